Background: an optimization exercise with open tools, aiming at small area, a short achievable clock period and few clock cycles. Do not read the settings as production practice.
In this exercise RTL edits were held to simulation tests only and were not proved equivalent to the original.
The runs stand in the order in which they began. Some may have run side by side, so a run need not build on the results above it, and the first need not be the original design.
Some runs may be left out. An edit can pass the tests and still lose a function that they never use.
No activity file was given, so power comes from the tool's default toggle rates.

$ cat flow/design.v
module rustvm_muldiv (
  input  wire        clk,
  input  wire        rst,
  input  wire        start,
  input  wire        is_div,
  input  wire [63:0] a,         
  input  wire [63:0] b,         
  output wire        done,
  output wire [63:0] result
);
  reg        busy;
  reg        div_mode;
  reg  [5:0] cnt;
  reg [63:0] x;      
  reg [63:0] y;      
  reg [63:0] acc;    
  wire [63:0] mul_acc_next = y[0] ? acc + x : acc;
  wire [64:0] rem_sh   = {acc, x[63]};
  wire        rem_ge   = rem_sh >= {1'b0, y};
  wire [64:0] rem_diff = rem_sh - {1'b0, y};
  wire [63:0] div_rem_next = rem_ge ? rem_diff[63:0] : rem_sh[63:0];
  wire [63:0] div_quo_next = {x[62:0], rem_ge};
  assign done   = busy && (cnt == 6'd63);
  assign result = div_mode ? div_quo_next : mul_acc_next;
  always @(posedge clk) begin
    if (rst) begin
      busy <= 1'b0;
      cnt  <= 6'd0;
    end else if (start) begin
      busy     <= 1'b1;
      div_mode <= is_div;
      cnt      <= 6'd0;
      x        <= a;
      y        <= b;
      acc      <= 64'd0;
    end else if (busy) begin
      cnt <= cnt + 6'd1;
      if (cnt == 6'd63)
        busy <= 1'b0;
      if (div_mode) begin
        acc <= div_rem_next;
        x   <= div_quo_next;
      end else begin
        acc <= mul_acc_next;
        x   <= {x[62:0], 1'b0};
        y   <= {1'b0, y[63:1]};
      end
    end
  end
endmodule
module rustvm_core (
  input  wire        clk,
  input  wire        rst,           
  input  wire        run_start,
  input  wire [15:0] prog_len,
  output wire [15:0] imem_addr,
  input  wire [71:0] imem_data,
  output reg         out_valid,
  input  wire        out_ready,
  output reg  [1:0]  out_kind,
  output reg  [63:0] out_data,
  output reg  [2:0]  status,
  output reg  [3:0]  cause,
  output reg  [63:0] exit_code,
  output wire [15:0] pc_o,
  output wire [4:0]  sp_o,
  input  wire [3:0]  stk_addr,
  output wire [63:0] stk_data
);
  localparam DEPTH = 16;
  localparam [2:0] ST_IDLE    = 3'd0;
  localparam [2:0] ST_RUNNING = 3'd1;
  localparam [2:0] ST_ENDED   = 3'd2;
  localparam [2:0] ST_HALTED  = 3'd3;
  localparam [2:0] ST_FAULTED = 3'd4;
  localparam [3:0] C_NONE      = 4'd0;
  localparam [3:0] C_OVERFLOW  = 4'd1;
  localparam [3:0] C_UNDERFLOW = 4'd2;
  localparam [3:0] C_DIVZERO   = 4'd3;
  localparam [3:0] C_ILLMEM    = 4'd4;
  localparam [7:0] OP_PUSH  = 8'd0;
  localparam [7:0] OP_ADD   = 8'd1;
  localparam [7:0] OP_SUB   = 8'd2;
  localparam [7:0] OP_MUL   = 8'd3;
  localparam [7:0] OP_DIV   = 8'd4;
  localparam [7:0] OP_DUP   = 8'd5;
  localparam [7:0] OP_DUMP  = 8'd6;
  localparam [7:0] OP_PRINT = 8'd7;
  localparam [7:0] OP_JMP   = 8'd8;
  localparam [7:0] OP_EQ    = 8'd9;
  localparam [7:0] OP_JNZ   = 8'd10;
  localparam [7:0] OP_HALT  = 8'd11;
  localparam [7:0] OP_BLIND = 8'd12;
  localparam [7:0] OP_NEQ   = 8'd13;
  localparam [1:0] K_PRINT = 2'd0;
  localparam [1:0] K_DHEAD = 2'd1;
  localparam [1:0] K_DELEM = 2'd2;
  localparam [2:0] PH_FETCH  = 3'd0;
  localparam [2:0] PH_EXEC   = 3'd1;
  localparam [2:0] PH_MULDIV = 3'd2;
  localparam [2:0] PH_OUT    = 3'd3;
  reg [15:0] pc;
  reg  [4:0] sp;
  reg  [2:0] phase;
  reg        dumping;
  reg  [4:0] dump_idx;
  reg [63:0] stk [0:DEPTH-1];
  assign imem_addr = pc;
  assign pc_o      = pc;
  assign sp_o      = sp;
  assign stk_data  = stk[stk_addr];
  wire [7:0]  opc = imem_data[71:64];
  wire [63:0] opd = imem_data[63:0];
  wire [3:0]  top_idx = sp[3:0] - 4'd1;
  wire [3:0]  nos_idx = sp[3:0] - 4'd2;
  wire [3:0]  dup_idx = sp[3:0] - 4'd1 - opd[3:0];
  wire [63:0] tos     = stk[top_idx];
  wire [63:0] nos     = stk[nos_idx];
  wire [63:0] dup_val = stk[dup_idx];
  wire [63:0] dump_val = stk[dump_idx[3:0]];
  wire sp_empty  = (sp == 5'd0);
  wire sp_lt2    = (sp < 5'd2);
  wire sp_full   = (sp == DEPTH);
  wire tgt_bad   = (opd >= {48'd0, prog_len});
  wire dup_under = (opd >= {59'd0, sp});
  reg         md_start;
  reg         md_is_div;
  wire        md_done;
  wire [63:0] md_result;
  rustvm_muldiv u_muldiv (
    .clk    (clk),
    .rst    (rst),
    .start  (md_start),
    .is_div (md_is_div),
    .a      (nos),
    .b      (tos),
    .done   (md_done),
    .result (md_result)
  );
  always @(*) begin
    md_start  = 1'b0;
    md_is_div = (opc == OP_DIV);
    if (status == ST_RUNNING && phase == PH_EXEC) begin
      if (opc == OP_MUL && !sp_lt2)
        md_start = 1'b1;
      if (opc == OP_DIV && !sp_lt2 && nos != 64'd0 && tos != 64'd0)
        md_start = 1'b1;
    end
  end
  task automatic fault(input [3:0] c);
    begin
      status    <= ST_FAULTED;
      cause     <= c;
      exit_code <= 64'd202;
    end
  endtask
  always @(posedge clk) begin
    if (rst) begin
      status    <= ST_IDLE;
      cause     <= C_NONE;
      exit_code <= 64'd0;
      pc        <= 16'd0;
      sp        <= 5'd0;
      phase     <= PH_FETCH;
      out_valid <= 1'b0;
      out_kind  <= K_PRINT;
      out_data  <= 64'd0;
      dumping   <= 1'b0;
      dump_idx  <= 5'd0;
    end else begin
      case (status)
        ST_IDLE, ST_ENDED: begin
          if (run_start) begin
            status <= ST_RUNNING;
            phase  <= PH_FETCH;
          end
        end
        ST_RUNNING: begin
          case (phase)
            PH_FETCH: begin
              if (pc == prog_len) begin
                status    <= ST_ENDED;
                exit_code <= 64'd0;
              end else begin
                phase <= PH_EXEC;
              end
            end
            PH_EXEC: begin
              phase <= PH_FETCH;
              case (opc)
                OP_PUSH: begin
                  if (sp_full) fault(C_OVERFLOW);
                  else begin
                    stk[sp[3:0]] <= opd;
                    sp <= sp + 5'd1;
                    pc <= pc + 16'd1;
                  end
                end
                OP_ADD, OP_SUB, OP_EQ, OP_NEQ: begin
                  if (sp_lt2) fault(C_UNDERFLOW);
                  else begin
                    case (opc)
                      OP_ADD:  stk[nos_idx] <= nos + tos;
                      OP_SUB:  stk[nos_idx] <= nos - tos;
                      OP_EQ:   stk[nos_idx] <= {63'd0, nos == tos};
                      default: stk[nos_idx] <= {63'd0, nos != tos};
                    endcase
                    sp <= sp - 5'd1;
                    pc <= pc + 16'd1;
                  end
                end
                OP_MUL: begin
                  if (sp_lt2) fault(C_UNDERFLOW);
                  else phase <= PH_MULDIV;
                end
                OP_DIV: begin
                  if (sp_lt2) fault(C_UNDERFLOW);
                  else if (nos == 64'd0 || tos == 64'd0) fault(C_DIVZERO);
                  else phase <= PH_MULDIV;
                end
                OP_DUP: begin
                  if (dup_under) fault(C_UNDERFLOW);
                  else if (sp_full) fault(C_OVERFLOW);
                  else begin
                    stk[sp[3:0]] <= dup_val;
                    sp <= sp + 5'd1;
                    pc <= pc + 16'd1;
                  end
                end
                OP_DUMP: begin
                  out_valid <= 1'b1;
                  out_kind  <= K_DHEAD;
                  out_data  <= {59'd0, sp};
                  dumping   <= 1'b1;
                  dump_idx  <= 5'd0;
                  pc        <= pc + 16'd1;
                  phase     <= PH_OUT;
                end
                OP_PRINT: begin
                  if (sp_empty) fault(C_UNDERFLOW);
                  else begin
                    out_valid <= 1'b1;
                    out_kind  <= K_PRINT;
                    out_data  <= tos;
                    pc        <= pc + 16'd1;
                    phase     <= PH_OUT;
                  end
                end
                OP_JMP: begin
                  if (tgt_bad) fault(C_ILLMEM);
                  else pc <= opd[15:0];
                end
                OP_JNZ: begin
                  if (tgt_bad) fault(C_ILLMEM);
                  else if (sp_empty) fault(C_UNDERFLOW);
                  else if (tos == 64'd1) begin
                    sp <= sp - 5'd1;
                    pc <= opd[15:0];
                  end else begin
                    pc <= pc + 16'd1;
                  end
                end
                OP_HALT: begin
                  if (sp_empty) fault(C_UNDERFLOW);
                  else begin
                    sp        <= sp - 5'd1;
                    exit_code <= tos;
                    status    <= ST_HALTED;
                  end
                end
                default: begin   
                  pc <= pc + 16'd1;
                end
              endcase
            end
            PH_MULDIV: begin
              if (md_done) begin
                stk[nos_idx] <= md_result;
                sp    <= sp - 5'd1;
                pc    <= pc + 16'd1;
                phase <= PH_FETCH;
              end
            end
            default: begin   
              if (out_ready) begin
                if (dumping && dump_idx != sp) begin
                  out_kind <= K_DELEM;
                  out_data <= dump_val;
                  dump_idx <= dump_idx + 5'd1;
                end else begin
                  out_valid <= 1'b0;
                  dumping   <= 1'b0;
                  phase     <= PH_FETCH;
                end
              end
            end
          endcase
        end
        default: ;   
      endcase
    end
  end
endmodule
$ cat flow/run.sh
#!/bin/bash
# synth_recipe.tcl (not shown) runs the flow's synth.tcl, then flattens the netlist and writes it again
# the make line also repeats each setting of config.mk as NAME=value (left out here)
make -C /OpenROAD-flow-scripts/flow DESIGN_CONFIG=/design/flow/config.mk WORK_HOME=/design/flow/orfs CLKGATE_MAP_FILE= SYNTH_SCRIPT=/design/flow/synth_recipe.tcl finish
$ cat flow/config.mk
export PLATFORM = sky130hd
export DESIGN_NAME = rustvm_core
export DESIGN_NICKNAME = rustvm_core
export VERILOG_FILES = /design/flow/design.v
export SDC_FILE = /design/flow/constraint.sdc
export NUM_CORES = 4
export LEC_CHECK = 0
export CAP_MARGIN = 20
export CORE_MARGIN = 2
export CORE_UTILIZATION = 40
export PLACE_DENSITY = 0.6
export SLEW_MARGIN = 20
$ cat flow/constraint.sdc
create_clock -name core_clock -period 10.0 [get_ports {clk}]
set_input_delay 2.0000 -clock core_clock [delete_from_list [all_inputs] [get_ports {clk}]]
set_output_delay 2.0000 -clock core_clock [all_outputs]
set_load 0.01 [all_outputs]
==> impl_metrics.csv, run 1 <==
group,metric,value,unit
synthesis,synthDistinctLibCells,106,
routing,detail_route.iter0.violations,14400,
min_path,worstHoldPathType,"register to register",
floorplanning,io-pin-count,335,
worst_setup_path,critical_path_required,10.56,ns
synthesis,post_synth_net_total,8285,
run,cap_violations,0,
routing,viasPerCell,7.26,
cts,cts_hold_repair.buffers,0,
global_route,gr-usage-all-layers,0.337,
floorplanning,die_w,518,um
synthesis,synth.avg_cell_area,13.3,um^2
place,portBuffers,334,
cts,clock_tree.buffer_depth,3,
synthesis,share_of_flip_flops_with_an_asynchronous_set_or_reset,0,
timing,relSlewSlack,0.182,
power_and_ir_drop,totalPowerFinal,18.3,mW
finish,utilization,0.453,
synthesis,synth_largest_area_cell,"sky130_fd_sc_hd__edfxtp_1",
synthesis,syn-cell-area,0.106,mm^2
timing,final_min_period_over_clock_period,0.868,
synthesis,postSynthRegisterBits,1395,
floorplanning,std_cell_rows,188,
timing,worstMarginPinSlew,1.20,ns
worst_setup_path,crit_path_end_kind,"register",
cts,cts.clk_slew.worst_paths,0.06,ns
timing,rsz_0062_raised_after_global_routing,"no",
routing,antenna_left,0,
floorplanning,initial_utilization,0.402,
place,place_congestion,1.07,
power_and_ir_drop,share_seq_of_total_power,0.344,
routing,number_of_detailed_route_iterations_in_the_first_pass,7,
timing,max_freq,115,MHz
global_route,grt_first_pass_wirelength,642,mm
floorplanning,design.die.area,0.268,mm^2
power_and_ir_drop,cellInternalPower,12.1,mW
power_and_ir_drop,power.leakage,38.4,nW
global_route,grt_start_max_net_pins,129,
worst_setup_path,crit_type,"register to register",
timing,finalCriticalPeriod,8.68,ns
synthesis,synth_top_area_share,0.346,
finish,area_growth_syn_to_layout,12.7,%
cts,cts.sinks,1395,
power_and_ir_drop,portion_of_total_power_attributed_to_the_clock_network,0.349,
worst_setup_path,cp_num_buf_inv,6,
worst_setup_path,critPathMaxFanout,91,
cts,tritoncts,"done",
cts,number_of_buffers_created_by_cts,160,
synthesis,synth-edff-count,1217,
global_route,grt_pass1_vias,80700,
worst_setup_path,crit_path_slowest_cell,"sky130_fd_sc_hd__ha_4",
routing,finalWirelength,464,mm
synthesis,syn_inst,7923,
synthesis,yosys-top-cells-area,"sky130_fd_sc_hd__edfxtp_1, sky130_fd_sc_hd__mux4_2, sky130_fd_sc_hd__dfxtp_1",
timing,timing_max_transition_violations_final,0,
global_route,initial_antenna_violation_count,28,
power_and_ir_drop,power_switching_share,0.342,
power_and_ir_drop,comb_power_share,0.306,
worst_setup_path,worstPathArrival,9.23,ns
worst_setup_path,crit_family,"simple AND/OR/NAND/NOR gates",
synthesis,synth_ff_type,"sky130_fd_sc_hd__edfxtp_1",
timing,fin_worst_skew,0.0357,ns
synthesis,synth_commonest_cells,"sky130_fd_sc_hd__mux4_2, sky130_fd_sc_hd__edfxtp_1, sky130_fd_sc_hd__nand2_1",
power_and_ir_drop,ir_drop_worst_case_vdd,224,uV
cts,postCtsSetupRepairBufs,0,
cts,clock_insertion_delay_worst_skew,0.88,ns
worst_setup_path,crit_path_max_incr_delay,0.93,ns
synthesis,synthesis.yosys.warnings,2,
worst_setup_path,crit_path_start_kind,"register",
worst_setup_path,worstPathCellList,"inv_1, ha_4, buf_12, buf_12, mux4_1, mux2i_1, mux2_2, inv_1, nor4_2, nand4_1, nor4_1, nand4_1, nor2_1, nor3_1, o21ai_4, inv_6, buf_4, nand2_1, o21ai_0",
floorplanning,core_area,0.263,mm^2
cts,ctsResizeCount,0,
power_and_ir_drop,power.switching,6.27,mW
finish,fraction_of_final_layout_cells_with_drive_strength_greater_than_1,0.256,
timing,finalSetupViolations,0,
synthesis,post-synth-top-count-cell,"sky130_fd_sc_hd__mux4_2",
synthesis,proportion_of_synthesized_chip_area_in_sequential_cells,0.380,
cts,htree_num_levels,4,
routing,detail_route.wl_per_cell,39.7,um
routing,detailroute.via_count,84900,
cts,cts_root_buf,"sky130_fd_sc_hd__clkbuf_16",
outcome,status,"timing/DRC/antenna clean",
global_route,globalRoute.totalOverflow,0,
finish,n_fill_cell,23300,
finish,finish.net_count,8396,
power_and_ir_drop,power-per-cell-area,154,mW/mm^2
place,dpl.hpwl,321,mm
routing,drc,0,
floorplanning,die_h,518,um
timing,hold_viol_final,0,
==> power by group through the flow <==
stage / sequential, mW / combinational, mW / clock (mW)
global route: 6.31 / 5.77 / 6.66
global placement: 6.44 / 5.43 / 0
CTS: 6.32 / 5.42 / 6.45
finish: 6.32 / 5.62 / 6.41
detailed placement: 6.44 / 5.40 / 0
floorplan: 6.44 / 3.43 / 0
==> final cells by class <==
class                      instances  area (um^2)  share of cell area
clock buffer                     211         4340              0.0364
antenna                            5         12.5            0.000105
timing repair buffer             612         6110              0.0513
inverter                         243          917             0.00771
sequential                      1395        40100               0.337
clock inverter                    89         1270              0.0107
multi-input combinational       5622        61800               0.520
tap                             3515         4400              0.0370
==> kinds of logic (layout without fill, tap and decap cells) <==
logic type / Yosys count / count (layout) / synth area share
other cells: 0 / 5 / 0
mux: 1654 / 1654 / 0.345
xor+xnor: 262 / 262 / 0.0220
simple gates: 1657 / 1657 / 0.0742
buf+inv: 906 / 1155 / 0.0398
flops: 1395 / 1395 / 0.380
fa+ha+maj: 270 / 270 / 0.0321
compound gates: 1779 / 1779 / 0.107
==> flip-flops by register name, summed over array words and instances (netlist names), 2 cells and up, named ones only <==
register / count
u_muldiv.y: 64
cause: 4
out_data: 64
u_muldiv.acc: 64
exit_code: 64
status: 3
phase: 2
dump_idx: 5
stk: 1024
u_muldiv.x: 64
u_muldiv.cnt: 6
sp: 5
out_kind: 2
pc: 16
==> cell usage in the layout (no fill, tap or decap), types with 47 or more instances in the layout <==
cell	count
sky130_fd_sc_hd__buf_12	52
sky130_fd_sc_hd__o21ai_0	371
sky130_fd_sc_hd__mux4_2	1403
sky130_fd_sc_hd__xor2_1	84
sky130_fd_sc_hd__buf_4	223
sky130_fd_sc_hd__a21o_1	121
sky130_fd_sc_hd__nand3_1	76
sky130_fd_sc_hd__a31oi_1	47
sky130_fd_sc_hd__mux4_1	134
sky130_fd_sc_hd__mux2i_1	92
sky130_fd_sc_hd__nand2b_1	71
sky130_fd_sc_hd__ha_1	260
sky130_fd_sc_hd__a211oi_1	111
sky130_fd_sc_hd__nor2b_1	116
sky130_fd_sc_hd__nand2_1	630
sky130_fd_sc_hd__nor4_1	72
sky130_fd_sc_hd__clkdlybuf4s50_1	329
sky130_fd_sc_hd__a311oi_1	52
sky130_fd_sc_hd__xnor2_1	169
sky130_fd_sc_hd__nor2_1	350
sky130_fd_sc_hd__a22o_1	61
sky130_fd_sc_hd__dfxtp_1	172
sky130_fd_sc_hd__nor3_1	64
sky130_fd_sc_hd__o21bai_1	59
sky130_fd_sc_hd__clkbuf_16	161
sky130_fd_sc_hd__nand4_1	68
sky130_fd_sc_hd__a21oi_1	575
sky130_fd_sc_hd__inv_1	238
sky130_fd_sc_hd__edfxtp_1	1217
==> through the flow <==
step	setup TNS (ns)	hold WS, ns	cell area (um^2)	setup WS [ns]	cells
after floorplan	0	0.451	106000	0.310	7923
after global placement	-23.88	0.453	113000	-1.05	11400
after detailed placement	0	0.468	113000	1.43	11400
after CTS	0	0.485	119000	1.41	11700
after global routing	0	0.491	119000	1.30	11700
final	0	0.486	119000	1.32	11700
==> worst reg2reg max path, cell delays in order (launching register included) <==
cell and delay, ns:
sky130_fd_sc_hd__dfxtp_4 0.62, sky130_fd_sc_hd__inv_1 0.28, sky130_fd_sc_hd__ha_4 0.93, sky130_fd_sc_hd__buf_12 0.36, sky130_fd_sc_hd__buf_12 0.39, sky130_fd_sc_hd__mux4_1 0.67
sky130_fd_sc_hd__mux2i_1 0.24, sky130_fd_sc_hd__mux2_2 0.42, sky130_fd_sc_hd__inv_1 0.32, sky130_fd_sc_hd__nor4_2 0.72, sky130_fd_sc_hd__nand4_1 0.61, sky130_fd_sc_hd__nor4_1 0.51
sky130_fd_sc_hd__nand4_1 0.30, sky130_fd_sc_hd__nor2_1 0.28, sky130_fd_sc_hd__nor3_1 0.16, sky130_fd_sc_hd__o21ai_4 0.44, sky130_fd_sc_hd__inv_6 0.04, sky130_fd_sc_hd__buf_4 0.44
sky130_fd_sc_hd__nand2_1 0.45, sky130_fd_sc_hd__o21ai_0 0.16
==> path summary, 6_finish.rpt <==
| check | from | end | slack (ns) | cells past startpoint |
|---|---|---|---|---|
| worst max-delay path | sp[1]$_SDFFE_PP0P_ | u_muldiv.y[18]$_DFFE_PP_ | 1.32 | 19 |
| worst min-delay path | exit_code[42]$_SDFFE_PP0P_ | exit_code[42]$_SDFFE_PP0P_ | 0.49 | 1 |
| worst max register to register | sp[1]$_SDFFE_PP0P_ | u_muldiv.y[18]$_DFFE_PP_ | 1.32 | 19 |
| worst min register to register | exit_code[42]$_SDFFE_PP0P_ | exit_code[42]$_SDFFE_PP0P_ | 0.49 | 1 |
==> routing by layer <==
| layer | part of all wire | routed length, um | up-vias | global-route usage |
|---|---|---|---|---|
| li1 | - | - | 32900 | - |
| met1 | 0.35 | 164000 | 43100 | 0.440 |
| met2 | 0.44 | 203000 | 7615 | 0.500 |
| met3 | 0.14 | 66900 | 1265 | 0.108 |
| met4 | 0.064 | 29700 | 32 | 0.177 |
| met5 | 0.00046 | 212 | - | 0 |
Testbench counts, summed over its fixed seeds: cycles 389,245.
==> inputs of run 2 (changes only) <==
==> flow/design.v (replaced) <==
module rustvm_muldiv #(
  parameter R = 4
) (
  input  wire        clk,
  input  wire        start,
  input  wire        first,
  input  wire        is_div,
  input  wire [63:0] a,         
  input  wire [63:0] b,         
  output wire        done,
  output wire [63:0] result
);
  localparam W = 67;            
  reg         div_mode;
  reg   [4:0] cnt;              
  reg   [1:0] e;                
  reg [W-1:0] x;                
  reg [W-1:0] y;                
  reg [W-1:0] s;                
  reg [W-1:0] c;                
  reg  [63:0] d;                
  wire [5:0]  nz;
  wire [63:0] b5 = nz[5] ? {b[31:0], 32'd0}  : b;
  wire [63:0] b4 = nz[4] ? {b5[47:0], 16'd0} : b5;
  wire [63:0] b3 = nz[3] ? {b4[55:0], 8'd0}  : b4;
  wire [63:0] b2 = nz[2] ? {b3[59:0], 4'd0}  : b3;
  wire [63:0] b1 = nz[1] ? {b2[61:0], 2'd0}  : b2;
  wire [63:0] b0 = nz[0] ? {b1[62:0], 1'd0}  : b1;
  assign nz[5] = (b[63:32]  == 32'd0);
  assign nz[4] = (b5[63:48] == 16'd0);
  assign nz[3] = (b4[63:56] == 8'd0);
  assign nz[2] = (b3[63:60] == 4'd0);
  assign nz[1] = (b2[63:62] == 2'd0);
  assign nz[0] = !b1[63];
  wire [6:0] ndig  = {1'b0, nz} + 7'd1;           
  wire [6:0] niter = (ndig + R - 1) / R;
  wire [6:0] nextra = niter * R - ndig;
  function automatic [63:0] csa_s(input [63:0] p, input [63:0] q, input [63:0] r);
    csa_s = p ^ q ^ r;
  endfunction
  function automatic [63:0] csa_c(input [63:0] p, input [63:0] q, input [63:0] r);
    csa_c = {((p & q) | (p & r) | (q & r)), 1'b0};
  endfunction
  wire [63:0] mx  = first ? a : x[63:0];
  wire [63:0] my  = first ? b : y[63:0];
  wire [63:0] ms  = first ? 64'd0 : s[63:0];
  wire [63:0] mc  = first ? 64'd0 : c[63:0];
  wire [63:0] pp0 = my[0] ? mx        : 64'd0;
  wire [63:0] pp1 = my[1] ? mx << 1   : 64'd0;
  wire [63:0] pp2 = my[2] ? mx << 2   : 64'd0;
  wire [63:0] pp3 = my[3] ? mx << 3   : 64'd0;
  wire [63:0] pp4 = my[4] ? mx << 4   : 64'd0;
  wire [63:0] pp5 = my[5] ? mx << 5   : 64'd0;
  wire [63:0] pp6 = my[6] ? mx << 6   : 64'd0;
  wire [63:0] pp7 = my[7] ? mx << 7   : 64'd0;
  wire [63:0] s1 = csa_s(pp0, pp1, pp2);
  wire [63:0] c1 = csa_c(pp0, pp1, pp2);
  wire [63:0] s2 = csa_s(pp3, pp4, pp5);
  wire [63:0] c2 = csa_c(pp3, pp4, pp5);
  wire [63:0] s3 = csa_s(pp6, pp7, ms);
  wire [63:0] c3 = csa_c(pp6, pp7, ms);
  wire [63:0] s4 = csa_s(s1, c1, s2);
  wire [63:0] c4 = csa_c(s1, c1, s2);
  wire [63:0] s5 = csa_s(c2, s3, c3);
  wire [63:0] c5 = csa_c(c2, s3, c3);
  wire [63:0] s6 = csa_s(s4, c4, s5);
  wire [63:0] c6 = csa_c(s4, c4, s5);
  wire [63:0] s7 = csa_s(s6, c6, c5);
  wire [63:0] c7 = csa_c(s6, c6, c5);
  wire [63:0] s8 = csa_s(s7, c7, mc);
  wire [63:0] c8 = csa_c(s7, c7, mc);
  function automatic [1:0] qsel(input [3:0] ts, input [3:0] tc);
    reg [3:0] p, g;
    reg       c3;
    begin
      p = ts ^ tc;
      g = ts & tc;
      c3 = g[2] | (p[2] & g[1]) | (p[2] & p[1] & g[0]);
      qsel = {!(p[3] ^ c3), (p[3] ^ c3) && !(&p)};    
    end
  endfunction
  function automatic [1:0] qnext(input [4:0] bs, input [4:0] bc, input [4:0] bt);
    reg [4:0] ns, nm;
    begin
      ns = bs ^ bc ^ bt;
      nm = (bs & bc) | (bs & bt) | (bc & bt);
      qnext = qsel(ns[4:1], nm[3:0]);
    end
  endfunction
  wire [W:0] twod = {{(W-64){1'b0}}, d, 1'b0};
  reg  [W-1:0] ws_n, wc_n;
  reg  [W:0]   s2w, c2w, tw;
  reg          qpos, qneg;
  reg  [1:0]   cp, cz, cm;
  reg  [R-1:0] qb, qmb, qb_t;
  reg          qsrc, qmsrc, qsrc_t;
  integer i;
  always @(*) begin
    ws_n = s; wc_n = c;
    qsrc = 1'b0; qb = {R{1'b0}};      
    qmsrc = 1'b1; qmb = {R{1'b0}};    
    {qpos, qneg} = qsel(s[W-1:W-4], c[W-1:W-4]);
    for (i = 0; i < R; i = i + 1) begin
      s2w  = {ws_n, 1'b0};
      c2w  = {wc_n, 1'b0};
      cp   = qnext(s2w[W-1:W-5], c2w[W-1:W-5], ~twod[W-1:W-5]);
      cz   = qnext(s2w[W-1:W-5], c2w[W-1:W-5], 5'd0);
      cm   = qnext(s2w[W-1:W-5], c2w[W-1:W-5], twod[W-1:W-5]);
      tw   = qpos ? ~twod : (qneg ? twod : {(W+1){1'b0}});
      ws_n = s2w ^ c2w ^ tw;
      wc_n = {((s2w & c2w) | (s2w & tw) | (c2w & tw)), qpos};
      qsrc_t = qsrc; qb_t = qb;
      if (qpos) begin
        qb    = {qb_t, 1'b1};
        qmsrc = qsrc_t; qmb = {qb_t, 1'b0};
      end else if (qneg) begin
        qsrc  = qmsrc; qb = {qmb, 1'b1};
        qmb   = {qmb, 1'b0};
      end else begin
        qb    = {qb_t, 1'b0};
        qmb   = {qmb, 1'b1};
      end
      {qpos, qneg} = qpos ? cp : (qneg ? cm : cz);
    end
  end
  wire [W-1:0] q_n  = {(qsrc  ? y : x), qb};
  wire [W-1:0] qm_n = {(qmsrc ? y : x), qmb};
  wire [W-1:0] acc;
  rustvm_add #(.N(W)) u_acc (.a(s), .b(c), .cin(1'b0), .sum(acc), .cout());
  wire [W-1:0] qfin  = acc[W-1] ? y : x;         
  wire [W-1:0] qshr  = qfin >> e;
  wire mul_busy = (y[63:0] != 64'd0);
  assign done   = div_mode ? (cnt == 5'd0) : !mul_busy;
  assign result = div_mode ? qshr[63:0] : acc[63:0];
  always @(posedge clk) begin
    if (start) begin
      div_mode <= is_div;
      cnt      <= niter[4:0];
      e        <= nextra[1:0];
      d        <= b0;
      x        <= is_div ? {W{1'b0}} : {{(W-64){1'b0}}, a[55:0], 8'd0};
      y        <= is_div ? {W{1'b1}} : {{(W-64){1'b0}}, 8'd0, b[63:8]};
      s        <= is_div ? {{(W-64){1'b0}}, a} : {{(W-64){1'b0}}, s8};
      c        <= is_div ? {W{1'b0}} : {{(W-64){1'b0}}, c8};
    end else if (div_mode) begin
      if (cnt != 5'd0) begin
        cnt <= cnt - 5'd1;
        s   <= ws_n;
        c   <= wc_n;
        x   <= q_n;
        y   <= qm_n;
      end
    end else if (mul_busy) begin
      s[63:0] <= s8;
      c[63:0] <= c8;
      x[63:0] <= {mx[55:0], 8'd0};
      y[63:0] <= {8'd0, y[63:8]};
    end
  end
endmodule
module rustvm_add #(
  parameter N = 64
) (
  input  wire [N-1:0] a,
  input  wire [N-1:0] b,
  input  wire         cin,
  output wire [N-1:0] sum,
  output wire         cout
);
  localparam L = (N > 64) ? 7 : (N > 32) ? 6 : (N > 16) ? 5 : (N > 8) ? 4 : 3;
  wire [N-1:0] p0 = a ^ b;
  wire [N-1:0] gl [0:L];
  wire [N-1:0] pl [0:L];
  assign gl[0] = {(a[N-1:1] & b[N-1:1]), (a[0] & b[0]) | (p0[0] & cin)};
  assign pl[0] = p0;
  genvar l, i;
  generate
    for (l = 0; l < L; l = l + 1) begin : lvl
      for (i = 0; i < N; i = i + 1) begin : bit_
        if ((i >> l) & 1) begin : comb
          localparam integer J = ((i >> l) << l) - 1;
          assign gl[l+1][i] = gl[l][i] | (pl[l][i] & gl[l][J]);
          assign pl[l+1][i] = pl[l][i] & pl[l][J];
        end else begin : pass
          assign gl[l+1][i] = gl[l][i];
          assign pl[l+1][i] = pl[l][i];
        end
      end
    end
  endgenerate
  assign sum  = p0 ^ {gl[L][N-2:0], cin};
  assign cout = gl[L][N-1];
endmodule
module rustvm_core (
  input  wire        clk,
  input  wire        rst,           
  input  wire        run_start,
  input  wire [15:0] prog_len,
  output wire [15:0] imem_addr,
  input  wire [71:0] imem_data,
  output reg         out_valid,
  input  wire        out_ready,
  output reg  [1:0]  out_kind,
  output reg  [63:0] out_data,
  output reg  [2:0]  status,
  output reg  [3:0]  cause,
  output wire [63:0] exit_code,
  output wire [15:0] pc_o,
  output wire [4:0]  sp_o,
  input  wire [3:0]  stk_addr,
  output wire [63:0] stk_data
);
  localparam [2:0] ST_IDLE    = 3'd0;
  localparam [2:0] ST_RUNNING = 3'd1;
  localparam [2:0] ST_ENDED   = 3'd2;
  localparam [2:0] ST_HALTED  = 3'd3;
  localparam [2:0] ST_FAULTED = 3'd4;
  localparam [3:0] C_NONE      = 4'd0;
  localparam [3:0] C_OVERFLOW  = 4'd1;
  localparam [3:0] C_UNDERFLOW = 4'd2;
  localparam [3:0] C_DIVZERO   = 4'd3;
  localparam [3:0] C_ILLMEM    = 4'd4;
  localparam [3:0] OP_PUSH  = 4'd0;
  localparam [3:0] OP_ADD   = 4'd1;
  localparam [3:0] OP_SUB   = 4'd2;
  localparam [3:0] OP_MUL   = 4'd3;
  localparam [3:0] OP_DIV   = 4'd4;
  localparam [3:0] OP_DUP   = 4'd5;
  localparam [3:0] OP_DUMP  = 4'd6;
  localparam [3:0] OP_PRINT = 4'd7;
  localparam [3:0] OP_JMP   = 4'd8;
  localparam [3:0] OP_EQ    = 4'd9;
  localparam [3:0] OP_JNZ   = 4'd10;
  localparam [3:0] OP_HALT  = 4'd11;
  localparam [3:0] OP_NEQ   = 4'd13;
  localparam [1:0] K_PRINT = 2'd0;
  localparam [1:0] K_DHEAD = 2'd1;
  localparam [1:0] K_DELEM = 2'd2;
  localparam [1:0] PH_EXEC = 2'd0;   
  localparam [1:0] PH_MD   = 2'd1;   
  localparam [1:0] PH_OUT  = 2'd2;   
  reg [15:0] pc;
  reg  [4:0] sp;
  reg [63:0] tos;                  
  reg [63:0] nos;                  
  reg [63:0] arr [0:15];           
  reg        pend;                 
  reg  [3:0] pidx;
  reg  [1:0] ph;
  reg        dumping;
  reg  [4:0] didx;
  wire running = (status == ST_RUNNING);
  reg  bubble;                     
  wire exec    = running && (ph == PH_EXEC) && !bubble;
  wire [3:0]  op  = imem_data[67:64];
  wire [63:0] opd = imem_data[63:0];
  wire [15:0] pc1      = pc + 16'd1;
  wire        at_end   = (pc == prog_len);
  wire        end_next = (pc1 == prog_len);
  wire [4:0] didx1 = didx + 5'd1;
  wire [3:0] spm1 = sp[3:0] - 4'd1;
  wire [3:0] spm2 = sp[3:0] - 4'd2;
  wire [3:0] spm3 = sp[3:0] - 4'd3;
  wire sp0    = (sp == 5'd0);
  wire sp_lt2 = (sp < 5'd2);
  wire sp16   = sp[4];
  wire tos1   = (tos == 64'd1);
  wire tos0   = (tos == 64'd0);
  wire nos0   = (nos == 64'd0);
  wire tgt_ge;     
  rustvm_add #(.N(16)) u_tgt (.a(opd[15:0]), .b(~prog_len), .cin(1'b1), .sum(), .cout(tgt_ge));
  wire tgt_bad = (|opd[63:16]) || tgt_ge;
  wire dup_bad = (|opd[63:5]) || (opd[4:0] >= sp);
  wire take_jump = (op == OP_JMP) || (op == OP_JNZ);
  assign imem_addr = exec ? (take_jump ? opd[15:0] : pc1) : pc;
  assign pc_o = pc;
  assign sp_o = sp;
  wire [3:0]  dup_addr  = spm1 - opd[3:0];
  wire [3:0]  base_addr = (ph == PH_OUT) ? didx1[3:0] : spm3;
  wire [3:0]  rd_addr   = (ph == PH_EXEC && op == OP_DUP) ? dup_addr : base_addr;
  wire [63:0] rd        = arr[rd_addr];
  wire [63:0] dup_val  = (opd[3:0] == 4'd0) ? tos : rd;
  wire [63:0] dump_val = rd;
  wire        halted = (status == ST_HALTED);
  assign stk_data  = arr[stk_addr];
  assign exit_code = halted ? tos : (status == ST_FAULTED) ? 64'd202 : 64'd0;
  wire [63:0] sum, diff;
  rustvm_add #(.N(64)) u_add (.a(nos), .b(tos),  .cin(1'b0), .sum(sum),  .cout());
  rustvm_add #(.N(64)) u_sub (.a(nos), .b(~tos), .cin(1'b1), .sum(diff), .cout());
  wire        eq   = (diff == 64'd0);
  wire        md_start = exec && !at_end && !sp_lt2 &&
                         ((op == OP_MUL) || (op == OP_DIV && !nos0 && !tos0));
  wire        md_done;
  wire [63:0] md_result;
  rustvm_muldiv u_muldiv (
    .clk    (clk),
    .start  (md_start),
    .first  (exec),
    .is_div (op == OP_DIV),
    .a      (nos),
    .b      (tos),
    .done   (md_done),
    .result (md_result)
  );
  task automatic fault(input [3:0] c);
    begin
      status    <= ST_FAULTED;
      cause     <= c;
    end
  endtask
  task automatic push(input [63:0] v);
    begin
      nos  <= tos;
      tos  <= v;
      sp   <= sp + 5'd1;
      pend <= 1'b1;
      pidx <= sp[3:0];
    end
  endtask
  task automatic binop(input [63:0] v);
    begin
      tos  <= v;
      nos  <= rd;
      sp   <= sp - 5'd1;
      pend <= 1'b1;
      pidx <= spm2;
    end
  endtask
  task automatic next;
    begin
      pc <= pc1;
      if (end_next) status <= ST_ENDED;
    end
  endtask
  always @(posedge clk) begin
    if (pend) arr[pidx] <= tos;
  end
  always @(posedge clk) begin
    pend   <= 1'b0;
    bubble <= 1'b0;
    if (rst) begin
      status    <= ST_IDLE;
      cause     <= C_NONE;
      pc        <= 16'd0;
      sp        <= 5'd0;
      ph        <= PH_EXEC;
      out_valid <= 1'b0;
      out_kind  <= K_PRINT;
      out_data  <= 64'd0;
      dumping   <= 1'b0;
      didx      <= 5'd0;
    end else begin
      case (status)
        ST_IDLE, ST_ENDED: begin
          if (run_start) begin
            status <= ST_RUNNING;
            ph     <= PH_EXEC;
          end
        end
        ST_RUNNING: begin
          case (ph)
            PH_EXEC: begin
              if (bubble) begin
              end else if (at_end) begin
                status    <= ST_ENDED;
              end else begin
                case (op)
                  OP_PUSH: begin
                    if (sp16) fault(C_OVERFLOW);
                    else begin push(opd); pc <= pc1; end
                  end
                  OP_ADD, OP_SUB, OP_EQ, OP_NEQ: begin
                    if (sp_lt2) fault(C_UNDERFLOW);
                    else begin
                      case (op)
                        OP_ADD:  binop(sum);
                        OP_SUB:  binop(diff);
                        OP_EQ:   binop({63'd0, eq});
                        default: binop({63'd0, !eq});
                      endcase
                      pc <= pc1;
                    end
                  end
                  OP_MUL: begin
                    if (sp_lt2) fault(C_UNDERFLOW);
                    else begin pc <= pc1; ph <= PH_MD; end
                  end
                  OP_DIV: begin
                    if (sp_lt2) fault(C_UNDERFLOW);
                    else if (nos0 || tos0) fault(C_DIVZERO);
                    else begin pc <= pc1; ph <= PH_MD; end
                  end
                  OP_DUP: begin
                    if (dup_bad) fault(C_UNDERFLOW);
                    else if (sp16) fault(C_OVERFLOW);
                    else begin push(dup_val); pc <= pc1; end
                  end
                  OP_DUMP: begin
                    out_valid <= 1'b1;
                    out_kind  <= K_DHEAD;
                    out_data  <= {59'd0, sp};
                    dumping   <= 1'b1;
                    didx      <= 5'h1F;          
                    pc        <= pc1;
                    ph        <= PH_OUT;
                  end
                  OP_PRINT: begin
                    if (sp0) fault(C_UNDERFLOW);
                    else begin
                      out_valid <= 1'b1;
                      out_kind  <= K_PRINT;
                      out_data  <= tos;
                      pc        <= pc1;
                      ph        <= PH_OUT;
                    end
                  end
                  OP_JMP: begin
                    if (tgt_bad) fault(C_ILLMEM);
                    else pc <= opd[15:0];
                  end
                  OP_JNZ: begin
                    if (tgt_bad) fault(C_ILLMEM);
                    else if (sp0) fault(C_UNDERFLOW);
                    else if (tos1) begin
                      tos <= nos;
                      nos <= rd;
                      sp  <= sp - 5'd1;
                      pc  <= opd[15:0];
                    end else begin
                      next;
                      bubble <= 1'b1;
                    end
                  end
                  OP_HALT: begin
                    if (sp0) fault(C_UNDERFLOW);
                    else begin
                      sp        <= sp - 5'd1;    
                      status    <= ST_HALTED;
                    end
                  end
                  default: next;   
                endcase
              end
            end
            PH_MD: begin
              if (md_done) begin
                binop(md_result);
                ph <= PH_EXEC;
              end
            end
            default: begin   
              if (out_ready) begin
                if (dumping && didx1 != sp) begin
                  out_kind <= K_DELEM;
                  out_data <= dump_val;
                  didx     <= didx1;
                end else begin
                  out_valid <= 1'b0;
                  dumping   <= 1'b0;
                  ph        <= PH_EXEC;
                  if (at_end) status <= ST_ENDED;
                end
              end
            end
          endcase
        end
        default: ;   
      endcase
    end
  end
endmodule
--- a/flow/config.mk
+++ b/flow/config.mk
@@ -11,2 +11,4 @@
 export PLACE_DENSITY = 0.6
+export SETUP_SLACK_MARGIN = 3.5
 export SLEW_MARGIN = 20
+export TNS_END_PERCENT = 100
==> impl_metrics.csv, run 2 <==
group,metric,value,unit
timing,worstMarginPinSlew,1.34,ns
timing,finalSetupViolations,0,
synthesis,synth_largest_area_cell,"sky130_fd_sc_hd__edfxtp_1",
timing,finalCriticalPeriod,6.76,ns
finish,top_register,"arr",
worst_setup_path,crit_path_start_kind,"register",
worst_setup_path,worstPathArrival,7.34,ns
finish,largest_register_ffs,1024,
cts,number_of_buffers_created_by_cts,186,
floorplanning,initial_utilization,0.401,
place,portBuffers,330,
floorplanning,die_h,549,um
synthesis,yosys-top-cells-area,"sky130_fd_sc_hd__edfxtp_1, sky130_fd_sc_hd__fa_1, sky130_fd_sc_hd__mux4_2",
global_route,grt_first_pass_wirelength,708,mm
worst_setup_path,crit_type,"register to register",
global_route,grt_pass1_vias,95100,
timing,rsz_0062_raised_after_global_routing,"yes",
timing,tns,0,ns
global_route,initial_antenna_violation_count,43,
cts,tritoncts,"done",
finish,fraction_of_final_layout_cells_with_drive_strength_greater_than_1,0.178,
routing,number_of_detailed_route_iterations_in_the_first_pass,9,
routing,drc,0,
place,place_congestion,1.03,
timing,fin_worst_skew,0.0831,ns
worst_setup_path,crit_path_end_kind,"register",
outcome,status,"timing/DRC/antenna clean",
synthesis,synth_commonest_cells,"sky130_fd_sc_hd__edfxtp_1, sky130_fd_sc_hd__nand2_1, sky130_fd_sc_hd__nor2_1",
routing,finalWirelength,502,mm
floorplanning,core_area,0.296,mm^2
synthesis,syn_inst,10600,
synthesis,proportion_of_synthesized_chip_area_in_sequential_cells,0.396,
global_route,globalRoute.totalOverflow,0,
finish,finish.net_count,12000,
worst_setup_path,worst_path_most_repeated_cell,"sky130_fd_sc_hd__a21o_1",
synthesis,postSynthRegisterBits,1601,
synthesis,post-synth-top-count-cell,"sky130_fd_sc_hd__edfxtp_1",
routing,antenna_left,0,
routing,detail_route.iter0.violations,12700,
worst_setup_path,crit_path_max_incr_delay,0.51,ns
cts,clock_insertion_delay_worst_skew,0.91,ns
synthesis,synthesis.yosys.warnings,5,
synthesis,share_of_flip_flops_with_an_asynchronous_set_or_reset,0,
floorplanning,io-pin-count,335,
synthesis,post_synth_net_total,11700,
synthesis,syn-cell-area,0.119,mm^2
cts,cts.clk_slew.worst_paths,0.06,ns
global_route,grt_start_max_net_pins,132,
finish,layout.cells.most_common_list,"sky130_fd_sc_hd__edfxtp_1, sky130_fd_sc_hd__nand2_1, sky130_fd_sc_hd__nor2_1, sky130_fd_sc_hd__inv_1, sky130_fd_sc_hd__fa_1",
worst_setup_path,critical_path_required,10.58,ns
synthesis,synthDistinctLibCells,100,
timing,timing_max_transition_violations_final,0,
floorplanning,std_cell_rows,200,
synthesis,synth.avg_cell_area,11.3,um^2
synthesis,synth_top_area_share,0.378,
cts,htree_num_levels,4,
synthesis,synth_ff_type,"sky130_fd_sc_hd__edfxtp_1",
routing,viasPerCell,6.42,
finish,area_growth_syn_to_layout,15.8,%
min_path,worstHoldPathType,"register to register",
timing,hold_ws,0.501,ns
run,cap_violations,0,
place,dpl.hpwl,344,mm
worst_setup_path,setup.reg_to_reg.worst_slack,3.24,ns
timing,hold_viol_final,0,
cts,clock_tree.buffer_depth,4,
floorplanning,die_w,549,um
cts,cts_root_buf,"sky130_fd_sc_hd__clkbuf_16",
cts,cts.sinks,1601,
finish,n_fill_cell,26700,
floorplanning,design.die.area,0.301,mm^2
global_route,gr-usage-all-layers,0.328,
routing,detail_route.wl_per_cell,33.5,um
routing,detailroute.via_count,96100,
worst_setup_path,crit_path_slowest_cell,"sky130_fd_sc_hd__fa_1",
timing,relSlewSlack,0.0993,
worst_setup_path,critPathMaxFanout,8,
timing,max_freq,148,MHz
synthesis,synth-edff-count,1496,
finish,layout_commonest_cell,"sky130_fd_sc_hd__edfxtp_1",
timing,final_min_period_over_clock_period,0.676,
run 2: cell count changes in the layout (fill, tap and decap cells not counted), sizes merged, moves of 205 or more:
cell | previous run | this run
inv | 249 | 884
o21ai | 389 | 683
mux2i | 98 | 433
nor2 | 369 | 1021
edfxtp | 1217 | 1496
fa | 3 | 753
mux4 | 1547 | 579
buf | 283 | 488
nand2 | 632 | 1076
run 2: cell families after synthesis:
group           Yosys count  synth area share
mux                    1139             0.158
buf+inv                1613            0.0529
simple gates           2896             0.107
fa+ha+maj              1033             0.156
xor+xnor                202            0.0151
compound gates         2066             0.114
flops                  1601             0.396
run 2: area by class of cell:
cell class	instances	area, um^2	area share
repair inverters	5	91.3	0.000664
clock inverters	105	1120	0.00811
repair buffers	827	8390	0.0610
flip-flops and latches	1601	47000	0.342
diodes	25	62.6	0.000455
well taps	3939	4930	0.0358
clock buffers	227	4880	0.0355
inverters	887	3400	0.0247
multi-input cells	7342	67700	0.492
run 2: worst paths after layout:
check,start,endpoint,cells past startpoint
worst max-delay path,u_muldiv.d[62]$_DFFE_PP_,u_muldiv.s[47]$_DFFE_PP_,32
worst min-delay path,didx[4]$_SDFFE_PP0P_,didx[4]$_SDFFE_PP0P_,1
worst max register to register,u_muldiv.d[62]$_DFFE_PP_,u_muldiv.s[47]$_DFFE_PP_,32
worst min register to register,didx[4]$_SDFFE_PP0P_,didx[4]$_SDFFE_PP0P_,1
run 2: per-stage QoR:
stage	cells	utilization	instance area, um^2	setup WS (ns)
after global routing	14900	0.465	138000	3.04
after global placement	14500	0.431	128000	1.30
after detailed placement	14500	0.431	128000	1.14
final	15000	0.465	138000	3.24
after CTS	14900	0.461	136000	3.17
after floorplan	10600	-	119000	3.10
run 2: per-layer routing:
metal  global-route usage  vias to the layer above  part of all wire
met1                0.412                    49000              0.36
met5                    0                        -           0.00027
met4                0.206                       20             0.079
li1                     -                    39100                 -
met3               0.0911                     1491              0.12
met2                0.500                     6483              0.44
run 2: what timing repair did:
action / in CTS / in global routing
hold buffers: 0 / 0
setup buffers: 78 / 35
gates resized for setup: 281 / 175
pin swaps: 131 / 67
setup endpoints to repair: 597 / 446
gates cloned: 30 / 3
run 2: critical path: cells and delay by family (launching register included):
kind | cells | cell delay (ns)
AO/OA/AOI/OAI | 7 | 1.15
XOR/XNOR | 1 | 0.25
adder cells (fa/ha/maj) | 6 | 2.19
buffers and inverters | 9 | 1.17
flip-flops | 1 | 0.36
multiplexers | 1 | 0.11
AND/OR/NAND/NOR | 8 | 1.19
Testbench counts for the RTL of run 2, summed over its fixed seeds: cycles 83,626.
Power of run 2 is not shown: default switching activity piles up to over one toggle a cycle in this logic, so the estimate is an artifact.
==> inputs of run 3 (changes only) <==
--- a/flow/design.v
+++ b/flow/design.v
@@ -12,3 +12,3 @@
 );
-  localparam W = 67;            
+  localparam W = 68;            
   reg         div_mode;
@@ -16,4 +16,5 @@
   reg   [1:0] e;                
-  reg [W-1:0] x;                
-  reg [W-1:0] y;                
+  reg   [1:0] qd;               
+  reg  [66:0] x;                
+  reg  [66:0] y;                
   reg [W-1:0] s;                
@@ -34,5 +35,5 @@
   assign nz[0] = !b1[63];
-  wire [6:0] ndig  = {1'b0, nz} + 7'd1;           
-  wire [6:0] niter = (ndig + R - 1) / R;
-  wire [6:0] nextra = niter * R - ndig;
+  wire [6:0] ndig   = {1'b0, nz} + 7'd1;           
+  wire [6:0] niter  = (ndig + 7'd3) >> 2;          
+  wire [6:0] nextra = {niter[4:0], 2'b00} - ndig;
   function automatic [63:0] csa_s(input [63:0] p, input [63:0] q, input [63:0] r);
@@ -89,5 +90,17 @@
   endfunction
-  wire [W:0] twod = {{(W-64){1'b0}}, d, 1'b0};
+  wire [W-1:0] fourd = {{(W-66){1'b0}}, d, 2'b00};
+  function automatic [2*W-1:0] step(input [W-1:0] sv, input [W-1:0] cv, input qp, input qn,
+                                    input [W-1:0] fd);
+    reg [W-1:0] s2v, c2v, tv, mj;
+    begin
+      s2v  = {sv[W-2:0], 1'b0};
+      c2v  = {cv[W-2:0], 1'b0};
+      tv   = qp ? ~fd : (qn ? fd : {W{1'b0}});
+      mj   = (s2v & c2v) | (s2v & tv) | (c2v & tv);
+      step = {s2v ^ c2v ^ tv, mj[W-2:0], qp};
+    end
+  endfunction
+  reg  [W-1:0] sa, ca;          
   reg  [W-1:0] ws_n, wc_n;
-  reg  [W:0]   s2w, c2w, tw;
+  reg  [W-1:0] s2w, c2w;
   reg          qpos, qneg;
@@ -97,21 +110,9 @@
   integer i;
-  always @(*) begin
-    ws_n = s; wc_n = c;
-    qsrc = 1'b0; qb = {R{1'b0}};      
-    qmsrc = 1'b1; qmb = {R{1'b0}};    
-    {qpos, qneg} = qsel(s[W-1:W-4], c[W-1:W-4]);
-    for (i = 0; i < R; i = i + 1) begin
-      s2w  = {ws_n, 1'b0};
-      c2w  = {wc_n, 1'b0};
-      cp   = qnext(s2w[W-1:W-5], c2w[W-1:W-5], ~twod[W-1:W-5]);
-      cz   = qnext(s2w[W-1:W-5], c2w[W-1:W-5], 5'd0);
-      cm   = qnext(s2w[W-1:W-5], c2w[W-1:W-5], twod[W-1:W-5]);
-      tw   = qpos ? ~twod : (qneg ? twod : {(W+1){1'b0}});
-      ws_n = s2w ^ c2w ^ tw;
-      wc_n = {((s2w & c2w) | (s2w & tw) | (c2w & tw)), qpos};
+  task automatic conv(input pos, input neg);
+    begin
       qsrc_t = qsrc; qb_t = qb;
-      if (qpos) begin
+      if (pos) begin
         qb    = {qb_t, 1'b1};
         qmsrc = qsrc_t; qmb = {qb_t, 1'b0};
-      end else if (qneg) begin
+      end else if (neg) begin
         qsrc  = qmsrc; qb = {qmb, 1'b1};
@@ -122,2 +123,24 @@
       end
+    end
+  endtask
+  always @(*) begin
+    {sa, ca} = step(s, c, qd[1], qd[0], fourd);
+    qsrc = 1'b0; qb = {R{1'b0}};
+    qmsrc = 1'b1; qmb = {R{1'b0}};
+    conv(qd[1], qd[0]);
+    s2w  = {s[W-2:0], 1'b0};
+    c2w  = {c[W-2:0], 1'b0};
+    cp   = qnext(s2w[W-1:W-5], c2w[W-1:W-5], ~fourd[W-1:W-5]);
+    cz   = qnext(s2w[W-1:W-5], c2w[W-1:W-5], 5'd0);
+    cm   = qnext(s2w[W-1:W-5], c2w[W-1:W-5], fourd[W-1:W-5]);
+    {qpos, qneg} = qd[1] ? cp : (qd[0] ? cm : cz);
+    ws_n = sa; wc_n = ca;
+    for (i = 0; i < R - 1; i = i + 1) begin
+      conv(qpos, qneg);
+      s2w  = {ws_n[W-2:0], 1'b0};
+      c2w  = {wc_n[W-2:0], 1'b0};
+      cp   = qnext(s2w[W-1:W-5], c2w[W-1:W-5], ~fourd[W-1:W-5]);
+      cz   = qnext(s2w[W-1:W-5], c2w[W-1:W-5], 5'd0);
+      cm   = qnext(s2w[W-1:W-5], c2w[W-1:W-5], fourd[W-1:W-5]);
+      {ws_n, wc_n} = step(ws_n, wc_n, qpos, qneg, fourd);
       {qpos, qneg} = qpos ? cp : (qneg ? cm : cz);
@@ -125,11 +148,13 @@
   end
-  wire [W-1:0] q_n  = {(qsrc  ? y : x), qb};
-  wire [W-1:0] qm_n = {(qmsrc ? y : x), qmb};
-  wire [W-1:0] acc;
-  rustvm_add #(.N(W)) u_acc (.a(s), .b(c), .cin(1'b0), .sum(acc), .cout());
-  wire [W-1:0] qfin  = acc[W-1] ? y : x;         
-  wire [W-1:0] qshr  = qfin >> e;
+  wire [66:0] q_n  = {(qsrc  ? y : x), qb};
+  wire [66:0] qm_n = {(qmsrc ? y : x), qmb};
+  wire [W-1:0] acc;             
+  rustvm_add #(.N(W)) u_acc (.a(sa), .b(ca), .cin(1'b0), .sum(acc), .cout());
+  wire [66:0] qlast  = qd[0] ? {y[65:0], 1'b1} : {x[65:0], qd[1]};
+  wire [66:0] qmlast = qd[1] ? {x[65:0], 1'b0} : {y[65:0], !qd[0]};
+  wire [66:0] qfin   = acc[W-1] ? qmlast : qlast;
+  wire [66:0] qshr  = qfin >> e;
   wire mul_busy = (y[63:0] != 64'd0);
   assign done   = div_mode ? (cnt == 5'd0) : !mul_busy;
-  assign result = div_mode ? qshr[63:0] : acc[63:0];
+  assign result = div_mode ? qshr[63:0] : acc[64:1];
   always @(posedge clk) begin
@@ -140,4 +165,5 @@
       d        <= b0;
-      x        <= is_div ? {W{1'b0}} : {{(W-64){1'b0}}, a[55:0], 8'd0};
-      y        <= is_div ? {W{1'b1}} : {{(W-64){1'b0}}, 8'd0, b[63:8]};
+      qd       <= 2'b00;
+      x        <= is_div ? {67{1'b0}} : {3'd0, a[55:0], 8'd0};
+      y        <= is_div ? {67{1'b1}} : {3'd0, 8'd0, b[63:8]};
       s        <= is_div ? {{(W-64){1'b0}}, a} : {{(W-64){1'b0}}, s8};
@@ -149,2 +175,3 @@
         c   <= wc_n;
+        qd  <= {qpos, qneg};
         x   <= q_n;
==> flow/flow/run.sh (new file) <==
#!/bin/bash
# Layout: the standard flow (standard.sh), unchanged except that the port
# buffers placed at global placement are plain buffers (buf_4, which timing
# repair may resize within the buf family) instead of the flow's default pick,
# a delay buffer (clkdlybuf4s50_1), which adds about half a nanosecond to every
# path from an input or to an output.
# Each step's full output goes to a log of its own in this folder.
set -euo pipefail
bash standard.sh synth > synth.log 2>&1
export BUFFER_PORTS_ARGS="-buffer_cell sky130_fd_sc_hd__buf_4"
bash standard.sh floorplan > floorplan.log 2>&1
bash standard.sh place > place.log 2>&1
bash standard.sh cts > cts.log 2>&1
bash standard.sh route > route.log 2>&1
bash standard.sh finish > finish.log 2>&1
==> flow/standard.sh (new file) <==
#!/bin/bash
# synth_recipe.tcl (not shown) runs the flow's synth.tcl, then flattens the netlist and writes it again
# the make line also repeats each setting of config.mk as NAME=value (left out here)
make -C /OpenROAD-flow-scripts/flow DESIGN_CONFIG=/design/flow/config.mk WORK_HOME=/design/flow/orfs CLKGATE_MAP_FILE= SYNTH_SCRIPT=/design/flow/synth_recipe.tcl "${@:-finish}"
removed: flow/run.sh
==> impl_metrics.csv, run 3 <==
group,metric,value,unit
outcome,status,"failed layout checks",
outcome,check.faults,"slew limit",
routing,antenna_left,0,
cts,clock_insertion_delay_worst_skew,0.91,ns
floorplanning,die_h,548,um
synthesis,synthDistinctLibCells,95,
synthesis,syn-cell-area,0.118,mm^2
floorplanning,design.die.area,0.301,mm^2
finish,layout.cells.most_common_list,"sky130_fd_sc_hd__edfxtp_1, sky130_fd_sc_hd__nand2_1, sky130_fd_sc_hd__nor2_1, sky130_fd_sc_hd__inv_1, sky130_fd_sc_hd__buf_4",
timing,hold_viol_final,0,
worst_setup_path,crit_path_end_kind,"register",
timing,timing_max_transition_violations_final,2,
worst_setup_path,worstReg2RegEnd,"u_muldiv.x[54]$_DFFE_PP_",
synthesis,synth_commonest_cells,"sky130_fd_sc_hd__edfxtp_1, sky130_fd_sc_hd__nand2_1, sky130_fd_sc_hd__nor2_1",
finish,n_fill_cell,26600,
timing,final_min_period_over_clock_period,0.676,
timing,tns,0,ns
synthesis,syn_inst,10500,
synthesis,share_of_flip_flops_with_an_asynchronous_set_or_reset,0,
place,placed_area,0.127,mm^2
timing,max_freq,148,MHz
synthesis,post_synth_net_total,11700,
floorplanning,die_w,548,um
routing,number_of_detailed_route_iterations_in_the_first_pass,9,
routing,viasPerCell,6.38,
synthesis,synthesis.yosys.warnings,5,
timing,worstMarginPinSlew,1.79,ns
timing,fin_worst_skew,0.0919,ns
global_route,initial_antenna_violation_count,29,
worst_setup_path,cp-startpoint,"u_muldiv.d[62]$_DFFE_PP_",
synthesis,postSynthRegisterBits,1601,
synthesis,synth.avg_cell_area,11.3,um^2
cts,cts.sinks,1601,
worst_setup_path,critPathMaxFanout,6,
timing,rsz_0062_raised_after_global_routing,"yes",
global_route,grt_first_pass_wirelength,692,mm
run,cap_violations,0,
worst_setup_path,cp-endpoint,"u_muldiv.x[54]$_DFFE_PP_",
worst_setup_path,worstRegToRegCells,33,
worst_setup_path,worstSetupPathDepth,33,
cts,tritoncts,"done",
finish,fin_area,0.137,mm^2
global_route,grt_pass1_vias,94200,
worst_setup_path,crit_path_max_incr_delay,0.63,ns
finish,area_growth_syn_to_layout,15.4,%
cts,htree_num_levels,4,
timing,finalSetupViolations,0,
worst_setup_path,critical_path_required,10.71,ns
global_route,gr-usage-all-layers,0.318,
worst_setup_path,cp_num_buf_inv,13,
worst_setup_path,crit_path_start_kind,"register",
finish,largest_register_ffs,1024,
synthesis,post-synth-top-count-cell,"sky130_fd_sc_hd__edfxtp_1",
floorplanning,core_area,0.294,mm^2
global_route,grt_start_max_net_pins,153,
worst_setup_path,timing.rr.start,"u_muldiv.d[62]$_DFFE_PP_",
synthesis,yosys-top-cells-area,"sky130_fd_sc_hd__edfxtp_1, sky130_fd_sc_hd__fa_1, sky130_fd_sc_hd__mux4_2",
cts,cts_root_buf,"sky130_fd_sc_hd__clkbuf_16",
floorplanning,initial_utilization,0.403,
timing,finalCriticalPeriod,6.76,ns
floorplanning,io-pin-count,335,
global_route,globalRoute.totalOverflow,0,
synthesis,synth_largest_area_cell,"sky130_fd_sc_hd__edfxtp_1",
place,place_congestion,1.01,
routing,finalWirelength,495,mm
cts,clock_tree.buffer_depth,4,
finish,top_register,"arr",
floorplanning,std_cell_rows,199,
routing,drc,0,
routing,detail_route.wl_per_cell,33.3,um
finish,finish.net_count,11900,
timing,relSlewSlack,-0.192,
worst_setup_path,setup.reg_to_reg.worst_slack,3.24,ns
synthesis,synth_top_area_share,0.379,
min_path,worstHoldPathType,"register to register",
routing,detailroute.via_count,94900,
synthesis,synth_ff_type,"sky130_fd_sc_hd__edfxtp_1",
finish,fraction_of_final_layout_cells_with_drive_strength_greater_than_1,0.205,
place,portBuffers,330,
synthesis,proportion_of_synthesized_chip_area_in_sequential_cells,0.397,
place,dpl.hpwl,339,mm
synthesis,synth-edff-count,1494,
finish,utilization,0.465,
worst_setup_path,crit_type,"register to register",
cts,number_of_buffers_created_by_cts,185,
worst_setup_path,crit_family,"adder cells",
finish,layout_top_registers,"arr: 1024 flops, u_muldiv.c: 67 flops, u_muldiv.s: 67 flops",
routing,detail_route.iter0.violations,12300,
cts,cts.clk_slew.worst_paths,0.06,ns
finish,layout_commonest_cell,"sky130_fd_sc_hd__edfxtp_1",
worst_setup_path,crit_path_slowest_cell,"sky130_fd_sc_hd__fa_2",
worst_setup_path,worstPathArrival,7.48,ns
[run 3: cell count changes in the layout (fill, tap and decap cells not counted), sizes merged, moves of 25 or more]
cell | before | now
buf | 488 | 805
clkdlybuf4s50 | 321 | 0
o221ai | 99 | 49
a21oi | 436 | 352
nand3 | 102 | 150
nor2 | 1021 | 939
a21o | 61 | 93
mux2 | 127 | 86
clkbuf | 235 | 260
o21ai | 683 | 758
o22ai | 83 | 136
nand2 | 1076 | 1033
a221o | 31 | 80
[run 3: how the worst min path moves through the flow]
stage               slack, ns                      from                  endpoint  cells past startpoint
CTS                      0.47  out_kind[0]$_SDFFE_PP0P_  out_kind[0]$_SDFFE_PP0P_                      2
global placement         0.45  out_kind[0]$_SDFFE_PP0P_  out_kind[0]$_SDFFE_PP0P_                      2
detailed placement       0.46  out_kind[0]$_SDFFE_PP0P_  out_kind[0]$_SDFFE_PP0P_                      2
floorplan                0.47      dumping$_SDFFE_PP0P_      dumping$_SDFFE_PP0P_                      2
finish                   0.46  out_kind[0]$_SDFFE_PP0P_  out_kind[0]$_SDFFE_PP0P_                      2
global route             0.48  out_kind[0]$_SDFFE_PP0P_  out_kind[0]$_SDFFE_PP0P_                      2
[run 3: metal layers]
layer,global-route usage,wire length (um),vias to the layer above
met5,0,136,-
li1,-,-,38900
met2,0.484,217000,6261
met4,0.188,36800,20
met1,0.405,181000,48300
met3,0.0882,59700,1355
[run 3: timing repair]
item,CTS,global route
hold buffers,0,0
setup endpoints to repair,651,375
endpoints found under the hold margin,0,0
setup buffers,66,52
gates cloned,21,18
pin swaps,76,116
resized for setup,205,239
[run 3: worst register-to-register path: cells and delay by family, from the launching register on]
kind	cells	cell delay, ns
compound gates	11	1.65
fa+ha+maj	5	1.90
flops	1	0.43
buf+inv	13	1.63
simple gates	3	0.68
mux	1	0.30
[run 3: metrics by stage]
stage	setup slack [ns]	hold WS [ns]	cells
after floorplan	2.26	0.471	10500
after global placement	1.62	0.454	14400
after detailed placement	1.57	0.457	14400
after CTS	3.33	0.466	14800
after global routing	3.03	0.482	14900
final	3.24	0.460	14900
[run 3: layout make-up]
cell class              count  area (um^2)  area share
multi-input cells        7293        67700       0.495
flip-flops and latches   1601        47000       0.344
repair buffers            823         7700      0.0563
clock buffers             246         5020      0.0367
well taps                3919         4900      0.0359
inverters                 888         3390      0.0248
clock inverters            87         1000     0.00735
diodes                     14         35.0    0.000256
[run 3: cell families (layout without fill, tap and decap cells)]
group           Yosys count  after routing  synth area share
compound gates         2124           2127             0.116
xor+xnor                216            216            0.0162
fa+ha+maj              1057           1057             0.160
buf+inv                1619           2044            0.0522
flops                  1601           1601             0.397
mux                    1113           1113             0.157
other cells               0             14                 0
simple gates           2775           2780             0.103
Testbench counts for the RTL of run 3, summed over its fixed seeds: cycles 83,626.
Power of run 3 is left out for the same reason.
==> inputs of run 4 (changes only) <==
==> flow/design.v (replaced) <==
module rustvm_core (
  input  wire        clk,
  input  wire        rst,           
  input  wire        run_start,
  input  wire [15:0] prog_len,
  output wire [15:0] imem_addr,
  input  wire [71:0] imem_data,
  output reg         out_valid,
  input  wire        out_ready,
  output reg  [1:0]  out_kind,
  output reg  [63:0] out_data,
  output reg  [2:0]  status,
  output reg  [3:0]  cause,
  output wire [63:0] exit_code,
  output wire [15:0] pc_o,
  output wire [4:0]  sp_o,
  input  wire [3:0]  stk_addr,
  output wire [63:0] stk_data
);
  localparam [2:0] ST_IDLE    = 3'd0;
  localparam [2:0] ST_RUNNING = 3'd1;
  localparam [2:0] ST_ENDED   = 3'd2;
  localparam [2:0] ST_HALTED  = 3'd3;
  localparam [2:0] ST_FAULTED = 3'd4;
  localparam [3:0] C_NONE      = 4'd0;
  localparam [3:0] C_OVERFLOW  = 4'd1;
  localparam [3:0] C_UNDERFLOW = 4'd2;
  localparam [3:0] C_DIVZERO   = 4'd3;
  localparam [3:0] C_ILLMEM    = 4'd4;
  localparam [3:0] OP_PUSH  = 4'd0;
  localparam [3:0] OP_ADD   = 4'd1;
  localparam [3:0] OP_SUB   = 4'd2;
  localparam [3:0] OP_MUL   = 4'd3;
  localparam [3:0] OP_DIV   = 4'd4;
  localparam [3:0] OP_DUP   = 4'd5;
  localparam [3:0] OP_DUMP  = 4'd6;
  localparam [3:0] OP_PRINT = 4'd7;
  localparam [3:0] OP_JMP   = 4'd8;
  localparam [3:0] OP_EQ    = 4'd9;
  localparam [3:0] OP_JNZ   = 4'd10;
  localparam [3:0] OP_HALT  = 4'd11;
  localparam [3:0] OP_NEQ   = 4'd13;
  localparam [1:0] K_PRINT = 2'd0;
  localparam [1:0] K_DHEAD = 2'd1;
  localparam [1:0] K_DELEM = 2'd2;
  localparam [1:0] PH_EXEC = 2'd0;   
  localparam [1:0] PH_MD   = 2'd1;   
  localparam [1:0] PH_OUT  = 2'd2;   
  function automatic [72:0] padd(input [71:0] x, input [71:0] y, input ci);
    reg [71:0] p, g, pp, gg;
    integer l, k, j;
    begin
      p  = x ^ y;
      g  = x & y;
      g[0] = g[0] | (p[0] & ci);
      pp = p;
      gg = g;
      for (l = 0; l < 7; l = l + 1)
        for (k = 0; k < 72; k = k + 1)
          if ((k >> l) & 1) begin
            j = ((k >> l) << l) - 1;
            gg[k] = gg[k] | (pp[k] & gg[j]);
            pp[k] = pp[k] & pp[j];
          end
      padd = {gg[71], p ^ {gg[70:0], ci}};
    end
  endfunction
  reg [15:0] pc;
  reg  [4:0] sp;
  reg [63:0] tos;                  
  reg [63:0] nos;                  
  reg [63:0] arr [0:15];           
  reg        pend;                 
  reg  [3:0] pidx;
  reg  [1:0] ph;
  reg        dumping;
  reg  [4:0] didx;
  wire running = (status == ST_RUNNING);
  reg  bubble;                     
  wire exec    = running && (ph == PH_EXEC) && !bubble;
  wire [3:0]  op  = imem_data[67:64];
  wire [63:0] opd = imem_data[63:0];
  wire [15:0] pc1      = pc + 16'd1;
  wire        at_end   = (pc == prog_len);
  wire        end_next = (pc1 == prog_len);
  wire [4:0] didx1 = didx + 5'd1;
  wire [3:0] spm1 = sp[3:0] - 4'd1;
  wire [3:0] spm2 = sp[3:0] - 4'd2;
  wire [3:0] spm3 = sp[3:0] - 4'd3;
  wire sp0    = (sp == 5'd0);
  wire sp_lt2 = (sp < 5'd2);
  wire sp16   = sp[4];
  wire tos1   = (tos == 64'd1);
  wire tos0   = (tos == 64'd0);
  wire nos0   = (nos == 64'd0);
  wire tgt_ge;     
  wire [72:0] tgt_sum = padd({56'd0, opd[15:0]}, {56'd0, ~prog_len}, 1'b1);
  assign tgt_ge = tgt_sum[16];
  wire tgt_bad = (|opd[63:16]) || tgt_ge;
  wire dup_bad = (|opd[63:5]) || (opd[4:0] >= sp);
  wire take_jump = (op == OP_JMP) || (op == OP_JNZ);
  assign imem_addr = exec ? (take_jump ? opd[15:0] : pc1) : pc;
  assign pc_o = pc;
  assign sp_o = sp;
  wire [3:0]  dup_addr  = spm1 - opd[3:0];
  wire [3:0]  base_addr = (ph == PH_OUT) ? didx1[3:0] : spm3;
  wire [3:0]  rd_addr   = (ph == PH_EXEC && op == OP_DUP) ? dup_addr : base_addr;
  wire [63:0] rd        = arr[rd_addr];
  wire [63:0] dup_val  = (opd[3:0] == 4'd0) ? tos : rd;
  wire [63:0] dump_val = rd;
  wire        halted = (status == ST_HALTED);
  assign stk_data  = arr[stk_addr];
  assign exit_code = halted ? tos : (status == ST_FAULTED) ? 64'd202 : 64'd0;
  wire        alu_sub = (op != OP_ADD);
  wire [63:0] alu_out;
  wire [72:0] alu_full = padd({8'd0, nos}, {8'd0, tos ^ {64{alu_sub}}}, alu_sub);
  assign alu_out = alu_full[63:0];
  wire        eq   = (nos == tos);
  wire        md_start = exec && !at_end && !sp_lt2 &&
                         ((op == OP_MUL) || (op == OP_DIV && !nos0 && !tos0));
  wire        md_done;
  wire [63:0] md_result;
  wire [63:0] md_tos, md_nos;      
  wire md_isdiv = (op == OP_DIV);
  localparam MW = 71;            
  localparam MR = 3;             
  reg          md_div;          
  reg    [4:0] md_cnt;          
  reg    [1:0] md_qd;           
  reg [MW-1:0] md_s;            
  reg [MW-1:0] md_c;            
  reg   [63:0] md_d;            
  wire div_now = exec ? md_isdiv : md_div;
  function automatic [69:0] norm(input [63:0] v);
    reg [63:0] z;               
    reg [5:0]  cn [0:63];       
    integer l, g;
    begin
      for (g = 0; g < 64; g = g + 1) begin
        z[g]  = !v[g];
        cn[g] = 6'd0;
      end
      for (l = 1; l <= 6; l = l + 1)
        for (g = 0; g < (64 >> l); g = g + 1) begin
          cn[g] = z[2*g+1] ? (cn[2*g] | (6'd1 << (l - 1))) : cn[2*g+1];
          z[g]  = z[2*g+1] & z[2*g];
        end
      norm = {cn[0], v << cn[0]};
    end
  endfunction
  wire [5:0]  nzb, nza;
  wire [63:0] bn, an;
  assign {nzb, bn} = norm(tos);
  assign {nza, an} = norm(nos);
  wire [6:0] ndig = {1'b0, nzb} + 7'd1 - {1'b0, nza};
  function automatic [6:0] iter3(input [6:0] n);
    case (n)
      7'd1: iter3 = {2'd2, 5'd1};
      7'd2: iter3 = {2'd1, 5'd1};
      7'd3: iter3 = {2'd0, 5'd1};
      7'd4: iter3 = {2'd2, 5'd2};
      7'd5: iter3 = {2'd1, 5'd2};
      7'd6: iter3 = {2'd0, 5'd2};
      7'd7: iter3 = {2'd2, 5'd3};
      7'd8: iter3 = {2'd1, 5'd3};
      7'd9: iter3 = {2'd0, 5'd3};
      7'd10: iter3 = {2'd2, 5'd4};
      7'd11: iter3 = {2'd1, 5'd4};
      7'd12: iter3 = {2'd0, 5'd4};
      7'd13: iter3 = {2'd2, 5'd5};
      7'd14: iter3 = {2'd1, 5'd5};
      7'd15: iter3 = {2'd0, 5'd5};
      7'd16: iter3 = {2'd2, 5'd6};
      7'd17: iter3 = {2'd1, 5'd6};
      7'd18: iter3 = {2'd0, 5'd6};
      7'd19: iter3 = {2'd2, 5'd7};
      7'd20: iter3 = {2'd1, 5'd7};
      7'd21: iter3 = {2'd0, 5'd7};
      7'd22: iter3 = {2'd2, 5'd8};
      7'd23: iter3 = {2'd1, 5'd8};
      7'd24: iter3 = {2'd0, 5'd8};
      7'd25: iter3 = {2'd2, 5'd9};
      7'd26: iter3 = {2'd1, 5'd9};
      7'd27: iter3 = {2'd0, 5'd9};
      7'd28: iter3 = {2'd2, 5'd10};
      7'd29: iter3 = {2'd1, 5'd10};
      7'd30: iter3 = {2'd0, 5'd10};
      7'd31: iter3 = {2'd2, 5'd11};
      7'd32: iter3 = {2'd1, 5'd11};
      7'd33: iter3 = {2'd0, 5'd11};
      7'd34: iter3 = {2'd2, 5'd12};
      7'd35: iter3 = {2'd1, 5'd12};
      7'd36: iter3 = {2'd0, 5'd12};
      7'd37: iter3 = {2'd2, 5'd13};
      7'd38: iter3 = {2'd1, 5'd13};
      7'd39: iter3 = {2'd0, 5'd13};
      7'd40: iter3 = {2'd2, 5'd14};
      7'd41: iter3 = {2'd1, 5'd14};
      7'd42: iter3 = {2'd0, 5'd14};
      7'd43: iter3 = {2'd2, 5'd15};
      7'd44: iter3 = {2'd1, 5'd15};
      7'd45: iter3 = {2'd0, 5'd15};
      7'd46: iter3 = {2'd2, 5'd16};
      7'd47: iter3 = {2'd1, 5'd16};
      7'd48: iter3 = {2'd0, 5'd16};
      7'd49: iter3 = {2'd2, 5'd17};
      7'd50: iter3 = {2'd1, 5'd17};
      7'd51: iter3 = {2'd0, 5'd17};
      7'd52: iter3 = {2'd2, 5'd18};
      7'd53: iter3 = {2'd1, 5'd18};
      7'd54: iter3 = {2'd0, 5'd18};
      7'd55: iter3 = {2'd2, 5'd19};
      7'd56: iter3 = {2'd1, 5'd19};
      7'd57: iter3 = {2'd0, 5'd19};
      7'd58: iter3 = {2'd2, 5'd20};
      7'd59: iter3 = {2'd1, 5'd20};
      7'd60: iter3 = {2'd0, 5'd20};
      7'd61: iter3 = {2'd2, 5'd21};
      7'd62: iter3 = {2'd1, 5'd21};
      7'd63: iter3 = {2'd0, 5'd21};
      7'd64: iter3 = {2'd2, 5'd22};
      default: iter3 = 7'd0;
    endcase
  endfunction
  wire [6:0] it3    = iter3(ndig);                 
  wire [6:0] niter  = {2'b00, it3[4:0]};
  function automatic [1:0] mod3(input [5:0] x);
    case (x)
      6'd0: mod3 = 2'd0;
      6'd1: mod3 = 2'd1;
      6'd2: mod3 = 2'd2;
      6'd3: mod3 = 2'd0;
      6'd4: mod3 = 2'd1;
      6'd5: mod3 = 2'd2;
      6'd6: mod3 = 2'd0;
      6'd7: mod3 = 2'd1;
      6'd8: mod3 = 2'd2;
      6'd9: mod3 = 2'd0;
      6'd10: mod3 = 2'd1;
      6'd11: mod3 = 2'd2;
      6'd12: mod3 = 2'd0;
      6'd13: mod3 = 2'd1;
      6'd14: mod3 = 2'd2;
      6'd15: mod3 = 2'd0;
      6'd16: mod3 = 2'd1;
      6'd17: mod3 = 2'd2;
      6'd18: mod3 = 2'd0;
      6'd19: mod3 = 2'd1;
      6'd20: mod3 = 2'd2;
      6'd21: mod3 = 2'd0;
      6'd22: mod3 = 2'd1;
      6'd23: mod3 = 2'd2;
      6'd24: mod3 = 2'd0;
      6'd25: mod3 = 2'd1;
      6'd26: mod3 = 2'd2;
      6'd27: mod3 = 2'd0;
      6'd28: mod3 = 2'd1;
      6'd29: mod3 = 2'd2;
      6'd30: mod3 = 2'd0;
      6'd31: mod3 = 2'd1;
      6'd32: mod3 = 2'd2;
      6'd33: mod3 = 2'd0;
      6'd34: mod3 = 2'd1;
      6'd35: mod3 = 2'd2;
      6'd36: mod3 = 2'd0;
      6'd37: mod3 = 2'd1;
      6'd38: mod3 = 2'd2;
      6'd39: mod3 = 2'd0;
      6'd40: mod3 = 2'd1;
      6'd41: mod3 = 2'd2;
      6'd42: mod3 = 2'd0;
      6'd43: mod3 = 2'd1;
      6'd44: mod3 = 2'd2;
      6'd45: mod3 = 2'd0;
      6'd46: mod3 = 2'd1;
      6'd47: mod3 = 2'd2;
      6'd48: mod3 = 2'd0;
      6'd49: mod3 = 2'd1;
      6'd50: mod3 = 2'd2;
      6'd51: mod3 = 2'd0;
      6'd52: mod3 = 2'd1;
      6'd53: mod3 = 2'd2;
      6'd54: mod3 = 2'd0;
      6'd55: mod3 = 2'd1;
      6'd56: mod3 = 2'd2;
      6'd57: mod3 = 2'd0;
      6'd58: mod3 = 2'd1;
      6'd59: mod3 = 2'd2;
      6'd60: mod3 = 2'd0;
      6'd61: mod3 = 2'd1;
      6'd62: mod3 = 2'd2;
      6'd63: mod3 = 2'd0;
      default: mod3 = 2'd0;
    endcase
  endfunction
  wire [1:0] ma = mod3(nza);
  wire [1:0] mb = mod3(nzb);
  wire [1:0] ex = (ma == mb) ? 2'd2 :
                  (ma == ((mb == 2'd2) ? 2'd0 : mb + 2'd1)) ? 2'd0 : 2'd1;
  wire [6:0] nextra = {5'd0, ex};
  wire [MW-1:0] a_sc = (nextra[1:0] == 2'd0) ? {{(MW-67){1'b0}}, an, 3'b000} :
                      (nextra[1:0] == 2'd1) ? {{(MW-66){1'b0}}, an, 2'b00}  :
                      (nextra[1:0] == 2'd2) ? {{(MW-65){1'b0}}, an, 1'b0}   :
                                              {{(MW-64){1'b0}}, an};
  function automatic [63:0] csa_s(input [63:0] p, input [63:0] q, input [63:0] r);
    csa_s = p ^ q ^ r;
  endfunction
  function automatic [63:0] csa_c(input [63:0] p, input [63:0] q, input [63:0] r);
    csa_c = {((p & q) | (p & r) | (q & r)), 1'b0};
  endfunction
  wire [63:0] ms  = exec ? 64'd0 : md_s[63:0];
  wire [63:0] mc  = exec ? 64'd0 : md_c[63:0];
  wire [63:0] pp0 = tos[0] ? nos        : 64'd0;
  wire [63:0] pp1 = tos[1] ? nos << 1   : 64'd0;
  wire [63:0] pp2 = tos[2] ? nos << 2   : 64'd0;
  wire [63:0] pp3 = tos[3] ? nos << 3   : 64'd0;
  wire [63:0] pp4 = tos[4] ? nos << 4   : 64'd0;
  wire [63:0] pp5 = tos[5] ? nos << 5   : 64'd0;
  wire [63:0] pp6 = tos[6] ? nos << 6   : 64'd0;
  wire [63:0] pp7 = tos[7] ? nos << 7   : 64'd0;
  wire [63:0] s1 = csa_s(pp0, pp1, pp2);
  wire [63:0] c1 = csa_c(pp0, pp1, pp2);
  wire [63:0] s2 = csa_s(pp3, pp4, pp5);
  wire [63:0] c2 = csa_c(pp3, pp4, pp5);
  wire [63:0] s3 = csa_s(pp6, pp7, ms);
  wire [63:0] c3 = csa_c(pp6, pp7, ms);
  wire [63:0] s4 = csa_s(s1, c1, s2);
  wire [63:0] c4 = csa_c(s1, c1, s2);
  wire [63:0] s5 = csa_s(c2, s3, c3);
  wire [63:0] c5 = csa_c(c2, s3, c3);
  wire [63:0] s6 = csa_s(s4, c4, s5);
  wire [63:0] c6 = csa_c(s4, c4, s5);
  wire [63:0] s7 = csa_s(s6, c6, c5);
  wire [63:0] c7 = csa_c(s6, c6, c5);
  wire [63:0] s8 = csa_s(s7, c7, mc);
  wire [63:0] c8 = csa_c(s7, c7, mc);
  function automatic [1:0] qsel(input [3:0] ts, input [3:0] tc);
    reg [3:0] p, g;
    reg       c3;
    begin
      p = ts ^ tc;
      g = ts & tc;
      c3 = g[2] | (p[2] & g[1]) | (p[2] & p[1] & g[0]);
      qsel = {!(p[3] ^ c3), (p[3] ^ c3) && !(&p)};    
    end
  endfunction
  function automatic [1:0] qnext(input [4:0] bs, input [4:0] bc, input [4:0] bt);
    reg [4:0] ns, nm;
    begin
      ns = bs ^ bc ^ bt;
      nm = (bs & bc) | (bs & bt) | (bc & bt);
      qnext = qsel(ns[4:1], nm[3:0]);
    end
  endfunction
  wire [MW-1:0] md_dd = {{(MW-69){1'b0}}, md_d, 5'b00000};
  function automatic [2*MW-1:0] step(input [MW-1:0] sv, input [MW-1:0] cv, input qp, input qn,
                                    input [MW-1:0] fd);
    reg [MW-1:0] s2v, c2v, tv, mj;
    begin
      s2v  = {sv[MW-2:0], 1'b0};
      c2v  = {cv[MW-2:0], 1'b0};
      tv   = qp ? ~fd : (qn ? fd : {MW{1'b0}});
      mj   = (s2v & c2v) | (s2v & tv) | (c2v & tv);
      step = {s2v ^ c2v ^ tv, mj[MW-2:0], qp};
    end
  endfunction
  reg  [MW-1:0] sa, ca;          
  reg  [MW-1:0] ws_n, wc_n;
  reg  [MW-1:0] s2w, c2w;
  reg          qpos, qneg;
  reg  [1:0]   cp, cz, cm;
  reg  [MR-1:0] qb, qmb, qb_t;
  reg          qsrc, qmsrc, qsrc_t;
  integer md_i;
  task automatic conv(input pos, input neg);
    begin
      qsrc_t = qsrc; qb_t = qb;
      if (pos) begin
        qb    = {qb_t, 1'b1};
        qmsrc = qsrc_t; qmb = {qb_t, 1'b0};
      end else if (neg) begin
        qsrc  = qmsrc; qb = {qmb, 1'b1};
        qmb   = {qmb, 1'b0};
      end else begin
        qb    = {qb_t, 1'b0};
        qmb   = {qmb, 1'b1};
      end
    end
  endtask
  always @(*) begin
    {sa, ca} = step(md_s, md_c, md_qd[1], md_qd[0], md_dd);
    qsrc = 1'b0; qb = {MR{1'b0}};
    qmsrc = 1'b1; qmb = {MR{1'b0}};
    conv(md_qd[1], md_qd[0]);
    s2w  = {md_s[MW-2:0], 1'b0};
    c2w  = {md_c[MW-2:0], 1'b0};
    cp   = qnext(s2w[MW-1:MW-5], c2w[MW-1:MW-5], ~md_dd[MW-1:MW-5]);
    cz   = qnext(s2w[MW-1:MW-5], c2w[MW-1:MW-5], 5'd0);
    cm   = qnext(s2w[MW-1:MW-5], c2w[MW-1:MW-5], md_dd[MW-1:MW-5]);
    {qpos, qneg} = md_qd[1] ? cp : (md_qd[0] ? cm : cz);
    ws_n = sa; wc_n = ca;
    for (md_i = 0; md_i < MR - 1; md_i = md_i + 1) begin
      conv(qpos, qneg);
      s2w  = {ws_n[MW-2:0], 1'b0};
      c2w  = {wc_n[MW-2:0], 1'b0};
      cp   = qnext(s2w[MW-1:MW-5], c2w[MW-1:MW-5], ~md_dd[MW-1:MW-5]);
      cz   = qnext(s2w[MW-1:MW-5], c2w[MW-1:MW-5], 5'd0);
      cm   = qnext(s2w[MW-1:MW-5], c2w[MW-1:MW-5], md_dd[MW-1:MW-5]);
      {ws_n, wc_n} = step(ws_n, wc_n, qpos, qneg, md_dd);
      {qpos, qneg} = qpos ? cp : (qneg ? cm : cz);
    end
  end
  wire [63:0] q_n  = {(qsrc  ? nos[63-MR:0] : tos[63-MR:0]), qb};
  wire [63:0] qm_n = {(qmsrc ? nos[63-MR:0] : tos[63-MR:0]), qmb};
  wire [MW-1:0] md_acc;             
  wire [72:0] md_accf = padd({1'b0, sa}, {1'b0, ca}, 1'b0);
  assign md_acc = md_accf[MW-1:0];
  wire [63:0] qlast  = md_qd[0] ? {nos[62:0], 1'b1} : {tos[62:0], md_qd[1]};
  wire [63:0] qmlast = md_qd[1] ? {tos[62:0], 1'b0} : {nos[62:0], !md_qd[0]};
  wire [63:0] qfin   = md_acc[MW-1] ? qmlast : qlast;
  wire   mul_more = (tos != 64'd0) && (nos != 64'd0);
  assign md_done   = md_div ? (md_cnt == 5'd0) : !mul_more;
  assign md_result = md_div ? qfin : md_acc[64:1];
  assign md_nos = div_now ? (exec ? {64{1'b1}} : qm_n) : {nos[55:0], 8'd0};
  assign md_tos = div_now ? (exec ? 64'd0 : q_n)       : {8'd0, tos[63:8]};
  always @(posedge clk) begin
    if (md_start) begin
      md_div <= md_isdiv;
      md_cnt      <= niter[4:0];
      md_d        <= bn;
      md_qd       <= 2'b00;
      md_s        <= md_isdiv ? a_sc : {{(MW-64){1'b0}}, s8};
      md_c        <= md_isdiv ? {MW{1'b0}} : {{(MW-64){1'b0}}, c8};
    end else if (md_div) begin
      if (md_cnt != 5'd0) begin
        md_cnt <= md_cnt - 5'd1;
        md_s   <= ws_n;
        md_c   <= wc_n;
        md_qd  <= {qpos, qneg};
      end
    end else if (mul_more) begin
      md_s[63:0] <= s8;
      md_c[63:0] <= c8;
    end
  end
  task automatic fault(input [3:0] c);
    begin
      status    <= ST_FAULTED;
      cause     <= c;
    end
  endtask
  task automatic push(input [63:0] v);
    begin
      nos  <= tos;
      tos  <= v;
      sp   <= sp + 5'd1;
      pend <= 1'b1;
      pidx <= sp[3:0];
    end
  endtask
  task automatic binop(input [63:0] v);
    begin
      tos  <= v;
      nos  <= rd;
      sp   <= sp - 5'd1;
      pend <= 1'b1;
      pidx <= spm2;
    end
  endtask
  task automatic next;
    begin
      pc <= pc1;
      if (end_next) status <= ST_ENDED;
    end
  endtask
  always @(posedge clk) begin
    if (pend) arr[pidx] <= tos;
  end
  always @(posedge clk) begin
    pend   <= 1'b0;
    bubble <= 1'b0;
    if (rst) begin
      status    <= ST_IDLE;
      cause     <= C_NONE;
      pc        <= 16'd0;
      sp        <= 5'd0;
      ph        <= PH_EXEC;
      out_valid <= 1'b0;
      out_kind  <= K_PRINT;
      out_data  <= 64'd0;
      dumping   <= 1'b0;
      didx      <= 5'd0;
    end else begin
      case (status)
        ST_IDLE, ST_ENDED: begin
          if (run_start) begin
            status <= ST_RUNNING;
            ph     <= PH_EXEC;
          end
        end
        ST_RUNNING: begin
          case (ph)
            PH_EXEC: begin
              if (bubble) begin
              end else if (at_end) begin
                status    <= ST_ENDED;
              end else begin
                case (op)
                  OP_PUSH: begin
                    if (sp16) fault(C_OVERFLOW);
                    else begin push(opd); pc <= pc1; end
                  end
                  OP_ADD, OP_SUB, OP_EQ, OP_NEQ: begin
                    if (sp_lt2) fault(C_UNDERFLOW);
                    else begin
                      case (op)
                        OP_ADD, OP_SUB: binop(alu_out);
                        OP_EQ:   binop({63'd0, eq});
                        default: binop({63'd0, !eq});
                      endcase
                      pc <= pc1;
                    end
                  end
                  OP_MUL: begin
                    if (sp_lt2) fault(C_UNDERFLOW);
                    else begin pc <= pc1; ph <= PH_MD; tos <= md_tos; nos <= md_nos; end
                  end
                  OP_DIV: begin
                    if (sp_lt2) fault(C_UNDERFLOW);
                    else if (nos0 || tos0) fault(C_DIVZERO);
                    else begin pc <= pc1; ph <= PH_MD; tos <= md_tos; nos <= md_nos; end
                  end
                  OP_DUP: begin
                    if (dup_bad) fault(C_UNDERFLOW);
                    else if (sp16) fault(C_OVERFLOW);
                    else begin push(dup_val); pc <= pc1; end
                  end
                  OP_DUMP: begin
                    out_valid <= 1'b1;
                    out_kind  <= K_DHEAD;
                    out_data  <= {59'd0, sp};
                    dumping   <= 1'b1;
                    didx      <= 5'h1F;          
                    pc        <= pc1;
                    ph        <= PH_OUT;
                  end
                  OP_PRINT: begin
                    if (sp0) fault(C_UNDERFLOW);
                    else begin
                      out_valid <= 1'b1;
                      out_kind  <= K_PRINT;
                      out_data  <= tos;
                      pc        <= pc1;
                      ph        <= PH_OUT;
                    end
                  end
                  OP_JMP: begin
                    if (tgt_bad) fault(C_ILLMEM);
                    else pc <= opd[15:0];
                  end
                  OP_JNZ: begin
                    if (tgt_bad) fault(C_ILLMEM);
                    else if (sp0) fault(C_UNDERFLOW);
                    else if (tos1) begin
                      tos <= nos;
                      nos <= rd;
                      sp  <= sp - 5'd1;
                      pc  <= opd[15:0];
                    end else begin
                      next;
                      bubble <= 1'b1;
                    end
                  end
                  OP_HALT: begin
                    if (sp0) fault(C_UNDERFLOW);
                    else begin
                      sp        <= sp - 5'd1;    
                      status    <= ST_HALTED;
                    end
                  end
                  default: next;   
                endcase
              end
            end
            PH_MD: begin
              if (md_done) begin
                binop(md_result);
                ph <= PH_EXEC;
              end else begin
                tos <= md_tos;
                nos <= md_nos;
              end
            end
            default: begin   
              if (out_ready) begin
                if (dumping && didx1 != sp) begin
                  out_kind <= K_DELEM;
                  out_data <= dump_val;
                  didx     <= didx1;
                end else begin
                  out_valid <= 1'b0;
                  dumping   <= 1'b0;
                  ph        <= PH_EXEC;
                  if (at_end) status <= ST_ENDED;
                end
              end
            end
          endcase
        end
        default: ;   
      endcase
    end
  end
endmodule
==> flow/flow/run.sh (replaced) <==
#!/bin/bash
# Layout: the standard flow (standard.sh), unchanged except that
# - the port buffers placed at global placement are plain buffers (buf_4,
#   which timing repair may resize within the buf family) instead of the
#   flow's default pick, a delay buffer (clkdlybuf4s50_1), which adds about
#   half a nanosecond to every path from an input or to an output;
# - timing repair does not clone gates.
# Each step's full output goes to a log of its own in this folder.
set -euo pipefail
bash standard.sh synth > synth.log 2>&1
export BUFFER_PORTS_ARGS="-buffer_cell sky130_fd_sc_hd__buf_4"
# Timing repair without gate cloning: a clone placed far from its driver can
# leave that driver with a long wire and a max-slew violation.
export SKIP_GATE_CLONING=1
bash standard.sh floorplan > floorplan.log 2>&1
bash standard.sh place > place.log 2>&1
bash standard.sh cts > cts.log 2>&1
bash standard.sh route > route.log 2>&1
bash standard.sh finish > finish.log 2>&1
--- a/flow/config.mk
+++ b/flow/config.mk
@@ -11,3 +11,3 @@
 export PLACE_DENSITY = 0.6
-export SETUP_SLACK_MARGIN = 3.5
+export SETUP_SLACK_MARGIN = 4.5
 export SLEW_MARGIN = 20
==> impl_metrics.csv, run 4 <==
group,metric,value,unit
outcome,status,"timing/DRC/antenna clean",
worst_setup_path,cp-startpoint,"stk_addr[1]",
place,dp_cells,13600,
worst_setup_path,critPathMaxFanout,11,
routing,finalWirelength,504,mm
finish,layout.cells.non_filler,14300,
timing,finalSetupViolations,0,
synthesis,proportion_of_synthesized_chip_area_in_sequential_cells,0.380,
routing,antenna_left,0,
global_route,grt_pass1_vias,93600,
finish,multi_input_comb_area,0.0667,mm^2
global_route,globalRoute.totalOverflow,0,
synthesis,post-synth-top-count-cell,"sky130_fd_sc_hd__edfxtp_1",
place,dpl.hpwl,327,mm
finish,area_growth_syn_to_layout,17.8,%
synthesis,synthesis.yosys.warnings,3,
worst_setup_path,worstPathCellList,"buf_16, buf_16, buf_4, buf_12, mux4_2, mux4_2, buf_4",
timing,max_freq,169,MHz
cts,tritoncts,"done",
routing,viasPerCell,6.61,
worst_setup_path,crit_type,"primary input to output port",
timing,tns,0,ns
finish,layout_top_registers,"arr: 1024 flops, md_c: 70 flops, md_s: 70 flops",
timing,rsz_0062_raised_after_global_routing,"yes",
run,cap_violations,0,
timing,hold_ws,0.486,ns
routing,detail_route.iter0.violations,13900,
worst_setup_path,setup.reg_to_reg.worst_slack,4.29,ns
timing,worstMarginPinSlew,1.22,ns
cts,number_of_buffers_created_by_cts,171,
worst_setup_path,crit_path_end_kind,"output port",
place,portBuffers,330,
worst_setup_path,worstReg2RegEnd,"tos[1]$_DFFE_PP_",
routing,detail_route.wl_per_cell,35.3,um
floorplanning,die_w,537,um
synthesis,syn_inst,9980,
worst_setup_path,crit_path_start_kind,"primary input",
finish,fraction_of_final_layout_cells_with_drive_strength_greater_than_1,0.226,
synthesis,share_of_flip_flops_with_an_asynchronous_set_or_reset,0,
place,place_congestion,1.02,
timing,fin_worst_skew,0.0478,ns
synthesis,synth_top_area_share,0.361,
synthesis,synthDistinctLibCells,100,
synthesis,postSynthRegisterBits,1473,
cts,htree_num_levels,4,
worst_setup_path,crit_path_slowest_cell,"sky130_fd_sc_hd__mux4_2",
worst_setup_path,cp-endpoint,"stk_data[8]",
routing,number_of_detailed_route_iterations_in_the_first_pass,13,
global_route,grt_first_pass_wirelength,701,mm
timing,hold_viol_final,0,
worst_setup_path,crit_path_max_incr_delay,0.60,ns
worst_setup_path,worstRegToRegCells,21,
worst_setup_path,critical_path_required,8.00,ns
floorplanning,core_area,0.282,mm^2
floorplanning,io-pin-count,335,
cts,clock_tree.buffer_depth,4,
floorplanning,initial_utilization,0.402,
finish,layout.cells.most_common_list,"sky130_fd_sc_hd__edfxtp_1, sky130_fd_sc_hd__nand2_1, sky130_fd_sc_hd__buf_4, sky130_fd_sc_hd__inv_1, sky130_fd_sc_hd__fa_1",
cts,cts_hold_repair.buffers,0,
finish,seq_area,0.0432,mm^2
synthesis,synth-edff-count,1366,
floorplanning,std_cell_rows,195,
synthesis,synth_commonest_cells,"sky130_fd_sc_hd__edfxtp_1, sky130_fd_sc_hd__nand2_1, sky130_fd_sc_hd__inv_1",
synthesis,yosys-top-cells-area,"sky130_fd_sc_hd__edfxtp_1, sky130_fd_sc_hd__fa_1, sky130_fd_sc_hd__mux4_2",
cts,clock_insertion_delay_worst_skew,0.87,ns
cts,cts.clk_slew.worst_paths,0.06,ns
cts,cts_root_buf,"sky130_fd_sc_hd__clkbuf_16",
global_route,initial_antenna_violation_count,51,
timing,relSlewSlack,0.182,
global_route,grt_start_max_net_pins,87,
finish,n_fill_cell,25100,
timing,final_min_period_over_clock_period,0.591,
finish,top_register,"arr",
routing,detailroute.via_count,94400,
worst_setup_path,timing.rr.start,"md_qd[1]$_SDFFE_PP0P_",
timing,timing_max_transition_violations_final,0,
synthesis,synth_largest_area_cell,"sky130_fd_sc_hd__edfxtp_1",
cts,cts.sinks,1473,
timing,finalCriticalPeriod,5.91,ns
floorplanning,die_h,537,um
synthesis,synth_ff_type,"sky130_fd_sc_hd__edfxtp_1",
min_path,worstHoldPathType,"register to register",
routing,drc,0,
floorplanning,design.die.area,0.288,mm^2
finish,finish.net_count,11400,
synthesis,synth.avg_cell_area,11.4,um^2
synthesis,post_synth_net_total,11000,
synthesis,syn-cell-area,0.113,mm^2
finish,layout_commonest_cell,"sky130_fd_sc_hd__edfxtp_1",
worst_setup_path,worstPathArrival,3.91,ns
finish,largest_register_ffs,1024,
global_route,gr-usage-all-layers,0.340,
## run 4: metrics by stage
stage          area, um^2  utilization  setup slack (ns)
2_1_floorplan      114000            -              4.05
3_3_place_gp       121000        0.429              1.94
3_5_place_dp       121000        0.429              2.25
4_1_cts            132000        0.467              4.11
5_1_grt            134000        0.474              4.07
6_report           134000        0.474              4.09
## run 4: worst min-delay path by stage
stage          cells past startpoint                      from                       end  slack (ns)
2_1_floorplan                      2      dumping$_SDFFE_PP0P_      dumping$_SDFFE_PP0P_        0.46
3_3_place_gp                       2  out_kind[1]$_SDFFE_PP0P_  out_kind[1]$_SDFFE_PP0P_        0.47
3_5_place_dp                       1     cause[3]$_SDFFE_PP0P_     cause[3]$_SDFFE_PP0P_        0.47
4_1_cts                            1     cause[3]$_SDFFE_PP0P_     cause[3]$_SDFFE_PP0P_        0.48
5_1_grt                            1     cause[3]$_SDFFE_PP0P_     cause[3]$_SDFFE_PP0P_        0.49
6_report                           1     cause[3]$_SDFFE_PP0P_     cause[3]$_SDFFE_PP0P_        0.49
## run 4: critical path: cells and delay by family
kind                   cells  cell delay [ns]
buffers and inverters      5             0.76
multiplexers               2             1.13
## run 4: repair_timing
action | CTS | global route
endpoints found under the hold margin | 0 | 0
pin swaps | 94 | 78
setup buffers | 273 | 92
gates resized for setup | 403 | 228
setup endpoints to repair | 631 | 444
## run 4: kinds of logic (layout without fill, tap and decap cells)
family                   Yosys count  after routing  share of synthesized area
other                              0             39                          0
buffers and inverters           1561           2077                     0.0535
flip-flops                      1473           1473                      0.380
multiplexers                    1157           1157                      0.168
XOR/XNOR                         312            312                     0.0241
adder cells (fa/ha/maj)          938            938                      0.150
AO/OA/AOI/OAI                   2134           2134                      0.125
AND/OR/NAND/NOR                 2405           2405                      0.100
## run 4: cell type report
| cell class | count | area share |
|---|---|---|
| Multi-Input combinational cell | 6946 | 0.498 |
| Sequential cell | 1473 | 0.323 |
| Timing Repair Buffer | 1060 | 0.0815 |
| Tap cell | 3743 | 0.0350 |
| Clock buffer | 224 | 0.0344 |
| Inverter | 717 | 0.0206 |
| Clock inverter | 76 | 0.00641 |
| Antenna cell | 39 | 0.000730 |
## run 4: layer usage
layer  track usage  vias to the layer above  routed length (um)
met1         0.424                    48000              178000
li1              -                    37700                   -
met2         0.519                     6884              223000
met4         0.212                       22               38400
met5             0                        -                 145
met3         0.102                     1806               64000
Testbench counts for the RTL of run 4, summed over its fixed seeds: cycles 84,385.
Power of run 4 is not shown: the default activity estimate is doubtful for this run.
==> inputs of run 5 (changes only) <==
--- a/flow/design.v
+++ b/flow/design.v
@@ -307,31 +307,41 @@
   endfunction
-  function automatic [63:0] csa_c(input [63:0] p, input [63:0] q, input [63:0] r);
-    csa_c = {((p & q) | (p & r) | (q & r)), 1'b0};
+  function automatic [63:0] csa_c(input [63:0] p, input [63:0] q, input [63:0] r, input ci);
+    csa_c = {((p & q) | (p & r) | (q & r)), ci};
   endfunction
-  wire [63:0] ms  = exec ? 64'd0 : md_s[63:0];
-  wire [63:0] mc  = exec ? 64'd0 : md_c[63:0];
-  wire [63:0] pp0 = tos[0] ? nos        : 64'd0;
-  wire [63:0] pp1 = tos[1] ? nos << 1   : 64'd0;
-  wire [63:0] pp2 = tos[2] ? nos << 2   : 64'd0;
-  wire [63:0] pp3 = tos[3] ? nos << 3   : 64'd0;
-  wire [63:0] pp4 = tos[4] ? nos << 4   : 64'd0;
-  wire [63:0] pp5 = tos[5] ? nos << 5   : 64'd0;
-  wire [63:0] pp6 = tos[6] ? nos << 6   : 64'd0;
-  wire [63:0] pp7 = tos[7] ? nos << 7   : 64'd0;
-  wire [63:0] s1 = csa_s(pp0, pp1, pp2);
-  wire [63:0] c1 = csa_c(pp0, pp1, pp2);
-  wire [63:0] s2 = csa_s(pp3, pp4, pp5);
-  wire [63:0] c2 = csa_c(pp3, pp4, pp5);
-  wire [63:0] s3 = csa_s(pp6, pp7, ms);
-  wire [63:0] c3 = csa_c(pp6, pp7, ms);
+  reg          md_yp;
+  wire         myp = exec ? 1'b0 : md_yp;
+  wire  [63:0] ms  = exec ? 64'd0 : md_s[63:0];
+  wire  [63:0] mc  = exec ? 64'd0 : md_c[63:0];
+  wire  [16:0] yb  = {tos[15:0], myp};
+  wire  [63:0] pp [0:7];
+  wire   [7:0] ng;
+  genvar k;
+  generate
+    for (k = 0; k < 8; k = k + 1) begin : booth
+      wire b1  = yb[2*k+2];
+      wire b0  = yb[2*k+1];
+      wire bm  = yb[2*k];
+      wire one = b0 ^ bm;
+      wire two = (b1 & !b0 & !bm) | (!b1 & b0 & bm);
+      assign ng[k] = b1 & !(b0 & bm);
+      wire [63:0] sel = one ? nos : (two ? {nos[62:0], 1'b0} : 64'd0);
+      assign pp[k] = (sel << (2*k)) ^ {64{ng[k]}};
+    end
+  endgenerate
+  wire [63:0] s1 = csa_s(pp[0], pp[1], pp[2]);
+  wire [63:0] c1 = csa_c(pp[0], pp[1], pp[2], ng[0]);
+  wire [63:0] s2 = csa_s(pp[3], pp[4], pp[5]);
+  wire [63:0] c2 = csa_c(pp[3], pp[4], pp[5], ng[1]);
+  wire [63:0] s3 = csa_s(pp[6], pp[7], ms);
+  wire [63:0] c3 = csa_c(pp[6], pp[7], ms, ng[2]);
   wire [63:0] s4 = csa_s(s1, c1, s2);
-  wire [63:0] c4 = csa_c(s1, c1, s2);
+  wire [63:0] c4 = csa_c(s1, c1, s2, ng[3]);
   wire [63:0] s5 = csa_s(c2, s3, c3);
-  wire [63:0] c5 = csa_c(c2, s3, c3);
+  wire [63:0] c5 = csa_c(c2, s3, c3, ng[4]);
   wire [63:0] s6 = csa_s(s4, c4, s5);
-  wire [63:0] c6 = csa_c(s4, c4, s5);
+  wire [63:0] c6 = csa_c(s4, c4, s5, ng[5]);
   wire [63:0] s7 = csa_s(s6, c6, c5);
-  wire [63:0] c7 = csa_c(s6, c6, c5);
+  wire [63:0] c7 = csa_c(s6, c6, c5, ng[6]);
   wire [63:0] s8 = csa_s(s7, c7, mc);
-  wire [63:0] c8 = csa_c(s7, c7, mc);
+  wire [63:0] c8 = csa_c(s7, c7, mc, ng[7]);
   function automatic [1:0] qsel(input [3:0] ts, input [3:0] tc);
@@ -420,10 +430,10 @@
   wire [63:0] qfin   = md_acc[MW-1] ? qmlast : qlast;
-  wire   mul_more = (tos != 64'd0) && (nos != 64'd0);
+  wire   mul_more = ((tos != 64'd0) || md_yp) && (nos != 64'd0);
   assign md_done   = md_div ? (md_cnt == 5'd0) : !mul_more;
   assign md_result = md_div ? qfin : md_acc[64:1];
-  assign md_nos = div_now ? (exec ? {64{1'b1}} : qm_n) : {nos[55:0], 8'd0};
-  assign md_tos = div_now ? (exec ? 64'd0 : q_n)       : {8'd0, tos[63:8]};
+  assign md_nos = div_now ? (exec ? {64{1'b1}} : qm_n) : {nos[47:0], 16'd0};
+  assign md_tos = div_now ? (exec ? 64'd0 : q_n)       : {16'd0, tos[63:16]};
   always @(posedge clk) begin
     if (md_start) begin
-      md_div <= md_isdiv;
+      md_div      <= md_isdiv;
       md_cnt      <= niter[4:0];
@@ -431,2 +441,3 @@
       md_qd       <= 2'b00;
+      md_yp       <= tos[15];
       md_s        <= md_isdiv ? a_sc : {{(MW-64){1'b0}}, s8};
@@ -441,2 +452,3 @@
     end else if (mul_more) begin
+      md_yp      <= tos[15];
       md_s[63:0] <= s8;
==> impl_metrics.csv, run 5 <==
group,metric,value,unit
worst_setup_path,worstPathCellList,"buf_16, buf_6, buf_6, buf_16, buf_12, mux4_2, mux4_2, buf_4",
routing,drc,0,
global_route,grt_first_pass_wirelength,794,mm
timing,timing_max_transition_violations_final,0,
synthesis,post-synth-top-count-cell,"sky130_fd_sc_hd__edfxtp_1",
synthesis,synthesis.yosys.warnings,3,
cts,clock_insertion_delay_worst_skew,0.91,ns
global_route,top_usage_layer,"met2",
timing,hold_viol_final,0,
worst_setup_path,crit_path_slowest_cell,"sky130_fd_sc_hd__mux4_2",
cts,cts.sinks,1474,
timing,finalSetupViolations,0,
finish,largest_register_ffs,1024,
floorplanning,initial_utilization,0.401,
global_route,gr-usage-all-layers,0.361,
global_route,grt.met3_usage,0.141,
min_path,worstHoldPathType,"register to register",
global_route,grtUsageMet2,0.508,
timing,worstMarginPinSlew,1.30,ns
worst_setup_path,crit_type,"primary input to output port",
timing,finalCriticalPeriod,5.92,ns
finish,area_growth_syn_to_layout,19.4,%
routing,finalWirelength,585,mm
min_path,min_from,"out_data[3]$_SDFFE_PP0P_",
routing,detail_route.wl_per_cell,38.0,um
floorplanning,die_w,555,um
timing,fin_worst_skew,0.0910,ns
synthesis,synth_top_area_share,0.338,
global_route,grt_pass1_vias,102000,
routing,detail_route.iter0.violations,17500,
synthesis,synthDistinctLibCells,121,
worst_setup_path,critical_path_required,8.00,ns
cts,cts.clk_slew.worst_paths,0.06,ns
synthesis,synth_largest_area_cell,"sky130_fd_sc_hd__edfxtp_1",
finish,multi_input_comb_area,0.0742,mm^2
finish,layout.cells.most_common_list,"sky130_fd_sc_hd__edfxtp_1, sky130_fd_sc_hd__buf_4, sky130_fd_sc_hd__nand2_1, sky130_fd_sc_hd__inv_1, sky130_fd_sc_hd__xnor2_1",
worst_setup_path,crit_path_start_kind,"primary input",
cts,clock_tree.buffer_depth,4,
cts,cts_root_buf,"sky130_fd_sc_hd__clkbuf_16",
synthesis,proportion_of_synthesized_chip_area_in_sequential_cells,0.356,
global_route,grt_start_max_net_pins,114,
outcome,status,"timing/DRC/antenna clean",
synthesis,synth-edff-count,1367,
synthesis,postSynthRegisterBits,1474,
synthesis,synth_commonest_cells,"sky130_fd_sc_hd__edfxtp_1, sky130_fd_sc_hd__nand2_1, sky130_fd_sc_hd__clkbuf_1",
timing,worst_slack,4.08,ns
floorplanning,die_h,555,um
finish,layout_commonest_cell,"sky130_fd_sc_hd__edfxtp_1",
finish,layout.cells.non_filler,15400,
timing,hold_ws,0.460,ns
cts,tritoncts,"done",
timing,tns,0,ns
place,dpl.hpwl,371,mm
global_route,initial_antenna_violation_count,58,
finish,top_register,"arr",
floorplanning,core_area,0.303,mm^2
place,place_congestion,1.03,
routing,number_of_detailed_route_iterations_in_the_first_pass,11,
timing,relSlewSlack,0.135,
synthesis,synth.avg_cell_area,11.2,um^2
global_route,globalRoute.totalOverflow,0,
timing,final_min_period_over_clock_period,0.592,
global_route,grt.met1_usage,0.459,
worst_setup_path,cp-startpoint,"stk_addr[1]",
synthesis,share_of_flip_flops_with_an_asynchronous_set_or_reset,0,
finish,finish.net_count,12300,
synthesis,post_synth_net_total,11900,
finish,fraction_of_final_layout_cells_with_drive_strength_greater_than_1,0.246,
place,placement.setup.worst_slack,1.82,ns
routing,viasPerCell,6.91,
routing,detailroute.via_count,106000,
place,dp_cells,14500,
synthesis,yosys-top-cells-area,"sky130_fd_sc_hd__edfxtp_1, sky130_fd_sc_hd__fa_1, sky130_fd_sc_hd__mux4_2",
worst_setup_path,crit_path_end_kind,"output port",
finish,n_fill_cell,26800,
worst_setup_path,critPathMaxFanout,8,
floorplanning,design.die.area,0.308,mm^2
timing,max_freq,169,MHz
worst_setup_path,timing.rr.start,"status[2]$_SDFFE_PP0P_",
floorplanning,std_cell_rows,202,
finish,seq_area,0.0432,mm^2
routing,antenna_left,0,
floorplanning,io-pin-count,335,
run,cap_violations,0,
place,portBuffers,330,
cts,number_of_buffers_created_by_cts,177,
synthesis,synth_ff_type,"sky130_fd_sc_hd__edfxtp_1",
worst_setup_path,crit_path_max_incr_delay,0.55,ns
synthesis,syn-cell-area,0.121,mm^2
timing,rsz_0062_raised_after_global_routing,"yes",
cts,htree_num_levels,4,
finish,layout_top_registers,"arr: 1024 flops, md_c: 70 flops, md_s: 70 flops",
worst_setup_path,worstPathArrival,3.92,ns
synthesis,syn_inst,10800,
## run 5: critical path: cells and delay by family
| family | cells | cell delay (ns) |
|---|---|---|
| buffers and inverters | 6 | 0.81 |
| multiplexers | 2 | 1.06 |
## run 5: path summary, 6_finish.rpt
kind / to / slack [ns] / cells after the start
max reg2reg: md_s[33]$_DFFE_PP_ / 4.16 / 23
min reg2reg: out_data[3]$_SDFFE_PP0P_ / 0.46 / 2
min: out_data[3]$_SDFFE_PP0P_ / 0.46 / 2
max: stk_data[36] / 4.08 / 8
## run 5: layer usage
layer / routed length [um] / up-vias / share of wire
met1: 209000 / 53900 / 0.36
met2: 238000 / 9279 / 0.41
met4: 47500 / 48 / 0.081
met3: 88100 / 2177 / 0.15
met5: 1650 / - / 0.0028
li1: - / 41000 / -
## run 5: per-stage QoR
step / utilization / cell area, um^2
CTS: 0.465 / 141000
finish: 0.479 / 145000
floorplan: - / 122000
detailed placement: 0.427 / 129000
global placement: 0.427 / 129000
global route: 0.479 / 145000
## run 5: cell type report
type / count / share of cell area
Multi-Input combinational cell: 7585 / 0.511
Sequential cell: 1474 / 0.298
Timing Repair Buffer: 1243 / 0.0941
Tap cell: 3978 / 0.0343
Clock buffer: 203 / 0.0317
Inverter: 752 / 0.0208
Clock inverter: 118 / 0.00889
Antenna cell: 47 / 0.000811
## run 5: what timing repair did
item,in CTS,in global routing
pin swaps,114,179
resized for setup,486,439
hold buffers,0,0
setup endpoints to repair,751,330
setup buffers,295,212
## run 5: logic make-up (layout without fill, tap and decap cells)
logic type,count (synthesis),after routing,synth area share
buffers and inverters,1751,2316,0.0569
and+or+nand+nor,2128,2128,0.0837
xor gates and xnor gates,793,793,0.0574
DFF,1474,1474,0.356
adders and majority gates,952,952,0.143
AOI/OAI and AO/OA,2510,2510,0.141
other,0,47,0
muxes,1202,1202,0.163
Testbench counts for the RTL of run 5, summed over its fixed seeds: cycles 77,516.
Power of run 5 is left out: the tool's default activity adds up to more than one toggle a clock period on the data nets, which glitch-free logic cannot reach.

## static timing again, ports no longer ideal
How much do the figures lean on ideal ports? The routed layouts below were timed once more, with nothing changed but the port constraints.
Step 1, drivers: a clkbuf_16 drives clk and a buf_2 each remaining input, both assumed.
Step 2 adds t to the input delays and takes it off the output delays; t is the mean of the earliest and latest rising clock arrival at the registers after step 1. Input paths then give back, and output paths get back, about the clock's delay inside the block.
Three values: ideal, step 1, step 2; two values: the first two.
run | t (ns) | setup WS [ns] | worst slew at a driven data input, ns
run 1 | 0.968 | 1.324 / 1.324 / 1.324 | 0.10
run 2 | 0.970 | 3.239 / 3.239 / 2.530 | 0.27
run 3 | 0.962 | 3.236 / 3.236 / 2.549 | 0.22
run 4 | 0.950 | 4.087 / 3.995 / 3.490 | 0.11
run 5 | 0.967 | 4.080 / 3.993 / 3.522 | 0.09
The setup slack of run 2, which loses most, moves by 0.000 ns with the drivers and by -0.709 ns with both steps.
